What follows belongs to an exercise in optimizing a design on an open flow for a short achievable clock period and few clock cycles; a production flow would make more cautious choices. RTL that was checked went through simulation tests only; none was proved equivalent to the original. Runs are listed by start time; runs that overlapped did not see each other's results, and the first one shown may already differ from the original design. The series may have gaps, and a smaller design here may also do less where the tests do not look. The RTL of runs 1 and 2 was laid out without a check of its function. No activity file was given, so power comes from the tool's default toggle rates.

==> config.mk <==
export PLATFORM = sky130hd
export DESIGN_NAME = edge_detector
export DESIGN_NICKNAME = edge_detector
export VERILOG_FILES = /design/flow/design.v
export SDC_FILE = /design/flow/constraint.sdc
export NUM_CORES = 4
export LEC_CHECK = 0
export CAP_MARGIN = 20
export CORE_MARGIN = 2
export CORE_UTILIZATION = 40
export SLEW_MARGIN = 20
==> constraint.sdc <==
create_clock -name core_clock -period 6.0 [get_ports {clk}]
set_input_delay 1.2000 -clock core_clock [delete_from_list [all_inputs] [get_ports {clk}]]
set_output_delay 1.2000 -clock core_clock [all_outputs]
set_load 0.01 [all_outputs]
==> design.v <==
module edge_detector (
    input             clk,
    input             rst,
    input             smp_valid,
    input      [15:0] smp_data,
    input             smp_err,
    input             arm,
    output reg        arm_ack,
    input      [2:0]  rd_field,
    output reg [21:0] rd_data,
    input      [6:0]  eb_addr,
    output     [7:0]  eb_data,
    output reg        sync_out,
    output            irq,
    output            fatal,
    output     [1:0]  fatal_reason
);
    localparam integer H       = 16;
    localparam integer C       = 64;
    localparam integer MAX_REC = 10;
    localparam [15:0]  RESERVED_MASK = 16'hFFE0;
    localparam [2:0] M_IDLE      = 3'd0;
    localparam [2:0] M_ARMED     = 3'd1;
    localparam [2:0] M_RUNNING   = 3'd2;
    localparam [2:0] M_SUSPENDED = 3'd3;
    localparam [2:0] M_FATAL     = 3'd4;
    localparam [1:0] R_SYNC_LOSS = 2'd1;
    localparam [1:0] R_DMA_ERROR = 2'd2;
    localparam [1:0] R_OVERRUN   = 2'd3;
    localparam [2:0] S_IDLE  = 3'd0;
    localparam [2:0] S_SCAN  = 3'd1;
    localparam [2:0] S_EMIT  = 3'd2;
    localparam [2:0] S_CLEAR = 3'd3;
    localparam [2:0] S_CHECK = 3'd4;
    reg [15:0] pp [0:2*H-1];       
    reg [7:0]  eb [0:C-1];         
    reg [2:0]  mode;
    reg        irq_en;
    reg        ht, tc, err;
    reg [4:0]  wr_ptr;
    reg [1:0]  fatal_reason_q;
    reg [21:0] fatal_ctx;
    reg [3:0]  last_value;
    reg [15:0] last_duration;
    reg [6:0]  bytes;
    reg [2:0]  st;
    reg        cur_half;
    reg [4:0]  scan_pos;
    reg [15:0] dur_acc;
    reg [19:0] venc;               
    reg [6:0]  wptr;               
    reg [3:0]  new_level;          
    wire        dma_on    = (mode == M_ARMED) || (mode == M_RUNNING) || (mode == M_SUSPENDED);
    wire        smp_take  = smp_valid && dma_on;
    wire        err_take  = smp_err && dma_on;
    wire        set_ht    = smp_take && (wr_ptr == H - 1);
    wire        set_tc    = smp_take && (wr_ptr == 2 * H - 1);
    wire        seq_mode  = (mode == M_ARMED) || (mode == M_RUNNING);
    wire        dispatch  = (st == S_IDLE) && seq_mode && irq_en && (err || ht || tc);
    wire        arm_take  = arm && (st == S_IDLE) && (mode != M_FATAL);
    wire [15:0] cur_word  = pp[{cur_half, scan_pos[3:0]}];
    wire        is_edge   = (cur_word[3:0] != last_value);
    wire        no_room   = (C - bytes) < MAX_REC;
    wire [1:0]  seq_state = (st == S_IDLE)  ? 2'd0 :
                            (st == S_CLEAR) ? 2'd2 :
                            (st == S_CHECK) ? 2'd3 : 2'd1;
    assign irq          = irq_en && (ht || tc || err);
    assign fatal        = (mode == M_FATAL);
    assign fatal_reason = fatal_reason_q;
    assign eb_data      = eb[eb_addr[5:0]];
    always @(*) begin
        case (rd_field)
            3'd0:    rd_data = {9'd0, sync_out, cur_half, seq_state, err, tc, ht,
                                irq_en, fatal_reason_q, mode};
            3'd1:    rd_data = {15'd0, bytes};
            3'd2:    rd_data = {18'd0, last_value};
            3'd3:    rd_data = {6'd0, last_duration};
            3'd4:    rd_data = fatal_ctx;
            default: rd_data = 22'd0;
        endcase
    end
    always @(posedge clk) begin
        if (!rst && !arm_take && smp_take)
            pp[wr_ptr] <= smp_data;
        if (!rst && st == S_EMIT)
            eb[wptr[5:0]] <= {(venc[19:7] != 0), venc[6:0]};
    end
    always @(posedge clk) begin
        if (rst) begin
            mode           <= M_IDLE;
            irq_en         <= 1'b0;
            ht             <= 1'b0;
            tc             <= 1'b0;
            err            <= 1'b0;
            wr_ptr         <= 5'd0;
            sync_out       <= 1'b0;
            fatal_reason_q <= 2'd0;
            fatal_ctx      <= 22'd0;
            last_value     <= 4'd0;
            last_duration  <= 16'd0;
            bytes          <= 7'd0;
            st             <= S_IDLE;
            cur_half       <= 1'b0;
            scan_pos       <= 5'd0;
            dur_acc        <= 16'd0;
            arm_ack        <= 1'b0;
        end else begin
            arm_ack <= 1'b0;
            if (smp_take) begin
                sync_out <= ~sync_out;
                wr_ptr   <= wr_ptr + 5'd1;
                if (set_ht) ht <= 1'b1;
                if (set_tc) tc <= 1'b1;
            end
            if (err_take)
                err <= 1'b1;
            if (arm_take) begin
                arm_ack       <= 1'b1;
                wr_ptr        <= 5'd0;
                ht            <= 1'b0;
                tc            <= 1'b0;
                err           <= 1'b0;
                bytes         <= 7'd0;
                last_duration <= 16'd0;
                mode          <= M_ARMED;
                irq_en        <= 1'b1;
            end else begin
                case (st)
                    S_IDLE: begin
                        if (dispatch) begin
                            if (err) begin
                                mode           <= M_FATAL;
                                fatal_reason_q <= R_DMA_ERROR;
                                fatal_ctx      <= 22'd0;
                            end else begin
                                cur_half <= ht ? 1'b0 : 1'b1;
                                scan_pos <= 5'd0;
                                dur_acc  <= last_duration;
                                mode     <= M_RUNNING;
                                st       <= S_SCAN;
                            end
                        end
                    end
                    S_SCAN: begin
                        if (mode == M_RUNNING) begin
                            if (scan_pos == H) begin
                                last_duration <= dur_acc;
                                st            <= S_CLEAR;
                            end else if (!is_edge) begin
                                dur_acc  <= dur_acc + 16'd1;
                                scan_pos <= scan_pos + 5'd1;
                            end else if ((cur_word & RESERVED_MASK) != 16'd0) begin
                                mode           <= M_FATAL;
                                fatal_reason_q <= R_SYNC_LOSS;
                                fatal_ctx      <= {cur_word, scan_pos, cur_half};
                            end else if (no_room) begin
                                last_duration <= dur_acc;
                                irq_en        <= 1'b0;
                                mode          <= M_SUSPENDED;
                                st            <= S_IDLE;
                            end else begin
                                venc      <= {dur_acc, last_value};
                                wptr      <= bytes;
                                new_level <= cur_word[3:0];
                                st        <= S_EMIT;
                            end
                        end
                    end
                    S_EMIT: begin
                        venc <= venc >> 7;
                        wptr <= wptr + 7'd1;
                        if (venc[19:7] == 13'd0) begin
                            bytes      <= wptr + 7'd1;
                            last_value <= new_level;
                            dur_acc    <= 16'd0;
                            scan_pos   <= scan_pos + 5'd1;
                            st         <= S_SCAN;
                        end
                    end
                    S_CLEAR: begin
                        if (!cur_half && !set_ht) ht <= 1'b0;
                        if ( cur_half && !set_tc) tc <= 1'b0;
                        st <= S_CHECK;
                    end
                    S_CHECK: begin
                        if (mode == M_RUNNING) begin
                            if (cur_half ? ht : tc) begin
                                mode           <= M_FATAL;
                                fatal_reason_q <= R_OVERRUN;
                                fatal_ctx      <= {16'd0, 5'd0, cur_half};
                            end else begin
                                st <= S_IDLE;
                            end
                        end
                    end
                    default: st <= S_IDLE;
                endcase
            end
        end
    end
endmodule
==> run.sh <==
#!/bin/bash
# synth_recipe.tcl (not shown) runs the flow's synth.tcl, then flattens the netlist and writes it again
# the make line also repeats each setting of config.mk as NAME=value (left out here)
make -C /OpenROAD-flow-scripts/flow DESIGN_CONFIG=/design/flow/config.mk WORK_HOME=/design/flow/orfs CLKGATE_MAP_FILE= SYNTH_SCRIPT=/design/flow/synth_recipe.tcl finish
==> results.sh, run 1 <==
export IMPL_status="complete, no violations"
export IMPL_postCtsSetupBuffers=0
export IMPL_setup_viol=0
export IMPL_syn_area_sq_um=46310
export IMPL_final_cells=4291
export IMPL_dpl_cell_area_sq_um=48950
export IMPL_crit_buf_inv=3
export IMPL_postCtsResizedCells=0
export IMPL_gp_congestion=0.9173
export IMPL_drc_errors=0
export IMPL_cts_root_buffer="clkbuf_16"
export IMPL_synth_most_common_cell="edfxtp_1"
export IMPL_slew_violations=0
export IMPL_dieArea_sq_um=118500
export IMPL_p_per_area_nw_per_um2=307.3
export IMPL_cp_cell_sequence="clkbuf_8 -> buf_4 -> mux4_2 -> mux4_2 -> mux4_2 -> clkdlybuf4s50_1"
export IMPL_worstReg2RegStart="scan_pos[1]$_SDFFE_PP0P_"
export IMPL_grt_usage_pct=18.74
export IMPL_criticalPathCategory="primary input to primary output"
export IMPL_routed_wl_mm=111.4
export IMPL_synth_top_area_cell="edfxtp_1"
export IMPL_cp_required_ns=4.80
export IMPL_dr_first_iter_drc_count=2295
export IMPL_critPathLaunchType="primary input"
export IMPL_end_kind="primary output"
export IMPL_postCtsHoldBufs=0
export IMPL_placement_io_buffers=65
export IMPL_power_mw=16.16
export IMPL_critPathCapture="eb_data[1]"
export IMPL_ys_types=85
export IMPL_yosysSeqAreaShare_pct=72.30
export IMPL_p_int_mw=12.93
export IMPL_dp_cells=4084
export IMPL_yosys_mux_area_fraction_pct=14.94
export IMPL_power_frac_comb_pct=2.6
export IMPL_fp_dieH_um=344.3
export IMPL_arrival_ns=4.12
export IMPL_grt_pass1_wl_mm=164.3
export IMPL_num_fill_cells=9516
export IMPL_start_util_pct=40.39
export IMPL_pin_count=67
export IMPL_seqPwrFrac_pct=53.6
export IMPL_clock_power_share_pct=43.8
export IMPL_drt_vias_per_instance=5.769
export IMPL_clock_fmax_mhz=187.9
export IMPL_crit_slowest_cell="mux4_2"
export IMPL_synthTopCellsByCount="edfxtp_1 (1055), mux4_2 (235), nor2_1 (199)"
export IMPL_ys_warn_count=1
export IMPL_first_pass_iters=6
export IMPL_swShare_pct=20.02
export IMPL_cts_made_buffers=112
export IMPL_yosys_area_share_simple_pct=5.566
export IMPL_grt_max_degree=69
export IMPL_crit_fanout=35
export IMPL_syn_area_per_cell_sq_um=17.98
export IMPL_clkTransAtPathRegs_ns=0.06
export IMPL_p_leak_nw=16.03
export IMPL_synth_comb_area_leader="multiplexers"
export IMPL_grt_overflow_total=0
export IMPL_wl_per_cell_um=25.95
export IMPL_h_tree_depth=3
export IMPL_ctsLongestPathBuffers=3
export IMPL_post_route_min_period_ns=5.323
export IMPL_async_flop_share_pct=0
export IMPL_whs_ns=0.4815
export IMPL_relSlewSlack_pct=27.44
export IMPL_yosys_top_cells_area="edfxtp_1 (68%), mux4_2 (11%), dfxtp_1 (3.9%), mux2i_1 (2.4%), nor2_1 (1.6%)"
export IMPL_synth_edf_count=1055
export IMPL_timing_final_crit_share_pct=88.72
export IMPL_synth_top_area_share_pct=68.41
export IMPL_ant_nets=0
export IMPL_fin_nets=2728
export IMPL_timing_reg2reg_setup_slack_ns=1.20
export IMPL_cp_top_family="multiplexers"
export IMPL_maxCapViolations=0
export IMPL_synth_nets=2617
export IMPL_fin_setup_tns_ns=0
export IMPL_crit_start="eb_addr[0]"
export IMPL_synth_main_ff_cell="edfxtp_1"
export IMPL_synth_fa_ha_area_share_pct=0.2972
export IMPL_hpwl_mm=69.90
export IMPL_num_rows=124
export IMPL_finalInstanceArea_sq_um=52590
export IMPL_place_ws_ns=0.6533
export IMPL_antenna_found_initial=2
export IMPL_grt_pass1_vias=24980
export IMPL_path_depth=6
export IMPL_worst_slew_pin_slew_ns=1.086
export IMPL_fin_util_pct=45.87
export IMPL_cp_common_cell="mux4_2"
export IMPL_drive_gt1_share_pct=21.38
export IMPL_rsz0062_at_grt="no"
export IMPL_hold_viol=0
export IMPL_tritoncts="built"
export IMPL_synth_compound_area_share_pct=4.731
export IMPL_finalWorstSetupSlack_ns=0.6769
export IMPL_vias=24750
export IMPL_crit_path_max_incr_delay_ns=0.55
export IMPL_p_sw_mw=3.235
export IMPL_skew_ns=0.04255
export IMPL_hp_class="flip-flop to flip-flop"
export IMPL_fp_dieW_um=344.3
export IMPL_clock_latency_ns=0.71
export IMPL_netlist_instances=2575
export IMPL_synthXorXnorAreaFrac_pct=0.3188
export IMPL_r2r_end="venc[16]$_SDFFCE_PP0P_"
export IMPL_area_growth_pct=13.55
export IMPL_cts_sinks=1145
export IMPL_ys_ff_latch=1145
export IMPL_coreArea_sq_um=114700
export IMPL_r2r_cells=10
export IMPL_peakVddDrop_uv=270.1
## worst min-delay path by stage
stage	from	to	slack, ns	depth (start not counted)
3_5_place_dp	fatal_ctx[0]$_SDFFE_PP0P_	fatal_ctx[0]$_SDFFE_PP0P_	0.46	2
2_1_floorplan	fatal_ctx[16]$_SDFFE_PP0P_	fatal_ctx[16]$_SDFFE_PP0P_	0.44	1
6_report	fatal_ctx[0]$_SDFFE_PP0P_	fatal_ctx[0]$_SDFFE_PP0P_	0.48	2
5_1_grt	fatal_ctx[0]$_SDFFE_PP0P_	fatal_ctx[0]$_SDFFE_PP0P_	0.49	2
3_3_place_gp	new_level[1]$_DFFE_PP_	last_value[1]$_SDFFE_PP0P_	0.46	2
4_1_cts	fatal_ctx[0]$_SDFFE_PP0P_	fatal_ctx[0]$_SDFFE_PP0P_	0.48	2
## cell families (layout without fill, tap and decap cells)
logic type | after synthesis | count (layout)
adder cells (fa/ha/maj) | 11 | 11
AO/OA/AOI/OAI | 299 | 299
other | 0 | 1
AND/OR/NAND/NOR | 540 | 540
multiplexers | 377 | 377
buffers and inverters | 187 | 390
XOR/XNOR | 16 | 16
flip-flops | 1145 | 1145
## power by group through the flow
stage | sequential, mW | combinational, mW | clock (mW)
finish | 8.65 | 0.427 | 7.08
CTS | 8.66 | 0.435 | 7.20
global placement | 8.83 | 0.425 | 0
floorplan | 8.82 | 0.242 | 0
detailed placement | 8.83 | 0.434 | 0
global route | 8.65 | 0.454 | 7.49
## metal layers
| metal | vias up | track usage, % | part of all wire [%] |
|---|---|---|---|
| met5 | - | 0 | 0 |
| met2 | 981 | 30.53 | 48 |
| li1 | 10710 | - | - |
| met3 | 197 | 3.164 | 7.2 |
| met4 | 0 | 5.752 | 2.7 |
| met1 | 12860 | 25.90 | 42 |
## worst min-delay path: cells and delay by family (launching register included)
family | cells | cell delay, ns
simple gates | 1 | 0.06
flops | 1 | 0.32
mux | 1 | 0.06
## registers in the layout (all words and copies together), names as in the netlist, 5 cells and up
signal and flops:
bytes 7, dur_acc 16, eb 512, fatal_ctx 22
last_duration 16, pp 512, scan_pos 5, venc 20
wptr 7, wr_ptr 5
## final cells by class
type	instances	area (sq um)	area share (%)
repair buffers	158	1361	2.589
well taps	1512	1892	3.597
clock buffers	134	2907	5.527
diodes	1	2.502	0.004759
multi-input cells	1243	12040	22.89
flip-flops and latches	1145	33490	63.69
inverters	26	97.59	0.1856
clock inverters	72	797.0	1.516
## cells in the final DEF (no fill, tap or decap), types with 8 or more instances in the layout
cell             count
edfxtp_1          1055
mux4_2             235
nor2_1             181
clkbuf_16          113
mux2i_1            111
nand2_1            102
dfxtp_1             86
buf_4               86
nand3_1             71
a21oi_1             48
clkdlybuf4s50_1     47
o21ai_0             45
nor3_1              40
and3_1              29
a22oi_1             28
o22ai_1             26
clkinv_1            25
inv_1               24
a31oi_1             21
clkbuf_1            21
a32o_2              20
mux2_2              18
o2111ai_1           17
a211oi_1            16
clkinv_2            16
buf_2               16
and2_1              15
bufinv_16           15
nor2_2              14
a221oi_1            14
nor4_1              12
mux4_1              11
xnor2_1             11
nand4_1             11
ha_1                11
or2_2                8
nor2b_1              8
o211ai_1             8
==> run 2, diff against run 1 <==
==> design.v (replaced) <==
module edge_detector (
    input             clk,
    input             rst,
    input             smp_valid,
    input      [15:0] smp_data,
    input             smp_err,
    input             arm,
    output reg        arm_ack,
    input      [2:0]  rd_field,
    output reg [21:0] rd_data,
    input      [6:0]  eb_addr,
    output     [7:0]  eb_data,
    output reg        sync_out,
    output            irq,
    output            fatal,
    output     [1:0]  fatal_reason
);
    localparam integer H = 16;
    localparam integer C = 64;
    localparam [2:0] M_IDLE      = 3'd0;
    localparam [2:0] M_ARMED     = 3'd1;
    localparam [2:0] M_RUNNING   = 3'd2;
    localparam [2:0] M_SUSPENDED = 3'd3;
    localparam [2:0] M_FATAL     = 3'd4;
    localparam [1:0] R_SYNC_LOSS = 2'd1;
    localparam [1:0] R_DMA_ERROR = 2'd2;
    localparam [1:0] R_OVERRUN   = 2'd3;
    localparam [1:0] E_RUN      = 2'd0;
    localparam [1:0] E_THROTTLE = 2'd1;
    localparam [1:0] E_SYNC     = 2'd2;
    reg [7:0]  eb [0:C-1];         
    reg [2:0]  mode;
    reg        irq_en;
    reg        ht, tc, err;
    reg [4:0]  wr_ptr;
    reg [1:0]  fatal_reason_q;
    reg [21:0] fatal_ctx;
    reg [3:0]  last_value;
    reg [15:0] last_duration;
    reg [6:0]  bytes;
    reg        cur_half;
    reg [3:0]  enc_ref;            
    reg [15:0] enc_dur;            
    reg [6:0]  enc_bytes;          
    reg [1:0]  enc_stop;           
    reg [20:0] enc_ctx;            
    wire        dma_on    = (mode == M_ARMED) || (mode == M_RUNNING) || (mode == M_SUSPENDED);
    wire        smp_take  = smp_valid && dma_on;
    wire        err_take  = smp_err && dma_on;
    wire        set_ht    = smp_take && (wr_ptr == H - 1);
    wire        set_tc    = smp_take && (wr_ptr == 2 * H - 1);
    wire        seq_mode  = (mode == M_ARMED) || (mode == M_RUNNING);
    wire        arm_take  = arm && (mode != M_FATAL);
    wire        dispatch  = !arm_take && seq_mode && irq_en && (err || ht || tc);
    wire [19:0] venc      = {enc_dur, enc_ref};
    wire        len_gt1   = (venc[19:7]  != 13'd0);
    wire        len_gt2   = (venc[19:14] != 6'd0);
    wire [7:0]  rec_b0    = {len_gt1, venc[6:0]};
    wire [7:0]  rec_b1    = {len_gt2, venc[13:7]};
    wire [7:0]  rec_b2    = {2'b00, venc[19:14]};
    wire [6:0]  enc_bytes_rec = enc_bytes + {5'd0, len_gt2, !len_gt2 && len_gt1} + 7'd1;
    wire        enc_go    = smp_take && (enc_stop == E_RUN);
    wire        is_edge   = (smp_data[3:0] != enc_ref);
    wire        is_bad    = (smp_data[15:5] != 11'd0);
    wire        no_room   = (enc_bytes > C - 10);
    wire [1:0]  seq_state = {fatal_reason_q == R_OVERRUN, fatal_reason_q[0]};
    assign irq          = irq_en && (ht || tc || err);
    assign fatal        = (mode == M_FATAL);
    assign fatal_reason = fatal_reason_q;
    assign eb_data      = eb[eb_addr[5:0]];
    always @(*) begin
        case (rd_field)
            3'd0:    rd_data = {9'd0, sync_out, cur_half, seq_state, err, tc, ht,
                                irq_en, fatal_reason_q, mode};
            3'd1:    rd_data = {15'd0, bytes};
            3'd2:    rd_data = {18'd0, last_value};
            3'd3:    rd_data = {6'd0, last_duration};
            3'd4:    rd_data = fatal_ctx;
            default: rd_data = 22'd0;
        endcase
    end
    genvar a;
    generate
        for (a = 0; a < C; a = a + 1) begin : g_eb
            always @(posedge clk) begin
                if (smp_take) begin
                    if (enc_bytes[5:0] == a)
                        eb[a] <= rec_b0;
                    else if (a >= 1 && enc_bytes[5:0] == a - 1)
                        eb[a] <= rec_b1;
                    else if (a >= 2 && enc_bytes[5:0] == a - 2)
                        eb[a] <= rec_b2;
                end
            end
        end
    endgenerate
    always @(posedge clk) begin
        if (rst) begin
            mode           <= M_IDLE;
            irq_en         <= 1'b0;
            ht             <= 1'b0;
            tc             <= 1'b0;
            err            <= 1'b0;
            wr_ptr         <= 5'd0;
            sync_out       <= 1'b0;
            fatal_reason_q <= 2'd0;
            fatal_ctx      <= 22'd0;
            last_value     <= 4'd0;
            last_duration  <= 16'd0;
            bytes          <= 7'd0;
            cur_half       <= 1'b0;
            arm_ack        <= 1'b0;
            enc_ref        <= 4'd0;
            enc_dur        <= 16'd0;
            enc_bytes      <= 7'd0;
            enc_stop       <= E_RUN;
            enc_ctx        <= 21'd0;
        end else begin
            arm_ack <= 1'b0;
            if (smp_take) begin
                sync_out <= ~sync_out;
                wr_ptr   <= wr_ptr + 5'd1;
                if (set_ht) ht <= 1'b1;
                if (set_tc) tc <= 1'b1;
            end
            if (err_take)
                err <= 1'b1;
            if (enc_go) begin
                if (!is_edge) begin
                    enc_dur <= enc_dur + 16'd1;
                end else if (is_bad) begin
                    enc_stop <= E_SYNC;
                    enc_ctx  <= {smp_data, 1'b0, wr_ptr[3:0]};
                end else if (no_room) begin
                    enc_stop <= E_THROTTLE;
                end else begin
                    enc_bytes <= enc_bytes_rec;
                    enc_ref   <= smp_data[3:0];
                    enc_dur   <= 16'd0;
                end
            end
            if (arm_take) begin
                arm_ack       <= 1'b1;
                wr_ptr        <= 5'd0;
                ht            <= 1'b0;
                tc            <= 1'b0;
                err           <= 1'b0;
                bytes         <= 7'd0;
                last_duration <= 16'd0;
                mode          <= M_ARMED;
                irq_en        <= 1'b1;
                enc_ref       <= last_value;
                enc_dur       <= 16'd0;
                enc_bytes     <= 7'd0;
                enc_stop      <= E_RUN;
            end else if (dispatch) begin
                if (err) begin
                    mode           <= M_FATAL;
                    fatal_reason_q <= R_DMA_ERROR;
                    fatal_ctx      <= 22'd0;
                end else begin
                    cur_half   <= !ht;
                    bytes      <= enc_bytes;
                    last_value <= enc_ref;
                    case (enc_stop)
                        E_SYNC: begin
                            mode           <= M_FATAL;
                            fatal_reason_q <= R_SYNC_LOSS;
                            fatal_ctx      <= {enc_ctx, !ht};
                        end
                        E_THROTTLE: begin
                            last_duration <= enc_dur;
                            irq_en        <= 1'b0;
                            mode          <= M_SUSPENDED;
                        end
                        default: begin
                            last_duration <= enc_dur;
                            if (ht) begin
                                if (!set_ht) ht <= 1'b0;
                            end else begin
                                if (!set_tc) tc <= 1'b0;
                            end
                            if (ht ? tc : 1'b0) begin
                                mode           <= M_FATAL;
                                fatal_reason_q <= R_OVERRUN;
                                fatal_ctx      <= {21'd0, !ht};
                            end else begin
                                mode <= M_RUNNING;
                            end
                        end
                    endcase
                end
            end
        end
    end
endmodule
==> results.sh, run 2 <==
export IMPL_crit_buf_inv=5
export IMPL_num_fill_cells=8056
export IMPL_worst_slew_pin_slew_ns=1.272
export IMPL_rsz0062_at_grt="no"
export IMPL_final_cells=4967
export IMPL_p_leak_nw=15.07
export IMPL_status="finished with violations"
export IMPL_clock_latency_ns=0.67
export IMPL_routed_wl_mm=188.7
export IMPL_p_per_area_nw_per_um2=246.5
export IMPL_power_mw=9.797
export IMPL_dpl_cell_area_sq_um=37080
export IMPL_clock_fmax_mhz=164.8
export IMPL_placement_io_buffers=65
export IMPL_fin_setup_tns_ns=-0.06949
export IMPL_gp_congestion=1.096
export IMPL_fin_nets=3805
export IMPL_synth_top_area_cell="edfxtp_1"
export IMPL_hp_class="flip-flop to flip-flop"
export IMPL_peakVddDrop_uv=243.7
export IMPL_vias=33490
export IMPL_post_route_min_period_ns=6.068
export IMPL_ys_types=64
export IMPL_ys_warn_count=2
export IMPL_check_faults="setup timing"
export IMPL_cp_top_family="buffers and inverters"
export IMPL_most_common_layout_cells="nand2_1 (762), edfxtp_1 (512), nor2_1 (485)"
export IMPL_grt_max_degree=66
export IMPL_drive_gt1_share_pct=12.25
export IMPL_yosysSeqAreaShare_pct=51.59
export IMPL_async_flop_share_pct=0
export IMPL_crit_path_max_incr_delay_ns=0.56
export IMPL_grt_pass1_vias=29560
export IMPL_finalWorstSetupSlack_ns=-0.06753
export IMPL_synth_top_area_share_pct=44.92
export IMPL_start_util_pct=40.26
export IMPL_grt_overflow_total=0
export IMPL_finalInstanceArea_sq_um=39750
export IMPL_use_met2_pct=59.77
export IMPL_syn_area_sq_um=34230
export IMPL_criticalPathCategory="primary input to primary output"
export IMPL_ant_nets=0
export IMPL_cts_made_buffers=74
export IMPL_largest_register="eb"
export IMPL_num_rows=107
export IMPL_met1_usage_pct=57.84
export IMPL_cp_cell_sequence="clkdlybuf4s50_1 -> buf_12 -> and2_2 -> buf_4 -> a22o_1 -> a32oi_1 -> nand3_1 -> nor3_1 -> buf_4 -> a31oi_1 -> clkdlybuf4s50_1"
export IMPL_antenna_found_initial=13
export IMPL_ys_ff_latch=626
export IMPL_setup_viol=2
export IMPL_dr_first_iter_drc_count=6056
export IMPL_relSlewSlack_pct=15.21
export IMPL_arrival_ns=4.87
export IMPL_coreArea_sq_um=85010
export IMPL_crit_slowest_cell="a32oi_1"
export IMPL_tritoncts="built"
export IMPL_synthTopCellsByCount="nand2_1 (763), edfxtp_1 (512), nor2_1 (493)"
export IMPL_cts_root_buffer="clkbuf_16"
export IMPL_slew_violations=0
export IMPL_ctsLongestPathBuffers=3
export IMPL_largest_reg_flops=512
export IMPL_regArea_sq_um=17720
export IMPL_dp_cells=4829
export IMPL_drt_vias_per_instance=6.743
export IMPL_synth_edf_count=512
export IMPL_first_pass_iters=6
export IMPL_busiest_layer="met2"
export IMPL_grt_use_met3_pct=12.27
export IMPL_timing_final_crit_share_pct=101.1
export IMPL_yosys_top_cells_area="edfxtp_1 (45%), nand2_1 (8.4%), dfxtp_1 (6.7%), a31oi_1 (5.7%), nor2_1 (5.4%)"
export IMPL_drc_errors=0
export IMPL_maxCapViolations=0
export IMPL_dieArea_sq_um=87920
export IMPL_syn_area_per_cell_sq_um=9.062
export IMPL_fp_dieH_um=296.5
export IMPL_hold_viol=0
export IMPL_grt_pass1_wl_mm=254.0
export IMPL_grt_usage_pct=42.30
export IMPL_clkTransAtPathRegs_ns=0.06
export IMPL_fin_util_pct=46.76
export IMPL_final_common_cell="nand2_1"
export IMPL_wl_per_cell_um=38.00
export IMPL_netlist_instances=3777
export IMPL_pin_count=67
export IMPL_area_growth_pct=16.13
export IMPL_postCtsSetupBuffers=0
export IMPL_critPathLaunchType="primary input"
export IMPL_fp_dieW_um=296.5
export IMPL_cp_required_ns=4.80
export IMPL_h_tree_depth=3
export IMPL_synth_main_ff_cell="edfxtp_1"
export IMPL_hpwl_mm=131.2
export IMPL_end_kind="primary output"
export IMPL_crit_fanout=14
export IMPL_postCtsHoldBufs=0
export IMPL_multiInputGateArea_sq_um=15150
export IMPL_synth_nets=3819
export IMPL_synth_most_common_cell="nand2_1"
export IMPL_cts_sinks=626
export IMPL_skew_ns=0.02548
==> run 2: kinds of logic after synthesis <==
group,synth area share (%)
AO/OA/AOI/OAI,17.00
XOR/XNOR,0.6397
buffers and inverters,4.993
AND/OR/NAND/NOR,19.97
adder cells (fa/ha/maj),0.4240
flip-flops,51.59
multiplexers,5.388
==> run 2: what timing repair did <==
| item | 4_1_cts | 5_1_grt |
|---|---|---|
| pin swaps | 0 | 0 |
| endpoints found under the setup margin | 2 | 3 |
| resized for setup | 1 | 3 |
==> run 2: layout make-up <==
type	instances	share of cell area (%)
Sequential cell	626	44.59
Inverter	17	0.1605
Clock buffer	97	5.159
Antenna cell	3	0.01889
Tap cell	1144	3.601
Multi-Input combinational cell	2714	38.10
Clock inverter	36	1.158
Timing Repair Buffer	330	7.208
==> run 2: per-stage QoR <==
stage / setup slack, ns / hold slack [ns]
finish: -0.06753 / 0.4581
global route: 0.03938 / 0.4757
CTS: 0.006772 / 0.4588
detailed placement: -0.009718 / 0.4509
global placement: 0.00006040 / 0.4423
floorplan: 1.695 / 0.4064
==> run 2: final timing paths <==
kind              slack [ns]                 startpoint                     to  depth (start not counted)
hold / removal          0.46      bytes[5]$_SDFFE_PP0P_  bytes[5]$_SDFFE_PP0P_                          2
setup / recovery       -0.07                 eb_addr[4]             eb_data[6]                         11
setup reg to reg        1.86  enc_bytes[1]$_SDFFE_PP0P_     eb[7][3]$_DFFE_PP_                          7
hold reg to reg         0.46      bytes[5]$_SDFFE_PP0P_  bytes[5]$_SDFFE_PP0P_                          2
==> run 2: power by group <==
part / total [mW] / switching [mW] / internal (mW) / leakage, nW
logic: 0.371 / 0.253 / 0.118 / 7.17
registers: 4.67 / 0.0325 / 4.64 / 6.68
clock network: 4.75 / 2.05 / 2.70 / 1.22
==> run 2: metal layers <==
metal / wire length [um] / up-vias / share of wire [%]
li1: - / 13820 / -
met1: 72080 / 16430 / 38
met3: 26130 / 491 / 14
met2: 77480 / 2731 / 41
met5: 155 / - / 0.082
met4: 12890 / 14 / 6.8
==> run 2: worst reg2reg max path: cells and delay by family, from the launching register on <==
family                 cells  cell delay, ns
AOI/OAI and AO/OA          1            0.57
buffers and inverters      3            1.00
DFF                        1            0.48
and+or+nand+nor            3            1.80
==> run 3, diff against run 2 <==
--- a/design.v
+++ b/design.v
@@ -67,7 +67,23 @@
     assign irq          = irq_en && (ht || tc || err);
     assign fatal        = (mode == M_FATAL);
     assign fatal_reason = fatal_reason_q;
-    assign eb_data      = eb[eb_addr[5:0]];
+    wire [7:0] rd_lo, rd_hi;
+    edge_detector_dec8 u_rd_lo (.a(eb_addr[2:0]), .y(rd_lo));
+    edge_detector_dec8 u_rd_hi (.a(eb_addr[5:3]), .y(rd_hi));
+    genvar rb, rg;
+    generate
+        for (rb = 0; rb < 8; rb = rb + 1) begin : g_rd_bit
+            wire [7:0] grp;
+            for (rg = 0; rg < 8; rg = rg + 1) begin : g_rd_grp
+                edge_detector_sel8 u_sel (
+                    .s(rd_lo),
+                    .d({eb[8*rg+7][rb], eb[8*rg+6][rb], eb[8*rg+5][rb], eb[8*rg+4][rb],
+                        eb[8*rg+3][rb], eb[8*rg+2][rb], eb[8*rg+1][rb], eb[8*rg+0][rb]}),
+                    .y(grp[rg]));
+            end
+            edge_detector_sel8 u_out (.s(rd_hi), .d(grp), .y(eb_data[rb]));
+        end
+    endgenerate
     always @(*) begin
         case (rd_field)
             3'd0:    rd_data = {9'd0, sync_out, cur_half, seq_state, err, tc, ht,
@@ -194,3 +210,16 @@
         end
     end
 endmodule
+module edge_detector_dec8 (
+    input  [2:0] a,
+    output [7:0] y
+);
+    assign y = 8'd1 << a;
+endmodule
+module edge_detector_sel8 (
+    input  [7:0] s,
+    input  [7:0] d,
+    output       y
+);
+    assign y = |(s & d);
+endmodule
--- a/config.mk
+++ b/config.mk
@@ -5,7 +5,10 @@
 export SDC_FILE = /design/flow/constraint.sdc
 export NUM_CORES = 4
 export LEC_CHECK = 0
+export ABC_CLOCK_PERIOD_IN_PS = 3000
 export CAP_MARGIN = 20
 export CORE_MARGIN = 2
-export CORE_UTILIZATION = 40
+export CORE_UTILIZATION = 55
+export SETUP_SLACK_MARGIN = 2.5
 export SLEW_MARGIN = 20
+export SYNTH_HIERARCHICAL = 1
==> results.sh, run 3 <==
export IMPL_end_kind="primary output"
export IMPL_synthTopCellsByCount="nand2_1 (756), edfxtp_1 (512), nor2_1 (460)"
export IMPL_h_tree_depth=3
export IMPL_hp_start="last_duration[5]$_SDFFE_PP0P_"
export IMPL_syn_area_sq_um=33180
export IMPL_antenna_found_initial=5
export IMPL_dr_first_iter_drc_count=4054
export IMPL_r2r_end="eb[17][5]$_DFFE_PP_"
export IMPL_num_rows=90
export IMPL_p_per_area_nw_per_um2=246.1
export IMPL_multiInputGateArea_sq_um=15030
export IMPL_crit_path_max_incr_delay_ns=0.58
export IMPL_grt_pass1_vias=28910
export IMPL_gp_congestion=1.036
export IMPL_rsz0062_at_grt="yes"
export IMPL_criticalPathCategory="primary input to primary output"
export IMPL_netlist_instances=3546
export IMPL_final_common_cell="nand2_1"
export IMPL_clkTransAtPathRegs_ns=0.06
export IMPL_p_leak_nw=14.30
export IMPL_async_flop_share_pct=0
export IMPL_critPathLaunchType="primary input"
export IMPL_crit_slowest_cell="a22oi_2"
export IMPL_slew_violations=0
export IMPL_cp_required_ns=4.80
export IMPL_ys_ff_latch=626
export IMPL_clock_latency_ns=0.62
export IMPL_clock_fmax_mhz=226.0
export IMPL_setup_viol=0
export IMPL_swShare_pct=21.88
export IMPL_synth_main_ff_cell="edfxtp_1"
export IMPL_hp_class="flip-flop to flip-flop"
export IMPL_synth_top_area_share_pct=46.34
export IMPL_postCtsHoldBufs=0
export IMPL_p_sw_mw=2.048
export IMPL_hpwl_mm=71.83
export IMPL_r2r_cells=4
export IMPL_fp_dieW_um=249.6
export IMPL_worst_slew_pin_slew_ns=1.219
export IMPL_arrival_ns=3.23
export IMPL_largest_register="eb"
export IMPL_first_pass_iters=8
export IMPL_skew_ns=0.01885
export IMPL_most_common_layout_cells="nand2_1 (733), edfxtp_1 (512), nor2_1 (452)"
export IMPL_timing_final_crit_share_pct=73.76
export IMPL_clock_power_share_pct=46.6
export IMPL_drc_errors=0
export IMPL_ctsLongestPathBuffers=3
export IMPL_hold_viol=0
export IMPL_cp_top_family="simple AND/OR/NAND/NOR gates"
export IMPL_grt_max_degree=71
export IMPL_hold_end="last_duration[5]$_SDFFE_PP0P_"
export IMPL_grt_usage_pct=39.79
export IMPL_regArea_sq_um=17720
export IMPL_cts_sinks=626
export IMPL_grt_pass1_wl_mm=184.8
export IMPL_cp_cell_sequence="buf_12 -> and3_4 -> buf_12 -> a22oi_2 -> nand4_1 -> a22oi_2 -> nand4_1 -> buf_2"
export IMPL_power_frac_comb_pct=3.4
export IMPL_yosys_top_cells_area="edfxtp_1 (46%), nand2_1 (8.6%), a22oi_1 (7.3%), dfxtp_1 (6.9%), a31oi_1 (5.6%)"
export IMPL_grt_overflow_total=0
export IMPL_crit_fanout=18
export IMPL_vias=29950
export IMPL_fin_util_pct=63.35
export IMPL_peakVddDrop_uv=240.3
export IMPL_syn_area_per_cell_sq_um=9.356
export IMPL_cts_root_buffer="clkbuf_16"
export IMPL_synth_most_common_cell="nand2_1"
export IMPL_synth_top_area_cell="edfxtp_1"
export IMPL_placement_io_buffers=65
export IMPL_drt_vias_per_instance=6.979
export IMPL_yosysSeqAreaShare_pct=53.22
export IMPL_ys_warn_count=8
export IMPL_ant_nets=0
export IMPL_num_fill_cells=4832
export IMPL_drive_gt1_share_pct=13.31
export IMPL_fin_nets=3497
export IMPL_synth_edf_count=512
export IMPL_routed_wl_mm=126.3
export IMPL_area_growth_pct=14.61
export IMPL_seqPwrFrac_pct=50.0
export IMPL_start_util_pct=55.28
export IMPL_crit_buf_inv=3
export IMPL_largest_reg_flops=512
export IMPL_fp_dieH_um=249.6
export IMPL_post_route_min_period_ns=4.426
export IMPL_coreArea_sq_um=60020
export IMPL_holdPathStages=2
export IMPL_ys_types=66
export IMPL_synth_nets=3587
export IMPL_p_int_mw=7.311
export IMPL_worstReg2RegStart="enc_bytes[3]$_SDFFE_PP0P_"
export IMPL_maxCapViolations=0
export IMPL_timing_reg2reg_setup_slack_ns=2.57
export IMPL_status="complete, no violations"
export IMPL_whs_ns=0.4541
export IMPL_fin_setup_tns_ns=0
export IMPL_cts_made_buffers=68
export IMPL_dieArea_sq_um=62300
export IMPL_relSlewSlack_pct=18.74
export IMPL_tritoncts="built"
export IMPL_wl_per_cell_um=29.43
export IMPL_pin_count=67
==> run 3: modules after synthesis (local to each module, per instance) <==
module | times used | cells | area, sq um | flops+latches
edge_detector | 1 | 3170 | 30430 | 626
edge_detector_dec8 | 2 | 8 | 65.06 | 0
edge_detector_sel8 | 72 | 5 | 36.28 | 0
==> run 3: final cells by class <==
class | instances | share of cell area, %
Sequential cell | 626 | 46.60
Timing Repair Buffer | 180 | 5.245
Multi-Input combinational cell | 2566 | 39.52
Inverter | 14 | 0.1382
Tap cell | 782 | 2.573
Clock inverter | 32 | 0.8456
Clock buffer | 90 | 5.080
Antenna cell | 1 | 0.006581
==> run 3: cells by family after synthesis <==
family | after synthesis | synth area share, %
AO/OA/AOI/OAI | 958 | 18.78
XOR/XNOR | 9 | 0.2376
adder cells (fa/ha/maj) | 10 | 0.3998
buffers and inverters | 356 | 4.322
flip-flops | 626 | 53.22
multiplexers | 167 | 5.103
AND/OR/NAND/NOR | 1420 | 17.94
==> run 3: tightest hold or removal path, delay by kind of cell, from the launching register on <==
| family | cells | cell delay, ns |
|---|---|---|
| flops | 1 | 0.31 |
| compound gates | 1 | 0.05 |
| simple gates | 1 | 0.05 |
==> run 3: how the worst max path moves through the flow <==
stage | cells after the start | start | end
floorplan | 5 | eb_addr[1] | eb_data[0]
global placement | 8 | eb_addr[1] | eb_data[2]
detailed placement | 8 | eb_addr[1] | eb_data[2]
CTS | 9 | eb_addr[0] | eb_data[0]
global route | 9 | eb_addr[2] | eb_data[2]
finish | 8 | eb_addr[2] | eb_data[2]
==> run 3: stage by stage <==
step / power (mW) / std cells / instance area [sq um] / setup WS [ns]
CTS: 9.320 / 4270 / 37580 / 1.751
global placement: 5.000 / 4122 / 34200 / 0.4601
detailed placement: 5.005 / 4123 / 34230 / 0.4276
floorplan: 4.875 / 3546 / 33220 / 1.752
global route: 9.513 / 4291 / 38030 / 1.628
finish: 9.360 / 4291 / 38030 / 1.574
==> run 3: repair_timing <==
action	in CTS	in global routing
resized for setup	256	70
pin swaps	71	38
setup buffers	12	13
setup endpoints to repair	342	367
cloned	13	3
==> run 3: power groups by stage <==
stage | registers [mW] | clock network, mW | logic [mW]
final | 4.68 | 4.36 | 0.317
after global routing | 4.68 | 4.51 | 0.323
after global placement | 4.77 | 0 | 0.227
after detailed placement | 4.77 | 0 | 0.231
after floorplan | 4.75 | 0 | 0.130
after CTS | 4.68 | 4.35 | 0.293
==> run 3: routing by layer <==
layer  track usage (%)  wire (um)  share of wire, %
met5                 0         24             0.019
met4             23.03       7758               6.1
met3             10.43      16780                13
met2             60.50      55890                44
met1             51.63      45840                36
Testbench counts for the RTL of run 3, summed over its fixed seeds: cycles 20,128.
==> run 4, diff against run 3 <==
--- a/design.v
+++ b/design.v
@@ -67,21 +67,32 @@
     assign irq          = irq_en && (ht || tc || err);
     assign fatal        = (mode == M_FATAL);
     assign fatal_reason = fatal_reason_q;
-    wire [7:0] rd_lo, rd_hi;
-    edge_detector_dec8 u_rd_lo (.a(eb_addr[2:0]), .y(rd_lo));
-    edge_detector_dec8 u_rd_hi (.a(eb_addr[5:3]), .y(rd_hi));
-    genvar rb, rg;
+    wire [3:0] rd_s0;
+    edge_detector_dec4 u_rd_dec0 (.a(eb_addr[1:0]), .y(rd_s0));
+    wire [3:0] rd_s1;
+    edge_detector_dec4 u_rd_dec1 (.a(eb_addr[3:2]), .y(rd_s1));
+    wire [3:0] rd_s2;
+    edge_detector_dec4 u_rd_dec2 (.a(eb_addr[5:4]), .y(rd_s2));
+    genvar rb, ri;
     generate
         for (rb = 0; rb < 8; rb = rb + 1) begin : g_rd_bit
-            wire [7:0] grp;
-            for (rg = 0; rg < 8; rg = rg + 1) begin : g_rd_grp
-                edge_detector_sel8 u_sel (
-                    .s(rd_lo),
-                    .d({eb[8*rg+7][rb], eb[8*rg+6][rb], eb[8*rg+5][rb], eb[8*rg+4][rb],
-                        eb[8*rg+3][rb], eb[8*rg+2][rb], eb[8*rg+1][rb], eb[8*rg+0][rb]}),
-                    .y(grp[rg]));
-            end
-            edge_detector_sel8 u_out (.s(rd_hi), .d(grp), .y(eb_data[rb]));
+            wire [63:0] l0;
+            for (ri = 0; ri < 64; ri = ri + 1) begin : g_l0
+                assign l0[ri] = eb[ri][rb];
+            end
+            wire [15:0] l1;
+            for (ri = 0; ri < 16; ri = ri + 1) begin : g_l1
+                edge_detector_sel4 u_sel (.s(rd_s0), .d(l0[4*ri +: 4]), .y(l1[ri]));
+            end
+            wire [3:0] l2;
+            for (ri = 0; ri < 4; ri = ri + 1) begin : g_l2
+                edge_detector_sel4 u_sel (.s(rd_s1), .d(l1[4*ri +: 4]), .y(l2[ri]));
+            end
+            wire [0:0] l3;
+            for (ri = 0; ri < 1; ri = ri + 1) begin : g_l3
+                edge_detector_sel4 u_sel (.s(rd_s2), .d(l2[4*ri +: 4]), .y(l3[ri]));
+            end
+            assign eb_data[rb] = l3[0];
         end
     endgenerate
     always @(*) begin
@@ -210,15 +221,15 @@
         end
     end
 endmodule
-module edge_detector_dec8 (
-    input  [2:0] a,
-    output [7:0] y
+module edge_detector_dec4 (
+    input  [1:0] a,
+    output [3:0] y
 );
-    assign y = 8'd1 << a;
+    assign y = 4'd1 << a;
 endmodule
-module edge_detector_sel8 (
-    input  [7:0] s,
-    input  [7:0] d,
+module edge_detector_sel4 (
+    input  [3:0] s,
+    input  [3:0] d,
     output       y
 );
     assign y = |(s & d);
==> results.sh, run 4 <==
export IMPL_status="complete, no violations"
export IMPL_regArea_sq_um=17720
export IMPL_whs_ns=0.4568
export IMPL_gp_congestion=0.9459
export IMPL_drc_errors=0
export IMPL_tritoncts="built"
export IMPL_start_util_pct=55.69
export IMPL_synth_fa_ha_area_share_pct=0.3946
export IMPL_arrival_ns=3.08
export IMPL_clock_fmax_mhz=233.8
export IMPL_end_kind="primary output"
export IMPL_yosys_mux_area_fraction_pct=4.888
export IMPL_ys_warn_count=8
export IMPL_yosys_top_cells_area="edfxtp_1 (46%), nand2_1 (10%), a22oi_1 (8.1%), dfxtp_1 (6.8%), a31oi_1 (5.7%)"
export IMPL_netlist_instances=3692
export IMPL_p_int_mw=7.267
export IMPL_hpwl_mm=69.42
export IMPL_postCtsHoldBufs=0
export IMPL_maxCapViolations=0
export IMPL_peakVddDrop_uv=205.0
export IMPL_antennaDiodeCount=0
export IMPL_finalWorstSetupSlack_ns=1.723
export IMPL_seqPwrFrac_pct=49.9
export IMPL_critPathLaunchType="primary input"
export IMPL_holdPathStages=2
export IMPL_skew_ns=0.02259
export IMPL_synth_compound_area_share_pct=20.08
export IMPL_async_flop_share_pct=0
export IMPL_fin_nets=3629
export IMPL_drt_vias_per_instance=6.870
export IMPL_pin_count=67
export IMPL_vias=30370
export IMPL_worst_slew_pin_slew_ns=1.200
export IMPL_multiInputGateArea_sq_um=15850
export IMPL_power_mw=9.354
export IMPL_placement_io_buffers=65
export IMPL_ys_types=58
export IMPL_criticalPathCategory="primary input to primary output"
export IMPL_syn_area_sq_um=33610
export IMPL_synthXorXnorAreaFrac_pct=0.2345
export IMPL_synth_edf_count=512
export IMPL_synth_top_area_share_pct=45.74
export IMPL_dieArea_sq_um=63100
export IMPL_h_tree_depth=3
export IMPL_rsz0062_at_grt="yes"
export IMPL_largest_register="eb"
export IMPL_synthTopCellsByCount="nand2_1 (905), edfxtp_1 (512), nor2_1 (459)"
export IMPL_fp_dieW_um=251.2
export IMPL_slew_violations=0
export IMPL_p_leak_nw=14.84
export IMPL_synth_nets=3733
export IMPL_cts_sinks=626
export IMPL_grt_pass1_vias=28540
export IMPL_fin_util_pct=64.12
export IMPL_most_common_layout_cells="nand2_1 (853), edfxtp_1 (512), nor2_1 (447)"
export IMPL_syn_area_per_cell_sq_um=9.104
export IMPL_drive_gt1_share_pct=14.84
export IMPL_ant_nets=0
export IMPL_clock_latency_ns=0.62
export IMPL_clkTransAtPathRegs_ns=0.05
export IMPL_grt_pass1_wl_mm=180.6
export IMPL_hp_class="flip-flop to flip-flop"
export IMPL_cts_made_buffers=71
export IMPL_ys_ff_latch=626
export IMPL_coreArea_sq_um=60360
export IMPL_ctsLongestPathBuffers=3
export IMPL_fp_dieH_um=251.2
export IMPL_post_route_min_period_ns=4.277
export IMPL_cp_required_ns=4.80
export IMPL_antenna_found_initial=0
export IMPL_synth_top_area_cell="edfxtp_1"
export IMPL_place_ws_ns=0.5154
export IMPL_crit_fanout=32
export IMPL_p_sw_mw=2.087
export IMPL_first_pass_iters=7
export IMPL_p_per_area_nw_per_um2=241.7
export IMPL_final_common_cell="nand2_1"
export IMPL_setup_viol=0
export IMPL_fin_setup_tns_ns=0
export IMPL_yosys_area_share_simple_pct=17.60
export IMPL_largest_reg_flops=512
export IMPL_r2r_cells=4
export IMPL_num_rows=90
export IMPL_yosysSeqAreaShare_pct=52.53
export IMPL_grt_overflow_total=0
export IMPL_grt_usage_pct=38.17
export IMPL_grt_max_degree=74
export IMPL_area_growth_pct=15.15
export IMPL_wl_per_cell_um=27.69
export IMPL_synth_main_ff_cell="edfxtp_1"
export IMPL_clock_power_share_pct=45.7
export IMPL_dr_first_iter_drc_count=3881
export IMPL_synth_comb_area_leader="compound AO/OA/AOI/OAI gates"
export IMPL_swShare_pct=22.31
export IMPL_hold_viol=0
export IMPL_power_frac_comb_pct=4.4
export IMPL_cts_root_buffer="clkbuf_16"
export IMPL_relSlewSlack_pct=20.02
export IMPL_timing_final_crit_share_pct=71.28
export IMPL_num_fill_cells=4875
export IMPL_synth_most_common_cell="nand2_1"
export IMPL_routed_wl_mm=122.4
[run 4: cell count changes after synthesis, moves of 10 or more]
| cell | change |
|---|---|
| nand2_1 | +149 |
| nand4_1 | -71 |
| clkbuf_1 | +42 |
| a22oi_1 | +41 |
| buf_2 | -36 |
| o22ai_1 | +17 |
| nor2_2 | -11 |
| a31oi_1 | +10 |
| o21ai_1 | -10 |
[run 4: per-layer routing]
layer	vias up	global-route usage [%]	part of all wire (%)
met1	14700	50.76	38
met3	409	8.190	11
met2	1937	58.40	45
met5	-	0	0
li1	13330	-	-
met4	0	21.17	5.6
[run 4: cells by family after synthesis]
group                      Yosys count
AOI/OAI and AO/OA                 1037
xor gates and xnor gates             9
adders and majority gates           10
buffers and inverters              368
DFF                                626
muxes                              162
and+or+nand+nor                   1480
[run 4: stage by stage]
| stage | cells | instance area [sq um] |
|---|---|---|
| 3_3_place_gp | 4251 | 34540 |
| 6_report | 4421 | 38700 |
| 3_5_place_dp | 4252 | 34540 |
| 4_1_cts | 4415 | 38150 |
| 2_1_floorplan | 3692 | 33630 |
| 5_1_grt | 4421 | 38700 |
[run 4: final timing paths]
kind | to | start | slack (ns)
setup / recovery | eb_data[0] | eb_addr[3] | 1.72
hold / removal | last_duration[1]$_SDFFE_PP0P_ | last_duration[1]$_SDFFE_PP0P_ | 0.46
setup reg to reg | eb[38][2]$_DFFE_PP_ | enc_bytes[2]$_SDFFE_PP0P_ | 2.47
hold reg to reg | last_duration[1]$_SDFFE_PP0P_ | last_duration[1]$_SDFFE_PP0P_ | 0.46
[run 4: per-module statistics from Yosys, one instance, submodules excluded]
module              cell area (sq um)  copies in the design  flip-flops and latches  cells
edge_detector                   30380                     1                     626   3176
edge_detector_dec4              26.28                     3                       0      4
edge_detector_sel4              18.77                   168                       0      3
[run 4: power groups by stage]
stage | Sequential (mW) | Combinational, mW | Clock, mW
after floorplan | 4.75 | 0.158 | 0
after global placement | 4.75 | 0.290 | 0
after detailed placement | 4.76 | 0.294 | 0
after CTS | 4.66 | 0.383 | 4.28
after global routing | 4.66 | 0.424 | 4.45
final | 4.67 | 0.415 | 4.27
[run 4: final cells by class]
type,instances,area share (%)
multi-input combinational,2704,40.94
clock buffer,93,5.024
tap,782,2.528
timing repair buffer,169,4.849
sequential,626,45.78
clock inverter,31,0.7145
inverter,16,0.1552
[run 4: repair_timing]
item / in CTS / in global routing
setup endpoints to repair: 335 / 448
pin swaps: 81 / 69
setup buffers: 24 / 5
gates resized for setup: 326 / 128
gates cloned: 15 / 0
[run 4: worst max-delay path: stages]
cell and delay, ns:
dlygate4sd2_1 0.47, nor2b_2 0.26, buf_8 0.33, a22oi_2 0.18, nand2_2 0.18, a22oi_2 0.10
nand2_2 0.18, buf_6 0.12
Testbench counts for the RTL of run 4, summed over its fixed seeds: cycles 20,128.
==> run 5, diff against run 4 <==
--- a/design.v
+++ b/design.v
@@ -42,6 +42,7 @@
     reg [3:0]  enc_ref;            
     reg [15:0] enc_dur;            
     reg [6:0]  enc_bytes;          
+    reg [1:0]  enc_mod3;           
     reg [1:0]  enc_stop;           
     reg [20:0] enc_ctx;            
     wire        dma_on    = (mode == M_ARMED) || (mode == M_RUNNING) || (mode == M_SUSPENDED);
@@ -59,6 +60,9 @@
     wire [7:0]  rec_b1    = {len_gt2, venc[13:7]};
     wire [7:0]  rec_b2    = {2'b00, venc[19:14]};
     wire [6:0]  enc_bytes_rec = enc_bytes + {5'd0, len_gt2, !len_gt2 && len_gt1} + 7'd1;
+    wire [1:0]  enc_mod3_rec  = len_gt2 ? enc_mod3 :
+                                len_gt1 ? ((enc_mod3 == 2'd0) ? 2'd2 : enc_mod3 - 2'd1) :
+                                          ((enc_mod3 == 2'd2) ? 2'd0 : enc_mod3 + 2'd1);
     wire        enc_go    = smp_take && (enc_stop == E_RUN);
     wire        is_edge   = (smp_data[3:0] != enc_ref);
     wire        is_bad    = (smp_data[15:5] != 11'd0);
@@ -67,32 +71,14 @@
     assign irq          = irq_en && (ht || tc || err);
     assign fatal        = (mode == M_FATAL);
     assign fatal_reason = fatal_reason_q;
-    wire [3:0] rd_s0;
-    edge_detector_dec4 u_rd_dec0 (.a(eb_addr[1:0]), .y(rd_s0));
-    wire [3:0] rd_s1;
-    edge_detector_dec4 u_rd_dec1 (.a(eb_addr[3:2]), .y(rd_s1));
-    wire [3:0] rd_s2;
-    edge_detector_dec4 u_rd_dec2 (.a(eb_addr[5:4]), .y(rd_s2));
     genvar rb, ri;
     generate
         for (rb = 0; rb < 8; rb = rb + 1) begin : g_rd_bit
-            wire [63:0] l0;
-            for (ri = 0; ri < 64; ri = ri + 1) begin : g_l0
-                assign l0[ri] = eb[ri][rb];
-            end
-            wire [15:0] l1;
-            for (ri = 0; ri < 16; ri = ri + 1) begin : g_l1
-                edge_detector_sel4 u_sel (.s(rd_s0), .d(l0[4*ri +: 4]), .y(l1[ri]));
-            end
-            wire [3:0] l2;
-            for (ri = 0; ri < 4; ri = ri + 1) begin : g_l2
-                edge_detector_sel4 u_sel (.s(rd_s1), .d(l1[4*ri +: 4]), .y(l2[ri]));
-            end
-            wire [0:0] l3;
-            for (ri = 0; ri < 1; ri = ri + 1) begin : g_l3
-                edge_detector_sel4 u_sel (.s(rd_s2), .d(l2[4*ri +: 4]), .y(l3[ri]));
-            end
-            assign eb_data[rb] = l3[0];
+            wire [63:0] col;
+            for (ri = 0; ri < 64; ri = ri + 1) begin : g_col
+                assign col[ri] = eb[ri][rb];
+            end
+            edge_detector_rdbit u_bit (.a(eb_addr[5:0]), .d(col), .y(eb_data[rb]));
         end
     endgenerate
     always @(*) begin
@@ -106,18 +92,19 @@
             default: rd_data = 22'd0;
         endcase
     end
+    wire [7:0] wr_bus [0:2];
+    assign wr_bus[0] = (enc_mod3 == 2'd0) ? rec_b0 : (enc_mod3 == 2'd1) ? rec_b2 : rec_b1;
+    assign wr_bus[1] = (enc_mod3 == 2'd0) ? rec_b1 : (enc_mod3 == 2'd1) ? rec_b0 : rec_b2;
+    assign wr_bus[2] = (enc_mod3 == 2'd0) ? rec_b2 : (enc_mod3 == 2'd1) ? rec_b1 : rec_b0;
     genvar a;
     generate
         for (a = 0; a < C; a = a + 1) begin : g_eb
+            wire we = (enc_bytes[5:0] == a) ||
+                      (a >= 1 && enc_bytes[5:0] == a - 1) ||
+                      (a >= 2 && enc_bytes[5:0] == a - 2);
             always @(posedge clk) begin
-                if (smp_take) begin
-                    if (enc_bytes[5:0] == a)
-                        eb[a] <= rec_b0;
-                    else if (a >= 1 && enc_bytes[5:0] == a - 1)
-                        eb[a] <= rec_b1;
-                    else if (a >= 2 && enc_bytes[5:0] == a - 2)
-                        eb[a] <= rec_b2;
-                end
+                if (smp_take && we)
+                    eb[a] <= wr_bus[a % 3];
             end
         end
     endgenerate
@@ -140,6 +127,7 @@
             enc_ref        <= 4'd0;
             enc_dur        <= 16'd0;
             enc_bytes      <= 7'd0;
+            enc_mod3       <= 2'd0;
             enc_stop       <= E_RUN;
             enc_ctx        <= 21'd0;
         end else begin
@@ -162,6 +150,7 @@
                     enc_stop <= E_THROTTLE;
                 end else begin
                     enc_bytes <= enc_bytes_rec;
+                    enc_mod3  <= enc_mod3_rec;
                     enc_ref   <= smp_data[3:0];
                     enc_dur   <= 16'd0;
                 end
@@ -179,6 +168,7 @@
                 enc_ref       <= last_value;
                 enc_dur       <= 16'd0;
                 enc_bytes     <= 7'd0;
+                enc_mod3      <= 2'd0;
                 enc_stop      <= E_RUN;
             end else if (dispatch) begin
                 if (err) begin
@@ -221,15 +211,38 @@
         end
     end
 endmodule
-module edge_detector_dec4 (
-    input  [1:0] a,
-    output [3:0] y
-);
-    assign y = 4'd1 << a;
-endmodule
-module edge_detector_sel4 (
-    input  [3:0] s,
-    input  [3:0] d,
+module edge_detector_rdbit (
+    input  [5:0]  a,
+    input  [63:0] d,
+    output        y
+);
+    wire [63:0] l0 = d;
+    wire [7:0] s0;
+    edge_detector_dec8 u_dec0 (.a(a[2:0]), .y(s0));
+    wire [7:0] s1;
+    edge_detector_dec8 u_dec1 (.a(a[5:3]), .y(s1));
+    genvar i;
+    generate
+        wire [7:0] l1;
+        for (i = 0; i < 8; i = i + 1) begin : g_l1
+            edge_detector_sel8 u_sel (.s(s0), .d(l0[8*i +: 8]), .y(l1[i]));
+        end
+        wire [0:0] l2;
+        for (i = 0; i < 1; i = i + 1) begin : g_l2
+            edge_detector_sel8 u_sel (.s(s1), .d(l1[8*i +: 8]), .y(l2[i]));
+        end
+    endgenerate
+    assign y = l2[0];
+endmodule
+module edge_detector_dec8 (
+    input  [2:0] a,
+    output [7:0] y
+);
+    assign y = 8'd1 << a;
+endmodule
+module edge_detector_sel8 (
+    input  [7:0] s,
+    input  [7:0] d,
     output       y
 );
     assign y = |(s & d);
==> results.sh, run 5 <==
export IMPL_status="complete, no violations"
export IMPL_clock_latency_ns=0.65
export IMPL_placement_io_buffers=65
export IMPL_drc_errors=0
export IMPL_fp_dieW_um=218.8
export IMPL_yosys_top_cells_area="edfxtp_1 (61%), a22oi_1 (9.4%), dfxtp_1 (9.1%), nor2_1 (2.2%), mux2i_1 (2.1%)"
export IMPL_fin_util_pct=67.77
export IMPL_arrival_ns=2.69
export IMPL_busiest_layer="met2"
export IMPL_routed_wl_mm=88.59
export IMPL_largest_register="eb"
export IMPL_vias=18260
export IMPL_drive_gt1_share_pct=24.10
export IMPL_dr_first_iter_drc_count=2373
export IMPL_ctsLongestPathBuffers=3
export IMPL_most_common_layout_cells="edfxtp_1 (512), a22oi_1 (204), nand2_1 (127)"
export IMPL_grt_max_degree=59
export IMPL_post_route_min_period_ns=3.888
export IMPL_clock_fmax_mhz=257.2
export IMPL_synth_top_area_cell="edfxtp_1"
export IMPL_start_util_pct=55.81
export IMPL_largest_reg_flops=512
export IMPL_clkTransAtPathRegs_ns=0.06
export IMPL_cts_sinks=628
export IMPL_criticalPathCategory="primary input to primary output"
export IMPL_num_rows=78
export IMPL_p_leak_nw=9.651
export IMPL_place_ws_ns=0.8275
export IMPL_setup_viol=0
export IMPL_dieArea_sq_um=47880
export IMPL_ys_ff_latch=628
export IMPL_skew_ns=0.01746
export IMPL_wl_per_cell_um=32.95
export IMPL_cts_root_buffer="clkbuf_16"
export IMPL_end_kind="primary output"
export IMPL_ys_warn_count=8
export IMPL_cts_made_buffers=61
export IMPL_worst_slew_pin_slew_ns=1.197
export IMPL_crit_fanout=8
export IMPL_critPathLaunchType="primary input"
export IMPL_grt_usage_pct=37.44
export IMPL_syn_area_per_cell_sq_um=13.79
export IMPL_tritoncts="built"
export IMPL_coreArea_sq_um=45480
export IMPL_peakVddDrop_uv=226.6
export IMPL_yosysSeqAreaShare_pct=69.73
export IMPL_synth_main_ff_cell="edfxtp_1"
export IMPL_synth_most_common_cell="edfxtp_1"
export IMPL_syn_area_sq_um=25380
export IMPL_slew_violations=0
export IMPL_multiInputGateArea_sq_um=8328
export IMPL_async_flop_share_pct=0
export IMPL_hp_class="flip-flop to flip-flop"
export IMPL_h_tree_depth=2
export IMPL_drt_vias_per_instance=6.791
export IMPL_netlist_instances=1841
export IMPL_first_pass_iters=6
export IMPL_area_growth_pct=21.43
export IMPL_fin_setup_tns_ns=0
export IMPL_synth_nets=1885
export IMPL_hold_viol=0
export IMPL_fin_nets=2078
export IMPL_maxCapViolations=0
export IMPL_grt_use_met3_pct=8.649
export IMPL_final_common_cell="edfxtp_1"
export IMPL_rsz0062_at_grt="yes"
export IMPL_relSlewSlack_pct=20.10
export IMPL_synth_edf_count=512
export IMPL_postCtsHoldBufs=0
export IMPL_met1_usage_pct=46.62
export IMPL_ys_types=60
export IMPL_synth_top_area_share_pct=60.58
export IMPL_num_fill_cells=3253
export IMPL_gp_congestion=0.9207
export IMPL_ant_nets=0
export IMPL_use_met2_pct=58.72
export IMPL_pin_count=67
export IMPL_cp_required_ns=4.80
export IMPL_grt_overflow_total=0
export IMPL_finalWorstSetupSlack_ns=2.112
export IMPL_grt_pass1_vias=17670
export IMPL_antenna_found_initial=1
export IMPL_timing_final_crit_share_pct=64.80
export IMPL_hpwl_mm=52.13
export IMPL_synthTopCellsByCount="edfxtp_1 (512), a22oi_1 (317), nor2_1 (148)"
export IMPL_regArea_sq_um=17700
export IMPL_fp_dieH_um=218.8
export IMPL_grt_pass1_wl_mm=125.1
export IMPL_p_per_area_nw_per_um2=290.3
-- run 5: worst paths after layout --
kind	startpoint	slack [ns]	depth (start not counted)	endpoint
worst max-delay path	eb_addr[2]	2.11	8	eb_data[5]
worst min-delay path	bytes[1]$_SDFFE_PP0P_	0.46	2	bytes[1]$_SDFFE_PP0P_
worst max register to register	enc_bytes[5]$_SDFFE_PP0P_	3.00	4	eb[39][1]$_DFFE_PP_
worst min register to register	bytes[1]$_SDFFE_PP0P_	0.46	2	bytes[1]$_SDFFE_PP0P_
-- run 5: cell type report --
class / count / area share [%]
flip-flops and latches: 628 / 57.42
multi-input cells: 1127 / 27.02
repair buffers: 197 / 6.548
clock buffers: 80 / 5.351
well taps: 600 / 2.436
clock inverters: 36 / 0.9784
inverters: 19 / 0.2314
diodes: 2 / 0.01624
-- run 5: what timing repair did --
item / 4_1_cts / 5_1_grt
gates cloned: 12 / 3
setup buffers: 20 / 3
endpoints found under the hold margin: 0 / 0
resized for setup: 233 / 74
setup endpoints to repair: 188 / 157
pin swaps: 79 / 68
-- run 5: through the flow --
step	std cells	hold WS, ns	cell area [sq um]	power [mW]
floorplan	1841	0.4329	25380	4.987
global placement	2533	0.4433	27340	5.170
detailed placement	2533	0.4475	27350	5.174
CTS	2681	0.4561	30440	8.941
global route	2687	0.4739	30820	9.149
finish	2689	0.4562	30820	8.947
-- run 5: worst max-delay path, stage by stage --
cell and delay (ns):
buf_16 0.14, buf_16 0.14, and3b_2 0.29, a22oi_1 0.23
nand4_1 0.16, a22oi_2 0.18, nand4_1 0.16, buf_2 0.17
-- run 5: modules after synthesis (local to each module, per instance), a selection --
| module | cell area (sq um) | flops+latches |
|---|---|---|
| edge_detector | 21730 | 628 |
| edge_detector_dec8 | 65.06 | 0 |
| edge_detector_sel8 | 36.28 | 0 |
-- run 5: where the power goes --
part	leakage (nW)	internal (mW)	total (mW)	switching [mW]
clock network	0.954	2.11	3.76	1.65
logic	3.43	0.216	0.508	0.292
registers	5.27	4.67	4.68	0.0107
-- run 5: kinds of logic (layout without fill, tap and decap cells) --
group           Yosys count  in the layout  synth area share [%]
mux                      55             55                 2.223
flops                   628            628                 69.73
xor+xnor                  9              9                0.3106
fa+ha+maj                13             13                0.6704
compound gates          467            467                 12.87
buf+inv                  88            332                 1.459
other cells               0              2                     0
simple gates            581            583                 12.74
-- run 5: per-layer routing --
metal | wire length, um | share of wire, % | vias up
met5 | 0 | 0 | -
li1 | - | - | 7739
met4 | 6764 | 7.6 | 0
met2 | 40950 | 46 | 1130
met1 | 31780 | 36 | 9075
met3 | 9100 | 10 | 316
Testbench counts for the RTL of run 5, summed over its fixed seeds: cycles 20,128.
==> run 6, diff against run 5 <==
--- a/design.v
+++ b/design.v
@@ -69,7 +69,7 @@
     wire        no_room   = (enc_bytes > C - 10);
     wire [1:0]  seq_state = {fatal_reason_q == R_OVERRUN, fatal_reason_q[0]};
     assign irq          = irq_en && (ht || tc || err);
-    assign fatal        = (mode == M_FATAL);
+    assign fatal        = mode[2];             
     assign fatal_reason = fatal_reason_q;
     genvar rb, ri;
     generate
@@ -103,7 +103,7 @@
                       (a >= 1 && enc_bytes[5:0] == a - 1) ||
                       (a >= 2 && enc_bytes[5:0] == a - 2);
             always @(posedge clk) begin
-                if (smp_take && we)
+                if (we)
                     eb[a] <= wr_bus[a % 3];
             end
         end
==> results.sh, run 6 <==
export IMPL_p_sw_mw=1.895
export IMPL_most_common_layout_cells="edfxtp_1 (512), a22oi_1 (182), nand2_1 (117)"
export IMPL_yosys_top_cells_area="edfxtp_1 (61%), dfxtp_1 (9.2%), a22oi_1 (8.8%), mux2i_1 (2.2%), nand4_1 (1.9%)"
export IMPL_largest_reg_flops=512
export IMPL_timing_final_crit_share_pct=67.78
export IMPL_fp_dieW_um=218.7
export IMPL_dieArea_sq_um=47840
export IMPL_hpwl_mm=50.86
export IMPL_p_int_mw=7.023
export IMPL_worst_slew_pin_slew_ns=1.288
export IMPL_grt_max_degree=44
export IMPL_wl_per_cell_um=32.87
export IMPL_syn_area_sq_um=25360
export IMPL_dpl_cell_area_sq_um=27300
export IMPL_fin_nets=2047
export IMPL_ys_ff_latch=628
export IMPL_status="complete, no violations"
export IMPL_place_ws_ns=0.9599
export IMPL_cp_required_ns=4.80
export IMPL_whs_ns=0.4570
export IMPL_start_util_pct=55.76
export IMPL_drt_vias_per_instance=6.787
export IMPL_h_tree_depth=2
export IMPL_ant_nets=0
export IMPL_post_route_min_period_ns=4.067
export IMPL_rsz0062_at_grt="yes"
export IMPL_largest_register="eb"
export IMPL_synthTopCellsByCount="edfxtp_1 (512), a22oi_1 (297), nor2_1 (123)"
export IMPL_ctsLongestPathBuffers=3
export IMPL_cts_made_buffers=61
export IMPL_ys_types=66
export IMPL_clkTransAtPathRegs_ns=0.06
export IMPL_coreArea_sq_um=45480
export IMPL_cts_root_buffer="clkbuf_16"
export IMPL_crit_fanout=8
export IMPL_dp_cells=2485
export IMPL_grt_pass1_vias=17250
export IMPL_end_kind="primary output"
export IMPL_slew_violations=0
export IMPL_power_frac_comb_pct=5.0
export IMPL_p_per_area_nw_per_um2=287.2
export IMPL_finalWorstSetupSlack_ns=1.933
export IMPL_clock_latency_ns=0.64
export IMPL_area_growth_pct=22.43
export IMPL_num_rows=78
export IMPL_pin_count=67
export IMPL_num_fill_cells=3225
export IMPL_seqPwrFrac_pct=52.4
export IMPL_hp_class="flip-flop to flip-flop"
export IMPL_synth_main_ff_cell="edfxtp_1"
export IMPL_netlist_instances=1810
export IMPL_peakVddDrop_uv=225.7
export IMPL_synth_top_area_cell="edfxtp_1"
export IMPL_fp_dieH_um=218.7
export IMPL_synth_nets=1855
export IMPL_antennaDiodeCount=0
export IMPL_maxCapViolations=0
export IMPL_final_common_cell="edfxtp_1"
export IMPL_clock_fmax_mhz=245.9
export IMPL_gp_congestion=0.8921
export IMPL_yosysSeqAreaShare_pct=69.78
export IMPL_synth_most_common_cell="edfxtp_1"
export IMPL_clock_power_share_pct=42.6
export IMPL_vias=18000
export IMPL_fin_setup_tns_ns=0
export IMPL_drive_gt1_share_pct=26.75
export IMPL_criticalPathCategory="primary input to primary output"
export IMPL_grt_overflow_total=0
export IMPL_grt_usage_pct=36.86
export IMPL_final_cells=2652
export IMPL_p_leak_nw=10.62
export IMPL_grt_pass1_wl_mm=122.6
export IMPL_async_flop_share_pct=0
export IMPL_skew_ns=0.02006
export IMPL_placement_io_buffers=65
export IMPL_synth_top_area_share_pct=60.63
export IMPL_drc_errors=0
export IMPL_hold_viol=0
export IMPL_setup_viol=0
export IMPL_antenna_found_initial=1
export IMPL_tritoncts="built"
export IMPL_dr_first_iter_drc_count=2291
export IMPL_finalInstanceArea_sq_um=31050
export IMPL_swShare_pct=21.25
export IMPL_syn_area_per_cell_sq_um=14.01
export IMPL_ys_warn_count=8
export IMPL_first_pass_iters=8
export IMPL_arrival_ns=2.87
export IMPL_relSlewSlack_pct=14.01
export IMPL_synth_edf_count=512
export IMPL_critPathLaunchType="primary input"
export IMPL_cts_sinks=628
export IMPL_routed_wl_mm=87.18
-- run 6: cell types whose count changed after synthesis, moves of 5 or more --
cell     delta
nor2_1     -25
buf_4       +5
a21oi_1     -6
a22o_1     +20
nor3_1      +7
nand2_1     -8
buf_2       -5
a22oi_1    -20
-- run 6: path summary, 6_finish.rpt --
check                                        end  cells after the start  slack (ns)                            from
setup / recovery                      eb_data[1]                      9        1.93                      eb_addr[1]
hold / removal    last_duration[13]$_SDFFE_PP0P_                      2        0.46  last_duration[13]$_SDFFE_PP0P_
setup reg to reg             eb[32][6]$_DFFE_PP_                      4        2.64       enc_bytes[5]$_SDFFE_PP0P_
hold reg to reg   last_duration[13]$_SDFFE_PP0P_                      2        0.46  last_duration[13]$_SDFFE_PP0P_
-- run 6: per-module statistics from Yosys, one instance, submodules excluded, excerpt --
module | area, sq um | times used | flops+latches
edge_detector | 21710 | 1 | 628
edge_detector_dec8 | 65.06 | 16 | 0
edge_detector_sel8 | 36.28 | 72 | 0
-- run 6: routing by layer --
layer | up-vias | GRT usage (%) | part of all wire, %
li1 | 7649 | - | -
met1 | 8962 | 47.02 | 36
met2 | 1097 | 59.02 | 47
met3 | 288 | 9.130 | 11
met4 | 2 | 18.40 | 6.1
met5 | - | 0 | 0.015
-- run 6: critical path, stage by stage --
cell	delay, ns
buf_16	0.13
buf_16	0.16
buf_12	0.15
and3b_2	0.30
a22oi_2	0.23
nand4_1	0.17
a22oi_2	0.22
nand4_1	0.13
buf_2	0.16
-- run 6: logic make-up (layout without fill, tap and decap cells) --
family                     Yosys count  count (layout)  share of synthesized area [%]
DFF                                628             628                          69.78
adders and majority gates           14              14                         0.7204
xor gates and xnor gates             9               9                         0.3109
AOI/OAI and AO/OA                  468             468                          13.06
and+or+nand+nor                    546             546                          12.21
buffers and inverters               86             328                          1.520
muxes                               59              59                          2.388
-- run 6: what timing repair did --
action	CTS	global route
endpoints found under the setup margin	36	23
pin swaps	69	44
resized for setup	283	78
cloned	14	0
setup buffers	30	6
hold buffers	0	0
-- run 6: cell type report --
type / instances / area [sq um] / share of cell area, %
Clock inverter: 35 / 317.8 / 1.024
Tap cell: 600 / 750.7 / 2.418
Inverter: 17 / 63.81 / 0.2055
Sequential cell: 628 / 17700 / 57.00
Clock buffer: 78 / 1633 / 5.259
Timing Repair Buffer: 198 / 2171 / 6.992
Multi-Input combinational cell: 1096 / 8414 / 27.10
-- run 6: power by group through the flow --
stage / Combinational (mW) / Sequential (mW) / Clock, mW
floorplan: 0.169 / 4.76 / 0
global placement: 0.311 / 4.77 / 0
detailed placement: 0.315 / 4.77 / 0
CTS: 0.421 / 4.67 / 3.83
global route: 0.465 / 4.67 / 4.00
finish: 0.446 / 4.67 / 3.80
-- run 6: metrics by stage --
stage / utilization (%) / power [mW]
global route: 68.27 / 9.140
floorplan: - / 4.932
detailed placement: 60.03 / 5.081
CTS: 67.39 / 8.919
finish: 68.27 / 8.918
global placement: 59.92 / 5.077
Testbench counts for the RTL of run 6, summed over its fixed seeds: cycles 20,128.
==> run 7, diff against run 6 <==
--- a/design.v
+++ b/design.v
@@ -28,7 +28,8 @@
     localparam [1:0] E_RUN      = 2'd0;
     localparam [1:0] E_THROTTLE = 2'd1;
     localparam [1:0] E_SYNC     = 2'd2;
-    reg [7:0]  eb [0:C-1];         
+    localparam integer EB_N = C - 7;
+    reg [7:0]  eb [0:EB_N-1];
     reg [2:0]  mode;
     reg        irq_en;
     reg        ht, tc, err;
@@ -69,13 +70,13 @@
     wire        no_room   = (enc_bytes > C - 10);
     wire [1:0]  seq_state = {fatal_reason_q == R_OVERRUN, fatal_reason_q[0]};
     assign irq          = irq_en && (ht || tc || err);
-    assign fatal        = mode[2];             
+    assign fatal        = (mode == M_FATAL);
     assign fatal_reason = fatal_reason_q;
     genvar rb, ri;
     generate
         for (rb = 0; rb < 8; rb = rb + 1) begin : g_rd_bit
-            wire [63:0] col;
-            for (ri = 0; ri < 64; ri = ri + 1) begin : g_col
+            wire [EB_N-1:0] col;
+            for (ri = 0; ri < EB_N; ri = ri + 1) begin : g_col
                 assign col[ri] = eb[ri][rb];
             end
             edge_detector_rdbit u_bit (.a(eb_addr[5:0]), .d(col), .y(eb_data[rb]));
@@ -98,12 +99,12 @@
     assign wr_bus[2] = (enc_mod3 == 2'd0) ? rec_b2 : (enc_mod3 == 2'd1) ? rec_b1 : rec_b0;
     genvar a;
     generate
-        for (a = 0; a < C; a = a + 1) begin : g_eb
+        for (a = 0; a < EB_N; a = a + 1) begin : g_eb
             wire we = (enc_bytes[5:0] == a) ||
                       (a >= 1 && enc_bytes[5:0] == a - 1) ||
                       (a >= 2 && enc_bytes[5:0] == a - 2);
             always @(posedge clk) begin
-                if (we)
+                if (smp_take && we)
                     eb[a] <= wr_bus[a % 3];
             end
         end
@@ -213,26 +214,21 @@
 endmodule
 module edge_detector_rdbit (
     input  [5:0]  a,
-    input  [63:0] d,
+    input  [56:0] d,
     output        y
 );
-    wire [63:0] l0 = d;
-    wire [7:0] s0;
+    wire [7:0] s0, s1;
     edge_detector_dec8 u_dec0 (.a(a[2:0]), .y(s0));
-    wire [7:0] s1;
     edge_detector_dec8 u_dec1 (.a(a[5:3]), .y(s1));
-    genvar i;
+    wire [7:0] grp;
+    genvar g;
     generate
-        wire [7:0] l1;
-        for (i = 0; i < 8; i = i + 1) begin : g_l1
-            edge_detector_sel8 u_sel (.s(s0), .d(l0[8*i +: 8]), .y(l1[i]));
-        end
-        wire [0:0] l2;
-        for (i = 0; i < 1; i = i + 1) begin : g_l2
-            edge_detector_sel8 u_sel (.s(s1), .d(l1[8*i +: 8]), .y(l2[i]));
+        for (g = 0; g < 7; g = g + 1) begin : g_grp
+            edge_detector_sel8 u_sel (.s(s0), .d(d[8*g +: 8]), .y(grp[g]));
         end
     endgenerate
-    assign y = l2[0];
+    assign grp[7] = |(s0[0:0] & d[56:56]);
+    edge_detector_sel8 u_out (.s(s1), .d(grp), .y(y));
 endmodule
 module edge_detector_dec8 (
     input  [2:0] a,
==> results.sh, run 7 <==
export IMPL_fin_setup_tns_ns=0
export IMPL_p_sw_mw=1.791
export IMPL_clock_fmax_mhz=247.2
export IMPL_hold_viol=0
export IMPL_hp_class="flip-flop to flip-flop"
export IMPL_crit_fanout=7
export IMPL_seqPwrFrac_pct=51.9
export IMPL_fp_dieH_um=210.4
export IMPL_arrival_ns=2.85
export IMPL_synth_edf_count=456
export IMPL_ys_ff_latch=572
export IMPL_drt_vias_per_instance=6.817
export IMPL_crit_buf_inv=4
export IMPL_criticalPathCategory="primary input to primary output"
export IMPL_grt_usage_pct=36.66
export IMPL_wl_per_cell_um=32.13
export IMPL_cts_sinks=572
export IMPL_final_common_cell="edfxtp_1"
export IMPL_critPathLaunchType="primary input"
export IMPL_synth_top_area_cell="edfxtp_1"
export IMPL_holdPathStages=2
export IMPL_end_kind="primary output"
export IMPL_skew_ns=0.02487
export IMPL_ys_types=62
export IMPL_rsz0062_at_grt="yes"
export IMPL_grt_max_degree=61
export IMPL_postCtsHoldBufs=0
export IMPL_area_growth_pct=22.49
export IMPL_netlist_instances=1722
export IMPL_routed_wl_mm=80.26
export IMPL_drive_gt1_share_pct=25.32
export IMPL_synth_nets=1767
export IMPL_synth_top_area_share_pct=58.46
export IMPL_async_flop_share_pct=0
export IMPL_cp_top_family="buffers and inverters"
export IMPL_crit_path_max_incr_delay_ns=0.28
export IMPL_antennaDiodeCount=0
export IMPL_clkTransAtPathRegs_ns=0.06
export IMPL_cp_required_ns=4.80
export IMPL_start_util_pct=55.84
export IMPL_relSlewSlack_pct=15.12
export IMPL_fp_dieW_um=210.4
export IMPL_ant_nets=0
export IMPL_cts_made_buffers=57
export IMPL_grt_pass1_vias=16150
export IMPL_grt_overflow_total=0
export IMPL_slew_violations=0
export IMPL_h_tree_depth=2
export IMPL_r2r_cells=4
export IMPL_pin_count=67
export IMPL_synth_main_ff_cell="edfxtp_1"
export IMPL_fin_util_pct=68.39
export IMPL_gp_congestion=0.9243
export IMPL_p_int_mw=6.398
export IMPL_crit_slowest_cell="and3b_2"
export IMPL_most_common_layout_cells="edfxtp_1 (456), a22oi_1 (174), dfxtp_1 (116)"
export IMPL_synthTopCellsByCount="edfxtp_1 (456), a22oi_1 (264), dfxtp_1 (116)"
export IMPL_syn_area_sq_um=23420
export IMPL_post_route_min_period_ns=4.045
export IMPL_whs_ns=0.4588
export IMPL_p_leak_nw=9.328
export IMPL_tritoncts="built"
export IMPL_synth_most_common_cell="edfxtp_1"
export IMPL_largest_reg_flops=456
export IMPL_drc_errors=0
export IMPL_path_depth=9
export IMPL_cts_root_buffer="clkbuf_16"
export IMPL_yosys_top_cells_area="edfxtp_1 (58%), dfxtp_1 (9.9%), a22oi_1 (8.5%), mux2i_1 (2.4%), and3b_2 (2.1%)"
export IMPL_first_pass_iters=6
export IMPL_status="complete, no violations"
export IMPL_cp_cell_sequence="buf_16 -> buf_12 -> buf_12 -> and3b_2 -> a22oi_2 -> nand4_1 -> a22oi_1 -> nand4_1 -> buf_2"
export IMPL_peakVddDrop_uv=202.8
export IMPL_hpwl_mm=48.74
export IMPL_vias=17030
export IMPL_yosysSeqAreaShare_pct=68.38
export IMPL_fin_nets=1959
export IMPL_timing_final_crit_share_pct=67.42
export IMPL_placement_io_buffers=65
export IMPL_num_rows=75
export IMPL_power_mw=8.188
export IMPL_worst_slew_pin_slew_ns=1.272
export IMPL_swShare_pct=21.87
export IMPL_clock_latency_ns=0.62
export IMPL_largest_register="eb"
export IMPL_p_per_area_nw_per_um2=285.4
export IMPL_dr_first_iter_drc_count=1928
export IMPL_maxCapViolations=0
export IMPL_ctsLongestPathBuffers=3
export IMPL_dpl_cell_area_sq_um=25480
export IMPL_power_frac_comb_pct=6.0
export IMPL_clock_power_share_pct=42.1
export IMPL_finalInstanceArea_sq_um=28690
export IMPL_ys_warn_count=8
export IMPL_antenna_found_initial=0
export IMPL_dieArea_sq_um=44250
export IMPL_grt_pass1_wl_mm=113.9
export IMPL_setup_viol=0
export IMPL_coreArea_sq_um=41950
export IMPL_syn_area_per_cell_sq_um=13.60
[run 7: metrics by stage]
stage               instances  setup WS [ns]
floorplan                1722          2.624
global placement         2347          1.042
detailed placement       2350          1.002
CTS                      2490          1.978
global route             2498          1.922
finish                   2498          1.955
[run 7: repair_timing]
item                                    CTS  global route
gates cloned                             10             1
setup buffers                            26             7
gates resized for setup                 236            70
pin swaps                                50            27
endpoints found under the setup margin   94            73
[run 7: cell families (layout without fill, tap and decap cells)]
kind of cell	Yosys count	after routing	share of synthesized area [%]
adders and majority gates	14	14	0.7800
buffers and inverters	86	322	1.613
and+or+nand+nor	544	545	13.32
AOI/OAI and AO/OA	438	438	12.99
xor gates and xnor gates	9	9	0.3366
DFF	572	572	68.38
muxes	59	59	2.580
[run 7: tightest hold or removal path, cell delays in order, from the launching register on]
cell,delay (ns)
dfxtp_1,0.31
nand2_1,0.05
a21oi_1,0.05
[run 7: final cells by class]
cell class / instances / area, sq um
flip-flops and latches: 572 / 16020
fillers: 2972 / 13260
multi-input cells: 1065 / 8148
repair buffers: 204 / 2018
clock buffers: 69 / 1514
well taps: 539 / 674.4
clock inverters: 35 / 264.0
inverters: 14 / 53.80
[run 7: per-module statistics from Yosys (local to each module, per instance)]
module / area [sq um] / cells
edge_detector_sel8: 36.28 / 5
edge_detector_rdbit: 6.256 / 1
edge_detector_dec8: 65.06 / 8
edge_detector: 20010 / 1266
[run 7: path summary, 6_finish.rpt]
check	start	endpoint	slack (ns)
max	eb_addr[1]	eb_data[3]	1.95
min reg2reg	last_duration[1]$_SDFFE_PP0P_	last_duration[1]$_SDFFE_PP0P_	0.46
max reg2reg	enc_bytes[5]$_SDFFE_PP0P_	eb[32][0]$_DFFE_PP_	2.65
min	last_duration[1]$_SDFFE_PP0P_	last_duration[1]$_SDFFE_PP0P_	0.46
[run 7: routing by layer]
metal	wire length (um)	GRT usage [%]
met1	30180	48.32
met2	36910	57.63
met3	8203	7.688
met4	4957	19.47
met5	0	0
[run 7: power groups by stage]
stage	Combinational, mW	Sequential (mW)	Clock (mW)
after floorplan	0.206	4.33	0
after global placement	0.374	4.34	0
after detailed placement	0.379	4.34	0
after CTS	0.461	4.25	3.45
after global routing	0.512	4.25	3.62
final	0.488	4.25	3.45
Testbench counts for the RTL of run 7, summed over its fixed seeds: cycles 20,128.
==> run 8, diff against run 7 <==
--- a/design.v
+++ b/design.v
@@ -70,7 +70,7 @@
     wire        no_room   = (enc_bytes > C - 10);
     wire [1:0]  seq_state = {fatal_reason_q == R_OVERRUN, fatal_reason_q[0]};
     assign irq          = irq_en && (ht || tc || err);
-    assign fatal        = (mode == M_FATAL);
+    assign fatal        = mode[2];             
     assign fatal_reason = fatal_reason_q;
     genvar rb, ri;
     generate
@@ -104,7 +104,7 @@
                       (a >= 1 && enc_bytes[5:0] == a - 1) ||
                       (a >= 2 && enc_bytes[5:0] == a - 2);
             always @(posedge clk) begin
-                if (smp_take && we)
+                if (we)
                     eb[a] <= wr_bus[a % 3];
             end
         end
--- a/config.mk
+++ b/config.mk
@@ -8,7 +8,7 @@
 export ABC_CLOCK_PERIOD_IN_PS = 3000
 export CAP_MARGIN = 20
 export CORE_MARGIN = 2
-export CORE_UTILIZATION = 55
+export CORE_UTILIZATION = 65
 export SETUP_SLACK_MARGIN = 2.5
 export SLEW_MARGIN = 20
 export SYNTH_HIERARCHICAL = 1
==> results.sh, run 8 <==
export IMPL_status="complete, no violations"
export IMPL_syn_area_sq_um=23300
export IMPL_rsz0062_at_grt="yes"
export IMPL_setup_viol=0
export IMPL_grt_max_degree=65
export IMPL_fp_dieH_um=193.3
export IMPL_crit_slowest_cell="and3b_2"
export IMPL_largest_reg_flops=456
export IMPL_ctsLongestPathBuffers=3
export IMPL_drc_errors=0
export IMPL_syn_area_per_cell_sq_um=13.72
export IMPL_hold_viol=0
export IMPL_peakVddDrop_uv=261.0
export IMPL_num_rows=69
export IMPL_grt_pass1_wl_mm=110.1
export IMPL_synth_nets=1743
export IMPL_fin_nets=1911
export IMPL_start_util_pct=65.83
export IMPL_drt_vias_per_instance=7.183
export IMPL_wl_per_cell_um=32.67
export IMPL_r2r_cells=4
export IMPL_antenna_found_initial=0
export IMPL_clock_latency_ns=0.59
export IMPL_criticalPathCategory="primary input to primary output"
export IMPL_synth_top_area_share_pct=58.76
export IMPL_largest_register="eb"
export IMPL_hp_class="flip-flop to flip-flop"
export IMPL_post_route_min_period_ns=3.995
export IMPL_ys_types=59
export IMPL_area_growth_pct=21.22
export IMPL_yosysSeqAreaShare_pct=68.73
export IMPL_netlist_instances=1698
export IMPL_synthTopCellsByCount="edfxtp_1 (456), a22oi_1 (263), dfxtp_1 (116)"
export IMPL_worst_slew_pin_slew_ns=1.289
export IMPL_fp_dieW_um=193.3
export IMPL_most_common_layout_cells="edfxtp_1 (456), a22oi_1 (141), a22oi_2 (122)"
export IMPL_coreArea_sq_um=35400
export IMPL_cts_sinks=572
export IMPL_whs_ns=0.4554
export IMPL_synth_main_ff_cell="edfxtp_1"
export IMPL_ant_nets=0
export IMPL_final_common_cell="edfxtp_1"
export IMPL_holdPathStages=2
export IMPL_p_leak_nw=9.437
export IMPL_critPathLaunchType="primary input"
export IMPL_ys_ff_latch=572
export IMPL_drive_gt1_share_pct=25.43
export IMPL_final_cells=2368
export IMPL_relSlewSlack_pct=13.98
export IMPL_gp_congestion=0.9001
export IMPL_finalInstanceArea_sq_um=28250
export IMPL_synth_most_common_cell="edfxtp_1"
export IMPL_yosys_top_cells_area="edfxtp_1 (59%), dfxtp_1 (10%), a22oi_1 (8.5%), mux2i_1 (2.7%), and3b_2 (2.1%)"
export IMPL_place_ws_ns=0.8476
export IMPL_fin_setup_tns_ns=0
export IMPL_dieArea_sq_um=37380
export IMPL_dp_cells=2237
export IMPL_skew_ns=0.02030
export IMPL_cp_cell_sequence="buf_16 -> buf_12 -> and3b_2 -> a22oi_2 -> nand4_1 -> a22oi_2 -> nand4_1 -> buf_2"
export IMPL_clock_fmax_mhz=250.3
export IMPL_crit_fanout=7
export IMPL_clkTransAtPathRegs_ns=0.06
export IMPL_placement_io_buffers=65
export IMPL_maxCapViolations=0
export IMPL_grt_pass1_vias=16370
export IMPL_routed_wl_mm=77.36
export IMPL_tritoncts="built"
export IMPL_h_tree_depth=2
export IMPL_ys_warn_count=8
export IMPL_hpwl_mm=43.89
export IMPL_dr_first_iter_drc_count=2277
export IMPL_grt_overflow_total=0
export IMPL_p_per_area_nw_per_um2=282.4
export IMPL_antennaDiodeCount=0
export IMPL_finalWorstSetupSlack_ns=2.005
export IMPL_fin_util_pct=79.80
export IMPL_postCtsHoldBufs=0
export IMPL_synth_edf_count=456
export IMPL_cp_required_ns=4.80
export IMPL_timing_final_crit_share_pct=66.58
export IMPL_crit_path_max_incr_delay_ns=0.28
export IMPL_grt_usage_pct=41.02
export IMPL_cts_root_buffer="clkbuf_16"
export IMPL_pin_count=67
export IMPL_vias=17010
export IMPL_dpl_cell_area_sq_um=25060
export IMPL_arrival_ns=2.79
export IMPL_end_kind="primary output"
export IMPL_power_mw=7.977
export IMPL_first_pass_iters=6
export IMPL_async_flop_share_pct=0
export IMPL_slew_violations=0
export IMPL_synth_top_area_cell="edfxtp_1"
export IMPL_cts_made_buffers=54
run 8: area by class of cell:
type | count | area [sq um]
clock buffers | 73 | 1449
clock inverters | 24 | 212.7
fillers | 2014 | 7149
inverters | 16 | 60.06
multi-input cells | 1044 | 8061
flip-flops and latches | 572 | 16020
well taps | 461 | 576.8
repair buffers | 178 | 1872
run 8: critical path: cells and delay by family:
family / cells / cell delay, ns
buffers and inverters: 3 / 0.50
AOI/OAI and AO/OA: 2 / 0.43
and+or+nand+nor: 3 / 0.65
run 8: timing repair:
| action | 4_1_cts | 5_1_grt |
|---|---|---|
| setup buffers | 10 | 8 |
| pin swaps | 83 | 42 |
| gates resized for setup | 282 | 58 |
| cloned | 13 | 1 |
| endpoints found under the setup margin | 30 | 17 |
run 8: kinds of logic (layout without fill, tap and decap cells):
family	after synthesis	in the layout	share of synthesized area [%]
multiplexers	63	63	2.760
XOR/XNOR	9	9	0.3383
buffers and inverters	83	291	1.385
flip-flops	572	572	68.73
adder cells (fa/ha/maj)	14	14	0.7840
AND/OR/NAND/NOR	521	522	12.84
AO/OA/AOI/OAI	436	436	13.16
run 8: path summary, 6_finish.rpt:
check / slack [ns] / start / end
worst max register to register: 2.83 / enc_bytes[1]$_SDFFE_PP0P_ / eb[41][5]$_DFFE_PP_
worst min-delay path: 0.46 / fatal_ctx[0]$_SDFFE_PP0P_ / fatal_ctx[0]$_SDFFE_PP0P_
worst max-delay path: 2.01 / eb_addr[2] / eb_data[3]
worst min register to register: 0.46 / fatal_ctx[0]$_SDFFE_PP0P_ / fatal_ctx[0]$_SDFFE_PP0P_
run 8: modules after synthesis, one instance, submodules excluded:
| module | times used | flip-flops and latches | cells | cell area, sq um |
|---|---|---|---|---|
| edge_detector_dec8 | 16 | 0 | 8 | 65.06 |
| edge_detector_rdbit | 8 | 0 | 1 | 6.256 |
| edge_detector | 1 | 572 | 1242 | 19890 |
| edge_detector_sel8 | 64 | 0 | 5 | 36.28 |
run 8: layer usage:
metal / up-vias / wire length (um) / track usage, % / share of wire, %
li1: 7115 / - / - / -
met4: 0 / 5419 / 23.13 / 7.0
met2: 1436 / 34160 / 61.76 / 44
met5: - / 0 / 0 / 0
met3: 307 / 11800 / 12.80 / 15
met1: 8152 / 25980 / 53.37 / 34
run 8: power breakdown:
group / switching [mW] / internal [mW] / total [mW] / leakage [nW]
clock network: 1.43 / 1.86 / 3.29 / 0.817
registers: 0.0102 / 4.24 / 4.25 / 5.20
logic: 0.253 / 0.191 / 0.444 / 3.42
total: 1.69 / 6.29 / 7.98 / 9.44
Testbench counts for the RTL of run 8, summed over its fixed seeds: cycles 20,128.
==> run 9, diff against run 8 <==
--- a/design.v
+++ b/design.v
@@ -28,8 +28,7 @@
     localparam [1:0] E_RUN      = 2'd0;
     localparam [1:0] E_THROTTLE = 2'd1;
     localparam [1:0] E_SYNC     = 2'd2;
-    localparam integer EB_N = C - 7;
-    reg [7:0]  eb [0:EB_N-1];
+    reg [7:0]  eb [0:C-1];         
     reg [2:0]  mode;
     reg        irq_en;
     reg        ht, tc, err;
@@ -70,16 +69,21 @@
     wire        no_room   = (enc_bytes > C - 10);
     wire [1:0]  seq_state = {fatal_reason_q == R_OVERRUN, fatal_reason_q[0]};
     assign irq          = irq_en && (ht || tc || err);
-    assign fatal        = mode[2];             
+    assign fatal        = (mode == M_FATAL);
     assign fatal_reason = fatal_reason_q;
+    wire [3:0] rd_plo = 4'd1 << eb_addr[1:0];
+    wire [3:0] rd_phi = 4'd1 << eb_addr[4:3];
+    wire [1:0] rd_qlo = {eb_addr[2], ~eb_addr[2]};
+    wire [1:0] rd_qhi = {eb_addr[5], ~eb_addr[5]};
     genvar rb, ri;
     generate
         for (rb = 0; rb < 8; rb = rb + 1) begin : g_rd_bit
-            wire [EB_N-1:0] col;
-            for (ri = 0; ri < EB_N; ri = ri + 1) begin : g_col
+            wire [63:0] col;
+            for (ri = 0; ri < 64; ri = ri + 1) begin : g_col
                 assign col[ri] = eb[ri][rb];
             end
-            edge_detector_rdbit u_bit (.a(eb_addr[5:0]), .d(col), .y(eb_data[rb]));
+            edge_detector_rdbit u_bit (.plo(rd_plo), .qlo(rd_qlo), .phi(rd_phi), .qhi(rd_qhi),
+                                       .d(col), .y(eb_data[rb]));
         end
     endgenerate
     always @(*) begin
@@ -99,12 +103,12 @@
     assign wr_bus[2] = (enc_mod3 == 2'd0) ? rec_b2 : (enc_mod3 == 2'd1) ? rec_b1 : rec_b0;
     genvar a;
     generate
-        for (a = 0; a < EB_N; a = a + 1) begin : g_eb
+        for (a = 0; a < C; a = a + 1) begin : g_eb
             wire we = (enc_bytes[5:0] == a) ||
                       (a >= 1 && enc_bytes[5:0] == a - 1) ||
                       (a >= 2 && enc_bytes[5:0] == a - 2);
             always @(posedge clk) begin
-                if (we)
+                if (smp_take && we)
                     eb[a] <= wr_bus[a % 3];
             end
         end
@@ -213,28 +217,31 @@
     end
 endmodule
 module edge_detector_rdbit (
-    input  [5:0]  a,
-    input  [56:0] d,
+    input  [3:0]  plo,
+    input  [1:0]  qlo,
+    input  [3:0]  phi,
+    input  [1:0]  qhi,
+    input  [63:0] d,
     output        y
 );
     wire [7:0] s0, s1;
-    edge_detector_dec8 u_dec0 (.a(a[2:0]), .y(s0));
-    edge_detector_dec8 u_dec1 (.a(a[5:3]), .y(s1));
+    edge_detector_dec8 u_dec0 (.p(plo), .q(qlo), .y(s0));
+    edge_detector_dec8 u_dec1 (.p(phi), .q(qhi), .y(s1));
     wire [7:0] grp;
     genvar g;
     generate
-        for (g = 0; g < 7; g = g + 1) begin : g_grp
+        for (g = 0; g < 8; g = g + 1) begin : g_grp
             edge_detector_sel8 u_sel (.s(s0), .d(d[8*g +: 8]), .y(grp[g]));
         end
     endgenerate
-    assign grp[7] = |(s0[0:0] & d[56:56]);
     edge_detector_sel8 u_out (.s(s1), .d(grp), .y(y));
 endmodule
 module edge_detector_dec8 (
-    input  [2:0] a,
+    input  [3:0] p,
+    input  [1:0] q,
     output [7:0] y
 );
-    assign y = 8'd1 << a;
+    assign y = {p & {4{q[1]}}, p & {4{q[0]}}};
 endmodule
 module edge_detector_sel8 (
     input  [7:0] s,
--- a/config.mk
+++ b/config.mk
@@ -8,7 +8,7 @@
 export ABC_CLOCK_PERIOD_IN_PS = 3000
 export CAP_MARGIN = 20
 export CORE_MARGIN = 2
-export CORE_UTILIZATION = 65
+export CORE_UTILIZATION = 55
 export SETUP_SLACK_MARGIN = 2.5
 export SLEW_MARGIN = 20
 export SYNTH_HIERARCHICAL = 1
==> results.sh, run 9 <==
export IMPL_grt_pass1_vias=17080
export IMPL_p_sw_mw=1.896
export IMPL_drc_errors=0
export IMPL_h_tree_depth=2
export IMPL_clock_latency_ns=0.63
export IMPL_hpwl_mm=53.71
export IMPL_synth_nets=1905
export IMPL_start_util_pct=55.66
export IMPL_place_ws_ns=0.6902
export IMPL_dieArea_sq_um=47650
export IMPL_drive_gt1_share_pct=24.72
export IMPL_synth_top_area_cell="edfxtp_1"
export IMPL_yosysSeqAreaShare_pct=70.06
export IMPL_antenna_found_initial=1
export IMPL_grt_pass1_wl_mm=120.9
export IMPL_largest_reg_flops=512
export IMPL_grt_max_degree=59
export IMPL_routed_wl_mm=85.98
export IMPL_dr_first_iter_drc_count=2418
export IMPL_netlist_instances=1861
export IMPL_syn_area_sq_um=25260
export IMPL_cts_root_buffer="clkbuf_16"
export IMPL_fp_dieW_um=218.3
export IMPL_setup_viol=0
export IMPL_crit_fanout=10
export IMPL_seqPwrFrac_pct=53.1
export IMPL_peakVddDrop_uv=220.8
export IMPL_p_per_area_nw_per_um2=290.8
export IMPL_clock_power_share_pct=42.3
export IMPL_hp_class="flip-flop to flip-flop"
export IMPL_worst_slew_pin_slew_ns=1.253
export IMPL_clock_fmax_mhz=247.2
export IMPL_num_rows=78
export IMPL_area_growth_pct=19.96
export IMPL_fin_nets=2081
export IMPL_synth_main_ff_cell="edfxtp_1"
export IMPL_critPathLaunchType="primary input"
export IMPL_status="complete, no violations"
export IMPL_synth_top_area_share_pct=60.87
export IMPL_fin_setup_tns_ns=0
export IMPL_post_route_min_period_ns=4.046
export IMPL_cp_required_ns=4.80
export IMPL_p_int_mw=6.917
export IMPL_ctsLongestPathBuffers=3
export IMPL_drt_vias_per_instance=6.612
export IMPL_grt_overflow_total=0
export IMPL_syn_area_per_cell_sq_um=13.57
export IMPL_ant_nets=0
export IMPL_rsz0062_at_grt="yes"
export IMPL_whs_ns=0.4566
export IMPL_arrival_ns=2.85
export IMPL_power_frac_comb_pct=4.6
export IMPL_ys_warn_count=8
export IMPL_skew_ns=0.01952
export IMPL_yosys_top_cells_area="edfxtp_1 (61%), a22oi_1 (9.4%), dfxtp_1 (9.2%), and2_1 (3.4%), nor2_1 (2.1%)"
export IMPL_synth_edf_count=512
export IMPL_first_pass_iters=5
export IMPL_cts_made_buffers=61
export IMPL_crit_slowest_cell="a22oi_1"
export IMPL_cts_sinks=628
export IMPL_most_common_layout_cells="edfxtp_1 (512), a22oi_1 (185), nand2_1 (131), a22oi_2 (131), nor2_1 (117)"
export IMPL_p_leak_nw=10.25
export IMPL_swShare_pct=21.51
export IMPL_clkTransAtPathRegs_ns=0.06
export IMPL_vias=17770
export IMPL_largest_register="eb"
export IMPL_ys_types=61
export IMPL_synth_most_common_cell="edfxtp_1"
export IMPL_fin_util_pct=66.77
export IMPL_timing_final_crit_share_pct=67.43
export IMPL_finalWorstSetupSlack_ns=1.954
export IMPL_wl_per_cell_um=31.99
export IMPL_cp_cell_sequence="buf_6 -> clkinvlp_4 -> buf_12 -> and2_4 -> a22oi_1 -> nand4_1 -> a22oi_1 -> nand4_1 -> buf_2"
export IMPL_hold_viol=0
export IMPL_grt_usage_pct=36.49
export IMPL_synthTopCellsByCount="edfxtp_1 (512), a22oi_1 (316), nor2_1 (144)"
export IMPL_maxCapViolations=0
export IMPL_gp_congestion=0.9303
export IMPL_final_common_cell="edfxtp_1"
export IMPL_relSlewSlack_pct=16.19
export IMPL_async_flop_share_pct=0
export IMPL_placement_io_buffers=65
export IMPL_end_kind="primary output"
export IMPL_postCtsHoldBufs=0
export IMPL_tritoncts="built"
export IMPL_ys_ff_latch=628
export IMPL_coreArea_sq_um=45380
export IMPL_fp_dieH_um=218.3
export IMPL_crit_path_max_incr_delay_ns=0.23
export IMPL_slew_violations=0
export IMPL_pin_count=67
export IMPL_criticalPathCategory="primary input to primary output"
## run 9: cell types whose count changed in the layout (fill, tap and decap cells not counted), moves of 12 or more
cell,before,now
nor2_1,89,117
nand2_1,105,131
mux2i_1,62,47
edfxtp_1,456,512
and2_4,3,67
nor3b_1,32,0
clkinv_2,7,20
a22o_1,23,3
and2_1,11,68
and3b_2,48,0
a22oi_1,141,185
nor3b_4,12,0
and3_2,14,0
## run 9: Yosys stat by module (local to each module, per instance), a selection
module	flops+latches	area [sq um]	cells inside
edge_detector_sel8	0	36.28	5
edge_detector_dec8	0	50.05	8
edge_detector	628	21840	1373
## run 9: area by class of cell
type,count,area [sq um]
diodes,1,2.502
clock buffers,74,1628
clock inverters,39,295.3
fillers,3349,15080
inverters,22,90.09
multi-input cells,1141,8259
flip-flops and latches,628,17700
well taps,600,750.7
repair buffers,182,1569
repair inverters,1,7.507
## run 9: what timing repair did
action / CTS / global route
endpoints found under the setup margin: 182 / 86
resized for setup: 415 / 74
pin swaps: 41 / 37
cloned: 5 / 0
setup buffers: 18 / 4
## run 9: critical path, delay by kind of cell
family	cells	cell delay, ns
compound gates	2	0.43
buf+inv	4	0.64
simple gates	3	0.56
## run 9: final timing paths
kind	slack, ns	cells past startpoint	end	start
max reg2reg	2.96	3	eb[44][0]$_DFFE_PP_	enc_bytes[5]$_SDFFE_PP0P_
min	0.46	2	enc_ctx[16]$_SDFFE_PP0P_	enc_ctx[16]$_SDFFE_PP0P_
max	1.95	9	eb_data[3]	eb_addr[2]
min reg2reg	0.46	2	enc_ctx[16]$_SDFFE_PP0P_	enc_ctx[16]$_SDFFE_PP0P_
## run 9: per-stage QoR
stage	power (mW)	instances	instance area [sq um]
after global placement	5.099	2546	27150
after detailed placement	5.102	2546	27150
after floorplan	4.950	1861	25260
final	8.812	2688	30300
after CTS	8.812	2682	29970
after global routing	9.023	2687	30300
## run 9: power by group through the flow
| stage | registers [mW] | logic (mW) | clock network (mW) |
|---|---|---|---|
| 6_report | 4.68 | 0.408 | 3.72 |
| 2_1_floorplan | 4.77 | 0.180 | 0 |
| 4_1_cts | 4.68 | 0.389 | 3.74 |
| 3_3_place_gp | 4.77 | 0.327 | 0 |
| 5_1_grt | 4.68 | 0.428 | 3.92 |
| 3_5_place_dp | 4.77 | 0.330 | 0 |
## run 9: layer usage
layer,track usage [%],routed length [um],up-vias
li1,-,-,7630
met1,47.40,31410,8785
met2,56.43,39180,1108
met3,8.476,9451,251
met4,21.45,5946,0
met5,0,0,-
## run 9: cell families after synthesis
| logic type | synth area share [%] |
|---|---|
| adder cells (fa/ha/maj) | 0.6737 |
| buffers and inverters | 1.580 |
| XOR/XNOR | 0.3121 |
| AO/OA/AOI/OAI | 13.30 |
| multiplexers | 2.155 |
| flip-flops | 70.06 |
| AND/OR/NAND/NOR | 11.91 |
Testbench counts for the RTL of run 9, summed over its fixed seeds: cycles 20,128.

==> separate check: timing with driven ports <==
The results above use ideal ports. As a check the final layouts listed here were re-extracted and re-timed, cells and wires unchanged.
Step 1, drivers: a clkbuf_16 drives clk and a buf_2 each remaining input, both assumed.
Step 2 adds t to the input delays and takes it off the output delays; t is the mean of the earliest and latest rising clock arrival at the registers after step 1. Input paths then give back, and output paths get back, about the clock's delay inside the block.
a / b / c = no drivers / after step 1 / after step 2; a / b = the first two.
run | t, ns | slack for setup (ns) | latest minus earliest clock arrival (ns) | cell pins on the clock port's net
run 1 | 0.758 | 0.677 / 0.640 / 0.640 | 0.043 / 0.042 | 1
run 2 | 0.726 | -0.068 / -0.090 / -0.090 | 0.031 / 0.031 | 1
run 3 | 0.682 | 1.574 / 1.525 / 1.525 | 0.019 / 0.020 | 1
run 4 | 0.679 | 1.723 / 1.676 / 1.676 | 0.023 / 0.023 | 1
run 5 | 0.694 | 2.112 / 1.749 / 1.749 | 0.023 / 0.023 | 1
run 6 | 0.680 | 1.933 / 1.811 / 1.811 | 0.022 / 0.022 | 1
run 7 | 0.669 | 1.955 / 1.865 / 1.865 | 0.028 / 0.028 | 1
run 8 | 0.631 | 2.005 / 1.702 / 1.702 | 0.021 / 0.021 | 1
run 9 | 0.681 | 1.954 / 1.918 / 1.841 | 0.025 / 0.025 | 1
For run 5, which loses most, drivers alone change the setup slack by -0.363 ns; drivers and shift together by -0.363 ns.
